What follows belongs to an exercise in optimizing a design on an open flow for small area, a short achievable clock period and few clock cycles per item; a production flow would make more cautious choices.
At most, simulation tests tie the RTL to the original design; equivalence was not proved.
Order is by start time. A run may have started before the one above it ended, and the first run may already hold edits.
Some runs may be left out. An edit can pass the tests and still lose a function that they never use.
The RTL of run 2 was laid out without a check of its function.

==> design.v <==
module perm_build (
  input  wire        clk,
  input  wire        rst,       
  input  wire        start,     
  input  wire [63:0] seed,      
  input  wire [7:0]  rd_addr,
  output wire        busy,
  output wire        valid,
  output wire [7:0]  rd_data
);
  localparam [63:0] LCG_M  = 64'h5851F42D4C957F2D;
  localparam [63:0] LCG_C  = 64'h14057B7EF767814F;
  localparam [63:0] PICK_K = 64'd31;
  localparam [2:0] S_IDLE   = 3'd0;
  localparam [2:0] S_PREMIX = 3'd1;
  localparam [2:0] S_STEP   = 3'd2;
  localparam [2:0] S_MOD    = 3'd3;
  localparam [2:0] S_SWAP   = 3'd4;
  reg  [2:0]    state;
  reg           valid_q;
  reg  [63:0]   s;           
  reg  [1:0]    premix_cnt;
  reg  [7:0]    idx;         
  reg  [63:0]   dividend;    
  reg           neg;         
  reg  [8:0]    rem;         
  reg  [5:0]    bit_cnt;
  reg  [2047:0] tab;         
  wire [63:0] s_next = s * LCG_M + LCG_C;
  wire [63:0] v      = s_next + PICK_K;
  wire [63:0] v_abs  = v[63] ? (~v + 64'd1) : v;
  wire [8:0]  divisor = {1'b0, idx} + 9'd1;
  wire [8:0]  rem_sh  = {rem[7:0], dividend[63]};
  wire [8:0]  rem_nxt = (rem_sh >= divisor) ? (rem_sh - divisor) : rem_sh;
  wire [8:0]  r_full  = (neg && rem != 9'd0) ? (divisor - rem) : rem;
  wire [7:0]  r       = r_full[7:0];
  wire [7:0]  tab_i   = tab[8*idx +: 8];
  wire [7:0]  tab_r   = tab[8*r +: 8];
  wire        accept  = (state == S_IDLE) && start;
  always @(posedge clk) begin
    if (rst) begin
      state   <= S_IDLE;
      valid_q <= 1'b0;
    end else begin
      case (state)
        S_IDLE: begin
          if (start) begin
            s          <= seed;
            premix_cnt <= 2'd0;
            valid_q    <= 1'b0;
            state      <= S_PREMIX;
          end
        end
        S_PREMIX: begin
          s          <= s_next;
          premix_cnt <= premix_cnt + 2'd1;
          if (premix_cnt == 2'd2) begin
            idx   <= 8'd255;
            state <= S_STEP;
          end
        end
        S_STEP: begin
          s        <= s_next;
          dividend <= v_abs;
          neg      <= v[63];
          rem      <= 9'd0;
          bit_cnt  <= 6'd0;
          state    <= S_MOD;
        end
        S_MOD: begin
          rem      <= rem_nxt;
          dividend <= {dividend[62:0], 1'b0};
          bit_cnt  <= bit_cnt + 6'd1;
          if (bit_cnt == 6'd63)
            state <= S_SWAP;
        end
        S_SWAP: begin
          if (idx == 8'd0) begin
            valid_q <= 1'b1;
            state   <= S_IDLE;
          end else begin
            idx   <= idx - 8'd1;
            state <= S_STEP;
          end
        end
        default: state <= S_IDLE;
      endcase
    end
  end
  integer j;
  always @(posedge clk) begin
    if (!rst) begin
      if (accept) begin
        for (j = 0; j < 256; j = j + 1)
          tab[8*j +: 8] <= j[7:0];
      end else if (state == S_SWAP) begin
        for (j = 0; j < 256; j = j + 1) begin
          if (j[7:0] == idx)
            tab[8*j +: 8] <= tab_r;
          else if (j[7:0] == r)
            tab[8*j +: 8] <= tab_i;
        end
      end
    end
  end
  assign busy    = (state != S_IDLE);
  assign valid   = valid_q;
  assign rd_data = tab[8*rd_addr +: 8];
endmodule
==> run.sh <==
#!/bin/bash
# synth_recipe.tcl (not shown) runs the flow's synth.tcl, then flattens the netlist and writes it again
# the make line also repeats each setting of config.mk as NAME=value (left out here)
make -C /OpenROAD-flow-scripts/flow DESIGN_CONFIG=/design/flow/config.mk WORK_HOME=/design/flow/orfs CLKGATE_MAP_FILE= SYNTH_SCRIPT=/design/flow/synth_recipe.tcl finish
==> config.mk <==
export PLATFORM = sky130hd
export DESIGN_NAME = perm_build
export DESIGN_NICKNAME = perm_build
export VERILOG_FILES = /design/flow/design.v
export SDC_FILE = /design/flow/constraint.sdc
export NUM_CORES = 8
export LEC_CHECK = 0
export CAP_MARGIN = 20
export CORE_MARGIN = 2
export CORE_UTILIZATION = 30
export PLACE_DENSITY = 0.4
export SLEW_MARGIN = 20
==> constraint.sdc <==
create_clock -name core_clock -period 14.0 [get_ports {clk}]
set_input_delay 2.8000 -clock core_clock [delete_from_list [all_inputs] [get_ports {clk}]]
set_output_delay 2.8000 -clock core_clock [all_outputs]
set_load 0.01 [all_outputs]
==> out/metrics.yaml, run 1 <==
synthesis:
  synth_fp_nets: 21200
  ys_seq_area_share_pct: 34.5
  syn-cell-area_mm2: 0.192
  ys_ff_latch: 2206
  ys.flop_type: "edfxtp_1"
  ys_types: 100
  synth_edf_count: 2202
  synthCells: 19600
  ys.warnings.count: 1
  syn_area_per_cell_um2: 9.80
  async_reset_ff_share_pct: 0
run_status:
  run_status: "timing/DRC/antenna clean"
worst_setup_path:
  crit_required_ps: 14860
  worst-r2r-setup-slack_ps: 1120
  critPathArrivalTime_ps: 13740
  r2r_start: "s[18]"
  endpoint: "dividend[61]"
  crit_path_top_delay_cell: "or4b_1"
  end_kind: "register"
  crit_start: "s[18]"
  path_max_fanout: 9
  reg2reg_to: "dividend[61]"
  worstSetupPathType: "reg -> reg"
  critPathLaunchType: "register"
  reg2reg_depth: 34
  critical_path.max_stage_delay_ps: 690
  cp_common_cell: "fa_1"
cts:
  cts_sinks: 2206
  clock_path_buffers: 4
  post-cts-setup-buffer-count: 0
  clk_pin_slew_ps: 70
  hold_buffers: 0
  postCtsResizedCells: 0
  root_buffer: "clkbuf_16"
  clkLatencyLatePin_ps: 1030
  cts_htree_levels: 5
  numCtsBuffers: 302
  tritoncts: "built"
hold_path:
  hold_path.class: "reg -> reg"
  min_from: "dividend[2]"
placement:
  place.gp.congestion: 0.961
  dpl_worst_slack_ps: 1210
  dp.final_hpwl_mm: 731
  io_buffers: 84
timing:
  skew_ps: 69.6
  fin_crit_sh_pct: 92.0
  setup-tns-final_ps: 0
  fin_ws_ps: 1120
  clock.fmax_ghz: 0.0776
  drv_slew: 0
  hold_viol: 0
  min_period_ps: 12880
  finalSetupViolations: 0
  rsz0062_at_grt: "false"
  fin_hold_ws_ps: 496
  max-slew-margin-rel_pct: 10.1
  worst_pin_slew_ps: 1350
floorplan:
  die-area_mm2: 0.646
  core_mm2: 0.637
  die_h_um: 804
  ios: 85
  initial_core_util_pct: 30.1
  die_x_um: 804
  core.rowCount: 293
global_route:
  grt_pass1_vias: 160000
  antenna_found_initial: 117
  overflow: 0
  grt_max_degree: 166
  grt_pass1_wl_mm: 1440
  grt_usage_pct: 32.0
drt:
  detail_route.wl_per_cell_um: 38.7
  routed_wirelength_mm: 1070
  routed-via-count: 171000
  ant_nets: 0
  drt_iter0_markers: 25500
  dr.pass1.iters: 15
  post-route-drc-count: 0
  vias_per_cell: 6.21
finish:
  n_fill_cell: 64700
  final_layout_size_suffix_gt1_share_pct: 14.5
  final_core_util_pct: 33.5
  area_growth_pct: 11.2
  nets: 20400
job:
  max_cap_viol_count: 0
-- sequential cells by signal, summed over array words and instances (netlist names) --
name	flops
state	3
premix_cnt	2
valid_q	1
neg	1
dividend	64
tab	2048
bit_cnt	6
idx	8
rem	9
s	64
-- kinds of logic (layout without fill, tap and decap cells) --
family / Yosys count / in the layout / share of synthesized area, %
other: 0 / 145 / 0
DFF: 2206 / 2206 / 34.5
and+or+nand+nor: 7570 / 7570 / 16.1
AOI/OAI and AO/OA: 3424 / 3424 / 11.6
muxes: 1522 / 1522 / 16.7
adders and majority gates: 1562 / 1562 / 13.9
xor gates and xnor gates: 246 / 246 / 1.12
buffers and inverters: 3035 / 2507 / 5.95
-- synth_stat cells (31+ instances only) --
cell type | instances | area (um2)
and3_1 | 278 | 1740
edfxtp_1 | 2202 | 66100
buf_1 | 261 | 980
nor4_1 | 33 | 206
a22oi_1 | 57 | 428
xor2_1 | 66 | 578
a21oi_1 | 482 | 2410
mux2i_1 | 31 | 310
a211oi_1 | 654 | 4910
a21o_1 | 42 | 315
o21ai_0 | 992 | 4960
a31oi_1 | 401 | 2510
clkbuf_1 | 1470 | 5520
nand4_1 | 51 | 319
inv_1 | 1287 | 4830
nand3_1 | 580 | 2900
ha_1 | 609 | 7620
xnor2_1 | 180 | 1580
and2_1 | 35 | 219
mux2_2 | 161 | 1810
nor2_1 | 2638 | 9900
nand2_1 | 3604 | 13500
fa_1 | 953 | 19100
mux4_2 | 1329 | 29900
nor3_1 | 200 | 1000
a311oi_1 | 451 | 3950
o211ai_1 | 151 | 1130
-- worst min-delay path by stage --
stage	to	slack, ps	cells after the start
detailed placement	dividend[48]	510	2
floorplan	dividend[29]	480	2
finish	dividend[3]	500	2
CTS	dividend[3]	500	2
global route	dividend[3]	520	2
global placement	dividend[40]	500	2
-- worst max-delay path, delay by kind of cell (launching register included) --
family / cells / cell delay, ps
flops: 1 / 610
compound gates: 5 / 1630
xor+xnor: 1 / 250
buf+inv: 8 / 910
mux: 1 / 410
simple gates: 8 / 3230
fa+ha+maj: 11 / 5670
-- per-layer routing --
metal / global-route usage (%) / routed length [um] / vias to the layer above
li1: - / - / 69200
met1: 41.7 / 417000 / 88500
met2: 48.5 / 477000 / 11200
met3: 7.62 / 106000 / 2287
met4: 18.7 / 68400 / 44
met5: 0 / 318 / -
-- per-stage QoR --
stage	cell area [um2]	cells
2_1_floorplan	192000	19600
4_1_cts	213000	27400
3_5_place_dp	203000	26900
6_report	213000	27600
3_3_place_gp	203000	26900
5_1_grt	213000	27500
-- layout make-up --
| type | count | area (um2) | share of cell area (%) |
|---|---|---|---|
| multi-input combinational | 14300 | 115000 | 54.1 |
| timing repair buffer | 677 | 6110 | 2.87 |
| clock inverter | 172 | 1790 | 0.838 |
| inverter | 1289 | 4840 | 2.27 |
| tap | 8407 | 10500 | 4.93 |
| clock buffer | 369 | 8040 | 3.77 |
| sequential | 2206 | 66200 | 31.0 |
| antenna | 145 | 363 | 0.170 |
-- layout by cell type (no fill, tap or decap), drive strengths merged, types with 37 or more instances in the layout --
| cell | Yosys | final |
|---|---|---|
| a211oi | 657 | 657 |
| a21o | 43 | 43 |
| a21oi | 483 | 483 |
| a22oi | 57 | 57 |
| a311oi | 452 | 452 |
| a31oi | 401 | 401 |
| and2 | 37 | 37 |
| and3 | 278 | 278 |
| buf | 276 | 594 |
| clkbuf | 1470 | 374 |
| clkdlybuf4s50 | 0 | 78 |
| clkinv | 1 | 123 |
| diode | 0 | 145 |
| edfxtp | 2202 | 2202 |
| fa | 953 | 953 |
| ha | 609 | 609 |
| inv | 1288 | 1293 |
| mux2 | 161 | 161 |
| mux4 | 1329 | 1329 |
| nand2 | 3604 | 3604 |
| nand3 | 580 | 580 |
| nand4 | 51 | 51 |
| nor2 | 2640 | 2640 |
| nor3 | 200 | 200 |
| nor4 | 37 | 37 |
| o211ai | 152 | 152 |
| o21ai | 1004 | 1004 |
| xnor2 | 180 | 180 |
| xor2 | 66 | 66 |
Testbench counts, summed over its fixed seeds: cycles 540,800, builds 32.
Power of run 1 is left out: the tool's default activity adds up to more than one toggle a clock period on the data nets, which glitch-free logic cannot reach.
--- run 2: outline of the changes from run 1 ---
design.v: 109 -> 3616 lines; modules unchanged: 0
  perm_build: edited, 109 -> 3616 lines, shown in part
==> module perm_build, changes in run 2, first 51 of 3707 lines <==
@@ -1,109 +1,3616 @@
 module perm_build (
   input  wire        clk,
-  input  wire        rst,       
-  input  wire        start,     
-  input  wire [63:0] seed,      
+  input  wire        rst,
+  input  wire        start,
+  input  wire [63:0] seed,
   input  wire [7:0]  rd_addr,
   output wire        busy,
   output wire        valid,
   output wire [7:0]  rd_data
 );
-  localparam [63:0] LCG_M  = 64'h5851F42D4C957F2D;
-  localparam [63:0] LCG_C  = 64'h14057B7EF767814F;
-  localparam [63:0] PICK_K = 64'd31;
-  localparam [2:0] S_IDLE   = 3'd0;
-  localparam [2:0] S_PREMIX = 3'd1;
-  localparam [2:0] S_STEP   = 3'd2;
-  localparam [2:0] S_MOD    = 3'd3;
-  localparam [2:0] S_SWAP   = 3'd4;
-  reg  [2:0]    state;
-  reg           valid_q;
-  reg  [63:0]   s;           
-  reg  [1:0]    premix_cnt;
-  reg  [7:0]    idx;         
-  reg  [63:0]   dividend;    
-  reg           neg;         
-  reg  [8:0]    rem;         
-  reg  [5:0]    bit_cnt;
-  reg  [2047:0] tab;         
-  wire [63:0] s_next = s * LCG_M + LCG_C;
-  wire [63:0] v      = s_next + PICK_K;
-  wire [63:0] v_abs  = v[63] ? (~v + 64'd1) : v;
-  wire [8:0]  divisor = {1'b0, idx} + 9'd1;
-  wire [8:0]  rem_sh  = {rem[7:0], dividend[63]};
-  wire [8:0]  rem_nxt = (rem_sh >= divisor) ? (rem_sh - divisor) : rem_sh;
-  wire [8:0]  r_full  = (neg && rem != 9'd0) ? (divisor - rem) : rem;
-  wire [7:0]  r       = r_full[7:0];
-  wire [7:0]  tab_i   = tab[8*idx +: 8];
-  wire [7:0]  tab_r   = tab[8*r +: 8];
-  wire        accept  = (state == S_IDLE) && start;
+  reg busy_q, valid_q;
+  wire accept = start & ~busy_q;
+  reg  [63:0] w;
+  reg  [2:0]  pre_q;       
+  reg         gen_on;      
+  reg  [7:0]  gen_i;       
+  wire m1_1 = w[44] ^ ~w[42];
+  wire m1_2 = w[44] & ~w[42];
==> out/metrics.yaml, run 2 <==
finish:
  largest_reg_flops: 2048
  area_growth_pct: 13.1
  largestRegisters: "Q: 2048 flops, v1: 64 flops, w: 64 flops"
  nets: 26200
  most-common-layout-cells: "3,640 x nand2_1, 3,557 x dfxtp_1, 2,009 x inv_1"
  n_fill_cell: 74900
  final_layout_size_suffix_gt1_share_pct: 8.94
  regMostFlops: "Q"
  mostFrequentLayoutCell: "nand2_1"
worst_setup_path:
  worstSetupPathType: "in -> out"
  path_max_fanout: 51
  end_kind: "output pin"
  critPathLaunchType: "input port"
  crit_required_ps: 11200
  reg2reg_to: "rr1[7]"
  crit_start: "rd_addr[1]"
  critPathArrivalTime_ps: 9820
  endpoint: "rd_data[4]"
  reg2reg_depth: 42
  worst-r2r-setup-slack_ps: 2110
  r2r_start: "ib_g14[1]"
synthesis:
  synth_edf_count: 8
  ys.warnings.count: 1
  async_reset_ff_share_pct: 0
  ys_seq_area_share_pct: 32.6
  synth.area.top_cells: "dfxtp_1 32%, fa_1 11%, ha_1 6.6%, nand2_1 6.2%, a222oi_1 4.7%"
  syn_area_per_cell_um2: 9.15
  synth_fp_nets: 26500
  ys_ff_latch: 3578
  ys_top_cells_by_count: "3,656 x nand2_1, 3,570 x dfxtp_1, 2,016 x inv_1"
  yosysTopAreaCellShare_pct: 32.5
  ys.flop_type: "dfxtp_1"
  syn-cell-area_mm2: 0.220
  yosys.area.top_type: "dfxtp_1"
  synthCells: 24100
  yosysMostFrequentCell: "nand2_1"
  ys_types: 80
floorplan:
  ios: 85
  die_h_um: 861
  die-area_mm2: 0.741
  core.rowCount: 314
  initial_core_util_pct: 30.1
  core_mm2: 0.731
  die_x_um: 861
drt:
  vias_per_cell: 5.68
  post-route-drc-count: 0
  drt_iter0_markers: 23900
  detail_route.wl_per_cell_um: 30.7
  ant_nets: 0
  routed-via-count: 193000
  dr.pass1.iters: 13
  routed_wirelength_mm: 1040
cts:
  tritoncts: "built"
  cts_htree_levels: 5
  postCtsResizedCells: 0
  clock_path_buffers: 4
  post-cts-setup-buffer-count: 0
  root_buffer: "clkbuf_16"
  cts_sinks: 3578
  clkLatencyLatePin_ps: 1100
  numCtsBuffers: 416
  hold_buffers: 0
  clk_pin_slew_ps: 60
timing:
  skew_ps: 122
  finalSetupViolations: 0
  clock.fmax_ghz: 0.0792
  max-slew-margin-rel_pct: 5.61
  rsz0062_at_grt: "false"
  drv_slew: 0
  fin_crit_sh_pct: 90.2
  hold_viol: 0
  min_period_ps: 12620
  worst_pin_slew_ps: 1420
  setup-tns-final_ps: 0
job:
  max_cap_viol_count: 0
global_route:
  grt_max_degree: 185
  grt_usage_pct: 27.2
  grt_pass1_vias: 189000
  antenna_found_initial: 41
  grt_pass1_wl_mm: 1470
  overflow: 0
placement:
  dp.final_hpwl_mm: 746
  io_buffers: 84
  place.gp.congestion: 0.946
run_status:
  run_status: "timing/DRC/antenna clean"
hold_path:
  hold_path.class: "reg -> reg"
[run 2: changes by cell type after synthesis, moves of 560 or more]
cell,before,now
o221ai_1,1,1011
mux2i_1,31,591
nor2_1,2638,1651
edfxtp_1,2202,8
mux4_2,1329,330
inv_1,1287,2016
ha_1,609,1169
a21oi_1,482,1407
dfxtp_1,4,3570
xnor2_1,180,773
a222oi_1,0,1025
[run 2: area by class of cell]
class / instances / area [um2] / share of cell area (%)
Antenna cell: 35 / 87.6 / 0.0352
Clock buffer: 575 / 12000 / 4.81
Clock inverter: 199 / 2900 / 1.17
Inverter: 2017 / 7570 / 3.04
Multi-Input combinational cell: 17000 / 136000 / 54.7
Sequential cell: 3578 / 71700 / 28.8
Tap cell: 9796 / 12300 / 4.92
Timing Repair Buffer: 721 / 6230 / 2.50
[run 2: cell families (layout without fill, tap and decap cells)]
kind of cell,after synthesis,count (layout),share of synthesized area [%]
compound gates,6209,6209,20.6
xor+xnor,1160,1160,4.62
fa+ha+maj,2400,2400,17.8
buf+inv,3452,3512,5.92
flops,3578,3578,32.6
mux,1205,1205,7.52
other cells,0,35,0
simple gates,6057,6057,11.0
[run 2: worst min path at each step]
stage | cells after the start | slack [ps] | endpoint | start
3_5_place_dp | 0 | 310 | bits_10_0[10] | bits_9_0[10]
6_report | 0 | 280 | bits_5_0[31] | bits_4_0[31]
4_1_cts | 0 | 270 | bits_3_1[28] | bits_2_1[28]
5_1_grt | 0 | 280 | bits_3_1[28] | bits_2_1[28]
2_1_floorplan | 0 | 310 | bits_10_0[0] | bits_9_0[0]
3_3_place_gp | 0 | 310 | bits_2_1[8] | bits_1_1[8]
[run 2: through the flow]
stage | hold WS, ps | utilization, % | setup WS (ps) | instances | cell area [um2]
floorplan | 310 | - | 3520 | 24100 | 220000
global placement | 310 | 32.0 | 1310 | 33100 | 234000
detailed placement | 312 | 32.0 | 1470 | 33100 | 234000
CTS | 270 | 34.0 | 1420 | 33900 | 249000
global route | 276 | 34.1 | 1260 | 33900 | 249000
finish | 282 | 34.1 | 1380 | 34000 | 249000
[run 2: critical path, cell delays in order]
cell and delay (ps):
clkdlybuf4s50_1 550, mux2_2 410, ha_4 190, fa_4 530
xor2_4 310, buf_12 390, buf_12 420, mux4_2 460
mux4_2 680, o211ai_1 470, o21ai_0 170, o21ai_1 810
buf_4 270, xnor2_1 290, clkdlybuf4s50_1 760
[run 2: layer usage]
layer / track usage, % / vias to the layer above / routed length, um / share of wire, %
met1: 34.4 / 95600 / 421000 / 40
met3: 4.15 / 2383 / 74300 / 7.1
met4: 16.8 / 34 / 77600 / 7.4
met5: 0 / - / 234 / 0.022
met2: 43.7 / 9059 / 470000 / 45
li1: - / 85800 / - / -
Power of run 2 is left out for the same reason.
## Run 3: large edit since run 2, in outline
design.v: 3616 -> 3083 lines; modules unchanged: 0
  perm_build: edited, 3616 -> 3083 lines, shown in part
==> module perm_build as of run 3, first 44 of 3083 lines <==
module perm_build (
  input  wire        clk,
  input  wire        rst,
  input  wire        start,
  input  wire [63:0] seed,
  input  wire [7:0]  rd_addr,
  output wire        busy,
  output wire        valid,
  output wire [7:0]  rd_data
);
  reg busy_q, valid_q;
  wire accept = start & ~busy_q;
  reg  [63:0] w;
  reg  [63:0] wn;          
  reg  [1:0]  pre_q;       
  reg         gen_on;      
  reg  [7:0]  gen_i;       
  wire m2_1 = w[63] ^ w[60] ^ wn[58];
  wire m2_2 = (w[63] & w[60]) | (w[63] & wn[58]) | (w[60] & wn[58]);
  wire m2_3 = w[43] ^ w[40];
  wire m2_4 = w[43] & w[40];
  wire m2_5 = w[44] ^ w[41] ^ wn[39];
  wire m2_6 = (w[44] & w[41]) | (w[44] & wn[39]) | (w[41] & wn[39]);
  wire m2_7 = w[45] ^ w[42] ^ wn[40];
  wire m2_8 = (w[45] & w[42]) | (w[45] & wn[40]) | (w[42] & wn[40]);
  wire m2_9 = wn[36] ^ wn[33];
  wire m2_10 = wn[36] & wn[33];
  wire m2_11 = w[46] ^ w[43] ^ wn[41];
  wire m2_12 = (w[46] & w[43]) | (w[46] & wn[41]) | (w[43] & wn[41]);
  wire m2_13 = wn[37] ^ wn[34] ^ wn[32];
  wire m2_14 = (wn[37] & wn[34]) | (wn[37] & wn[32]) | (wn[34] & wn[32]);
  wire m2_15 = w[47] ^ w[44] ^ wn[42];
  wire m2_16 = (w[47] & w[44]) | (w[47] & wn[42]) | (w[44] & wn[42]);
  wire m2_17 = wn[38] ^ wn[35] ^ wn[33];
  wire m2_18 = (wn[38] & wn[35]) | (wn[38] & wn[33]) | (wn[35] & wn[33]);
  wire m2_19 = w[27] ^ wn[24];
  wire m2_20 = w[27] & wn[24];
  wire m2_21 = w[48] ^ w[45] ^ wn[43];
  wire m2_22 = (w[48] & w[45]) | (w[48] & wn[43]) | (w[45] & wn[43]);
  wire m2_23 = wn[39] ^ wn[36] ^ wn[34];
  wire m2_24 = (wn[39] & wn[36]) | (wn[39] & wn[34]) | (wn[36] & wn[34]);
  wire m2_25 = w[28] ^ wn[25] ^ w[23];
  wire m2_26 = (w[28] & wn[25]) | (w[28] & w[23]) | (wn[25] & w[23]);
  wire m2_27 = w[49] ^ w[46] ^ wn[44];
removed: run.sh
==> flow/run.sh (new file) <==
#!/bin/bash
# Standard layout, with the port buffers made of buf_4 cells instead of the
# delay buffers buffer_ports picks by default.
set -e
cp standard.sh standard_sh.log
export BUFFER_PORTS_ARGS="-buffer_cell sky130_fd_sc_hd__buf_4"
bash standard.sh > standard_run.log 2>&1
==> standard.sh (new file) <==
#!/bin/bash
# synth_recipe.tcl (not shown) runs the flow's synth.tcl, then flattens the netlist and writes it again
# the make line also repeats each setting of config.mk as NAME=value (left out here)
make -C /OpenROAD-flow-scripts/flow DESIGN_CONFIG=/design/flow/config.mk WORK_HOME=/design/flow/orfs CLKGATE_MAP_FILE= SYNTH_SCRIPT=/design/flow/synth_recipe.tcl "${@:-finish}"
--- a/config.mk
+++ b/config.mk
@@ -5,8 +5,11 @@
 export SDC_FILE = /design/flow/constraint.sdc
 export NUM_CORES = 8
 export LEC_CHECK = 0
+export ABC_AREA = 1
 export CAP_MARGIN = 20
 export CORE_MARGIN = 2
-export CORE_UTILIZATION = 30
-export PLACE_DENSITY = 0.4
+export CORE_UTILIZATION = 50
+export PLACE_DENSITY = 0.6
+export SETUP_SLACK_MARGIN = 4.5
 export SLEW_MARGIN = 20
+export TNS_END_PERCENT = 100
==> out/metrics.yaml, run 3 <==
synthesis:
  yosys.area_share.simple_pct: 24.7
  ys_seq_area_share_pct: 26.7
  synth_comb_area_leader: "simple AND/OR/NAND/NOR gates"
  synth_fp_nets: 33600
  async_reset_ff_share_pct: 0
  yosys.area.top_type: "dfxtp_1"
  muxShareOfSynthArea_pct: 0.0296
  syn-cell-area_mm2: 0.228
  ys.warnings.count: 1
  ys_types: 81
  yosysMostFrequentCell: "nand2_1"
  synth_edf_count: 7
  ys_top_cells_by_count: "8,106 x nand2_1, 4,652 x inv_1, 3,039 x dfxtp_1"
  ys.flop_type: "dfxtp_1"
  synthAdderAreaFrac_pct: 11.0
  synth_compound_area_share_pct: 21.1
  synthCells: 32100
  synth_xor_area_share_pct: 4.39
  syn_area_per_cell_um2: 7.11
  ys_ff_latch: 3046
  yosysTopAreaCellShare_pct: 26.7
  synth.area.top_cells: "dfxtp_1 27%, nand2_1 13%, fa_1 9.4%, inv_1 7.7%, o2111ai_1 5.3%"
worst_setup_path:
  critPathLaunchType: "input port"
  path_max_fanout: 88
  critPathArrivalTime_ps: 7070
  crit_required_ps: 11200
  end_kind: "output pin"
  worstSetupPathType: "in -> out"
drt:
  post-route-drc-count: 0
  dr.pass1.iters: 10
  routed-via-count: 243000
  routed_wirelength_mm: 1070
  detail_route.wl_per_cell_um: 28.5
  drt_iter0_markers: 35700
  ant_nets: 0
  vias_per_cell: 6.44
cts:
  clkLatencyLatePin_ps: 1050
  clk_pin_slew_ps: 60
  tritoncts: "built"
  numCtsBuffers: 366
  cts_sinks: 3046
  cts_htree_levels: 5
  root_buffer: "clkbuf_16"
  hold_buffers: 0
  clock_path_buffers: 4
finish:
  post-route-cell-area_mm2: 0.249
  nets: 32700
  n_fill_cell: 44300
  most-common-layout-cells: "8,010 x nand2_1, 4,623 x inv_1, 3,017 x dfxtp_1"
  final_layout_size_suffix_gt1_share_pct: 9.43
  regArea_mm2: 0.0611
  final_core_util_pct: 54.6
  mostFrequentLayoutCell: "nand2_1"
  area_growth_pct: 8.92
  multi_input_area_mm2: 0.141
  largestRegisters: "Q: 2048 flops, v3: 64 flops, w: 64 flops"
  largest_reg_flops: 2048
  regMostFlops: "Q"
timing:
  finalSetupViolations: 0
  worst_pin_slew_ps: 1370
  skew_ps: 71.8
  setup-tns-final_ps: 0
  drv_slew: 0
  max-slew-margin-rel_pct: 7.84
  clock.fmax_ghz: 0.101
  min_period_ps: 9870
  fin_crit_sh_pct: 70.5
  hold_viol: 0
  fin_hold_ws_ps: 278
  rsz0062_at_grt: "true"
global_route:
  grt_max_degree: 188
  overflow: 0
  grt_pass1_vias: 221000
  grt_usage_pct: 44.3
  grt_pass1_wl_mm: 1540
  antenna_found_initial: 81
job:
  max_cap_viol_count: 0
hold_path:
  hold_path.class: "reg -> reg"
floorplan:
  die-area_mm2: 0.462
  initial_core_util_pct: 50.1
  ios: 85
  die_x_um: 680
  die_h_um: 680
  core_mm2: 0.456
  core.rowCount: 248
placement:
  io_buffers: 84
  placed_area_mm2: 0.232
  dp.final_hpwl_mm: 701
  place.gp.congestion: 0.997
run_status:
  run_status: "timing/DRC/antenna clean"
[run 3: cell count changes in the layout (fill, tap and decap cells not counted), sizes merged, moves of 493 or more]
| cell | delta |
|---|---|
| nand2 | +5049 |
| inv | +2718 |
| nand3 | +1774 |
| o2111ai | +1368 |
| o21ai | +1315 |
| a222oi | -1025 |
| ha | -864 |
| o22ai | +863 |
| o221ai | -801 |
| xnor2 | -615 |
| mux2i | -591 |
| xor2 | +564 |
| dfxtp | -531 |
| a22oi | +493 |
[run 3: layout make-up]
cell class	count	share of cell area [%]
clock buffers	515	4.35
clock inverters	154	0.856
multi-input cells	22300	56.9
diodes	109	0.110
well taps	6000	3.02
inverters	4776	7.33
flip-flops and latches	3046	24.6
repair inverters	10	0.0287
repair buffers	755	2.82
[run 3: metrics by stage]
stage | cells | worst slack [ps]
global placement | 36700 | 3190
CTS | 37400 | 4460
detailed placement | 36700 | 3440
finish | 37700 | 4130
global route | 37600 | 3950
floorplan | 32100 | 5730
[run 3: repair_timing]
item	4_1_cts	5_1_grt
resized for setup	82	415
endpoints found under the setup margin	35	148
gates cloned	11	14
setup buffers	14	111
pin swaps	3	114
[run 3: kinds of logic (layout without fill, tap and decap cells)]
| logic type | after synthesis | after routing |
|---|---|---|
| muxes | 6 | 6 |
| adders and majority gates | 1374 | 1374 |
| buffers and inverters | 6760 | 6210 |
| and+or+nand+nor | 12700 | 12700 |
| DFF | 3046 | 3046 |
| xor gates and xnor gates | 1109 | 1109 |
| other | 0 | 109 |
| AOI/OAI and AO/OA | 7166 | 7166 |
[run 3: worst paths after layout]
check / cells past startpoint / slack [ps] / from / end
min: 0 / 280 / bits_4_0[1] / bits_5_0[1]
min reg2reg: 0 / 280 / bits_4_0[1] / bits_5_0[1]
max reg2reg: 92 / 4650 / ib_g0[1] / rem_1_1[0]
max: 13 / 4130 / rd_addr[1] / rd_data[2]
[run 3: layer usage]
| layer | share of wire, % | global-route usage, % |
|---|---|---|
| met2 | 40 | 63.1 |
| met3 | 14 | 14.3 |
| met4 | 7.9 | 29.2 |
| met5 | 0.042 | 0.0833 |
| met1 | 38 | 57.3 |
[run 3: critical path, stage by stage]
cell and delay [ps]:
buf_4 90, clkinvlp_4 240, o21ai_4 350, buf_16 400, buf_12 460, o21ai_0 190
a21oi_1 160, nor3_1 70, o311ai_2 650, nand3_1 430, o211ai_1 490, a31oi_1 290
buf_4 290
Testbench counts for the RTL of run 3, summed over its fixed seeds: cycles 4,512, builds 32.
Power of run 3 is left out for the same reason.
==> run 4, diff against run 3 <==
--- a/design.v
+++ b/design.v
@@ -2614,14 +2614,13 @@
   wire [7:0]  r_1_0_3 = rstep(r_1_0_2, bits_in_1_0[53], ~il_1_0);
   wire [7:0]  r_1_0_4 = rstep(r_1_0_3, bits_in_1_0[52], ~il_1_0);
   wire [7:0]  r_1_0_5 = rstep(r_1_0_4, bits_in_1_0[51], ~il_1_0);
-  wire [7:0]  r_1_0_6 = rstep(r_1_0_5, bits_in_1_0[50], ~il_1_0);
   reg        ng_1_0;
   reg [7:0]  rem_1_0;
-  reg [49:0] bits_1_0;
+  reg [50:0] bits_1_0;
   always @(posedge clk) begin
     ng_1_0  <= ng_in_1_0;
-    rem_1_0 <= r_1_0_6;
-    bits_1_0 <= bits_in_1_0[49:0];
+    rem_1_0 <= r_1_0_5;
+    bits_1_0 <= bits_in_1_0[50:0];
   end
   wire        ng_in_1_1 = ng_0_1;
   wire [56:0] bits_in_1_1 = bits_0_1;
@@ -2633,14 +2632,13 @@
   wire [7:0]  r_1_1_3 = rstep(r_1_1_2, bits_in_1_1[53], ~il_1_1);
   wire [7:0]  r_1_1_4 = rstep(r_1_1_3, bits_in_1_1[52], ~il_1_1);
   wire [7:0]  r_1_1_5 = rstep(r_1_1_4, bits_in_1_1[51], ~il_1_1);
-  wire [7:0]  r_1_1_6 = rstep(r_1_1_5, bits_in_1_1[50], ~il_1_1);
   reg        ng_1_1;
   reg [7:0]  rem_1_1;
-  reg [49:0] bits_1_1;
+  reg [50:0] bits_1_1;
   always @(posedge clk) begin
     ng_1_1  <= ng_in_1_1;
-    rem_1_1 <= r_1_1_6;
-    bits_1_1 <= bits_in_1_1[49:0];
+    rem_1_1 <= r_1_1_5;
+    bits_1_1 <= bits_in_1_1[50:0];
   end
   always @(posedge clk) begin
     if (rst) vld_g1 <= 1'b0; else vld_g1 <= vld_g0;
@@ -2649,42 +2647,40 @@
   reg        vld_g2;
   reg [7:0]  ib_g2;
   wire        ng_in_2_0 = ng_1_0;
-  wire [49:0] bits_in_2_0 = bits_1_0;
+  wire [50:0] bits_in_2_0 = bits_1_0;
   wire [7:0]  rem_in_2_0 = rem_1_0;
   wire [7:0]  il_2_0 = {ib_g1[7:1], 1'd1};
-  wire [7:0]  r_2_0_0 = rstep(rem_in_2_0, bits_in_2_0[49], ~il_2_0);
-  wire [7:0]  r_2_0_1 = rstep(r_2_0_0, bits_in_2_0[48], ~il_2_0);
-  wire [7:0]  r_2_0_2 = rstep(r_2_0_1, bits_in_2_0[47], ~il_2_0);
-  wire [7:0]  r_2_0_3 = rstep(r_2_0_2, bits_in_2_0[46], ~il_2_0);
-  wire [7:0]  r_2_0_4 = rstep(r_2_0_3, bits_in_2_0[45], ~il_2_0);
-  wire [7:0]  r_2_0_5 = rstep(r_2_0_4, bits_in_2_0[44], ~il_2_0);
-  wire [7:0]  r_2_0_6 = rstep(r_2_0_5, bits_in_2_0[43], ~il_2_0);
+  wire [7:0]  r_2_0_0 = rstep(rem_in_2_0, bits_in_2_0[50], ~il_2_0);
+  wire [7:0]  r_2_0_1 = rstep(r_2_0_0, bits_in_2_0[49], ~il_2_0);
+  wire [7:0]  r_2_0_2 = rstep(r_2_0_1, bits_in_2_0[48], ~il_2_0);
+  wire [7:0]  r_2_0_3 = rstep(r_2_0_2, bits_in_2_0[47], ~il_2_0);
+  wire [7:0]  r_2_0_4 = rstep(r_2_0_3, bits_in_2_0[46], ~il_2_0);
+  wire [7:0]  r_2_0_5 = rstep(r_2_0_4, bits_in_2_0[45], ~il_2_0);
   reg        ng_2_0;
   reg [7:0]  rem_2_0;
-  reg [42:0] bits_2_0;
+  reg [44:0] bits_2_0;
   always @(posedge clk) begin
     ng_2_0  <= ng_in_2_0;
-    rem_2_0 <= r_2_0_6;
-    bits_2_0 <= bits_in_2_0[42:0];
+    rem_2_0 <= r_2_0_5;
+    bits_2_0 <= bits_in_2_0[44:0];
   end
   wire        ng_in_2_1 = ng_1_1;
-  wire [49:0] bits_in_2_1 = bits_1_1;
+  wire [50:0] bits_in_2_1 = bits_1_1;
   wire [7:0]  rem_in_2_1 = rem_1_1;
   wire [7:0]  il_2_1 = {ib_g1[7:1], 1'd0};
-  wire [7:0]  r_2_1_0 = rstep(rem_in_2_1, bits_in_2_1[49], ~il_2_1);
-  wire [7:0]  r_2_1_1 = rstep(r_2_1_0, bits_in_2_1[48], ~il_2_1);
-  wire [7:0]  r_2_1_2 = rstep(r_2_1_1, bits_in_2_1[47], ~il_2_1);
-  wire [7:0]  r_2_1_3 = rstep(r_2_1_2, bits_in_2_1[46], ~il_2_1);
-  wire [7:0]  r_2_1_4 = rstep(r_2_1_3, bits_in_2_1[45], ~il_2_1);
-  wire [7:0]  r_2_1_5 = rstep(r_2_1_4, bits_in_2_1[44], ~il_2_1);
-  wire [7:0]  r_2_1_6 = rstep(r_2_1_5, bits_in_2_1[43], ~il_2_1);
+  wire [7:0]  r_2_1_0 = rstep(rem_in_2_1, bits_in_2_1[50], ~il_2_1);
+  wire [7:0]  r_2_1_1 = rstep(r_2_1_0, bits_in_2_1[49], ~il_2_1);
+  wire [7:0]  r_2_1_2 = rstep(r_2_1_1, bits_in_2_1[48], ~il_2_1);
+  wire [7:0]  r_2_1_3 = rstep(r_2_1_2, bits_in_2_1[47], ~il_2_1);
+  wire [7:0]  r_2_1_4 = rstep(r_2_1_3, bits_in_2_1[46], ~il_2_1);
+  wire [7:0]  r_2_1_5 = rstep(r_2_1_4, bits_in_2_1[45], ~il_2_1);
   reg        ng_2_1;
   reg [7:0]  rem_2_1;
-  reg [42:0] bits_2_1;
+  reg [44:0] bits_2_1;
   always @(posedge clk) begin
     ng_2_1  <= ng_in_2_1;
-    rem_2_1 <= r_2_1_6;
-    bits_2_1 <= bits_in_2_1[42:0];
+    rem_2_1 <= r_2_1_5;
+    bits_2_1 <= bits_in_2_1[44:0];
   end
   always @(posedge clk) begin
     if (rst) vld_g2 <= 1'b0; else vld_g2 <= vld_g1;
@@ -2693,42 +2689,40 @@
   reg        vld_g3;
   reg [7:0]  ib_g3;
   wire        ng_in_3_0 = ng_2_0;
-  wire [42:0] bits_in_3_0 = bits_2_0;
+  wire [44:0] bits_in_3_0 = bits_2_0;
   wire [7:0]  rem_in_3_0 = rem_2_0;
   wire [7:0]  il_3_0 = {ib_g2[7:1], 1'd1};
-  wire [7:0]  r_3_0_0 = rstep(rem_in_3_0, bits_in_3_0[42], ~il_3_0);
-  wire [7:0]  r_3_0_1 = rstep(r_3_0_0, bits_in_3_0[41], ~il_3_0);
-  wire [7:0]  r_3_0_2 = rstep(r_3_0_1, bits_in_3_0[40], ~il_3_0);
-  wire [7:0]  r_3_0_3 = rstep(r_3_0_2, bits_in_3_0[39], ~il_3_0);
-  wire [7:0]  r_3_0_4 = rstep(r_3_0_3, bits_in_3_0[38], ~il_3_0);
-  wire [7:0]  r_3_0_5 = rstep(r_3_0_4, bits_in_3_0[37], ~il_3_0);
-  wire [7:0]  r_3_0_6 = rstep(r_3_0_5, bits_in_3_0[36], ~il_3_0);
+  wire [7:0]  r_3_0_0 = rstep(rem_in_3_0, bits_in_3_0[44], ~il_3_0);
+  wire [7:0]  r_3_0_1 = rstep(r_3_0_0, bits_in_3_0[43], ~il_3_0);
+  wire [7:0]  r_3_0_2 = rstep(r_3_0_1, bits_in_3_0[42], ~il_3_0);
+  wire [7:0]  r_3_0_3 = rstep(r_3_0_2, bits_in_3_0[41], ~il_3_0);
+  wire [7:0]  r_3_0_4 = rstep(r_3_0_3, bits_in_3_0[40], ~il_3_0);
+  wire [7:0]  r_3_0_5 = rstep(r_3_0_4, bits_in_3_0[39], ~il_3_0);
   reg        ng_3_0;
   reg [7:0]  rem_3_0;
-  reg [35:0] bits_3_0;
+  reg [38:0] bits_3_0;
   always @(posedge clk) begin
     ng_3_0  <= ng_in_3_0;
-    rem_3_0 <= r_3_0_6;
-    bits_3_0 <= bits_in_3_0[35:0];
+    rem_3_0 <= r_3_0_5;
+    bits_3_0 <= bits_in_3_0[38:0];
   end
   wire        ng_in_3_1 = ng_2_1;
-  wire [42:0] bits_in_3_1 = bits_2_1;
+  wire [44:0] bits_in_3_1 = bits_2_1;
   wire [7:0]  rem_in_3_1 = rem_2_1;
   wire [7:0]  il_3_1 = {ib_g2[7:1], 1'd0};
-  wire [7:0]  r_3_1_0 = rstep(rem_in_3_1, bits_in_3_1[42], ~il_3_1);
-  wire [7:0]  r_3_1_1 = rstep(r_3_1_0, bits_in_3_1[41], ~il_3_1);
-  wire [7:0]  r_3_1_2 = rstep(r_3_1_1, bits_in_3_1[40], ~il_3_1);
-  wire [7:0]  r_3_1_3 = rstep(r_3_1_2, bits_in_3_1[39], ~il_3_1);
-  wire [7:0]  r_3_1_4 = rstep(r_3_1_3, bits_in_3_1[38], ~il_3_1);
-  wire [7:0]  r_3_1_5 = rstep(r_3_1_4, bits_in_3_1[37], ~il_3_1);
-  wire [7:0]  r_3_1_6 = rstep(r_3_1_5, bits_in_3_1[36], ~il_3_1);
+  wire [7:0]  r_3_1_0 = rstep(rem_in_3_1, bits_in_3_1[44], ~il_3_1);
+  wire [7:0]  r_3_1_1 = rstep(r_3_1_0, bits_in_3_1[43], ~il_3_1);
+  wire [7:0]  r_3_1_2 = rstep(r_3_1_1, bits_in_3_1[42], ~il_3_1);
+  wire [7:0]  r_3_1_3 = rstep(r_3_1_2, bits_in_3_1[41], ~il_3_1);
+  wire [7:0]  r_3_1_4 = rstep(r_3_1_3, bits_in_3_1[40], ~il_3_1);
+  wire [7:0]  r_3_1_5 = rstep(r_3_1_4, bits_in_3_1[39], ~il_3_1);
   reg        ng_3_1;
   reg [7:0]  rem_3_1;
-  reg [35:0] bits_3_1;
+  reg [38:0] bits_3_1;
   always @(posedge clk) begin
     ng_3_1  <= ng_in_3_1;
-    rem_3_1 <= r_3_1_6;
-    bits_3_1 <= bits_in_3_1[35:0];
+    rem_3_1 <= r_3_1_5;
+    bits_3_1 <= bits_in_3_1[38:0];
   end
   always @(posedge clk) begin
     if (rst) vld_g3 <= 1'b0; else vld_g3 <= vld_g2;
@@ -2737,42 +2731,40 @@
   reg        vld_g4;
   reg [7:0]  ib_g4;
   wire        ng_in_4_0 = ng_3_0;
-  wire [35:0] bits_in_4_0 = bits_3_0;
+  wire [38:0] bits_in_4_0 = bits_3_0;
   wire [7:0]  rem_in_4_0 = rem_3_0;
   wire [7:0]  il_4_0 = {ib_g3[7:1], 1'd1};
-  wire [7:0]  r_4_0_0 = rstep(rem_in_4_0, bits_in_4_0[35], ~il_4_0);
-  wire [7:0]  r_4_0_1 = rstep(r_4_0_0, bits_in_4_0[34], ~il_4_0);
-  wire [7:0]  r_4_0_2 = rstep(r_4_0_1, bits_in_4_0[33], ~il_4_0);
-  wire [7:0]  r_4_0_3 = rstep(r_4_0_2, bits_in_4_0[32], ~il_4_0);
-  wire [7:0]  r_4_0_4 = rstep(r_4_0_3, bits_in_4_0[31], ~il_4_0);
-  wire [7:0]  r_4_0_5 = rstep(r_4_0_4, bits_in_4_0[30], ~il_4_0);
-  wire [7:0]  r_4_0_6 = rstep(r_4_0_5, bits_in_4_0[29], ~il_4_0);
+  wire [7:0]  r_4_0_0 = rstep(rem_in_4_0, bits_in_4_0[38], ~il_4_0);
+  wire [7:0]  r_4_0_1 = rstep(r_4_0_0, bits_in_4_0[37], ~il_4_0);
+  wire [7:0]  r_4_0_2 = rstep(r_4_0_1, bits_in_4_0[36], ~il_4_0);
+  wire [7:0]  r_4_0_3 = rstep(r_4_0_2, bits_in_4_0[35], ~il_4_0);
+  wire [7:0]  r_4_0_4 = rstep(r_4_0_3, bits_in_4_0[34], ~il_4_0);
+  wire [7:0]  r_4_0_5 = rstep(r_4_0_4, bits_in_4_0[33], ~il_4_0);
   reg        ng_4_0;
   reg [7:0]  rem_4_0;
-  reg [28:0] bits_4_0;
+  reg [32:0] bits_4_0;
   always @(posedge clk) begin
     ng_4_0  <= ng_in_4_0;
-    rem_4_0 <= r_4_0_6;
-    bits_4_0 <= bits_in_4_0[28:0];
+    rem_4_0 <= r_4_0_5;
+    bits_4_0 <= bits_in_4_0[32:0];
   end
   wire        ng_in_4_1 = ng_3_1;
-  wire [35:0] bits_in_4_1 = bits_3_1;
+  wire [38:0] bits_in_4_1 = bits_3_1;
   wire [7:0]  rem_in_4_1 = rem_3_1;
   wire [7:0]  il_4_1 = {ib_g3[7:1], 1'd0};
-  wire [7:0]  r_4_1_0 = rstep(rem_in_4_1, bits_in_4_1[35], ~il_4_1);
-  wire [7:0]  r_4_1_1 = rstep(r_4_1_0, bits_in_4_1[34], ~il_4_1);
-  wire [7:0]  r_4_1_2 = rstep(r_4_1_1, bits_in_4_1[33], ~il_4_1);
-  wire [7:0]  r_4_1_3 = rstep(r_4_1_2, bits_in_4_1[32], ~il_4_1);
-  wire [7:0]  r_4_1_4 = rstep(r_4_1_3, bits_in_4_1[31], ~il_4_1);
-  wire [7:0]  r_4_1_5 = rstep(r_4_1_4, bits_in_4_1[30], ~il_4_1);
-  wire [7:0]  r_4_1_6 = rstep(r_4_1_5, bits_in_4_1[29], ~il_4_1);
+  wire [7:0]  r_4_1_0 = rstep(rem_in_4_1, bits_in_4_1[38], ~il_4_1);
+  wire [7:0]  r_4_1_1 = rstep(r_4_1_0, bits_in_4_1[37], ~il_4_1);
+  wire [7:0]  r_4_1_2 = rstep(r_4_1_1, bits_in_4_1[36], ~il_4_1);
+  wire [7:0]  r_4_1_3 = rstep(r_4_1_2, bits_in_4_1[35], ~il_4_1);
+  wire [7:0]  r_4_1_4 = rstep(r_4_1_3, bits_in_4_1[34], ~il_4_1);
+  wire [7:0]  r_4_1_5 = rstep(r_4_1_4, bits_in_4_1[33], ~il_4_1);
   reg        ng_4_1;
   reg [7:0]  rem_4_1;
-  reg [28:0] bits_4_1;
+  reg [32:0] bits_4_1;
   always @(posedge clk) begin
     ng_4_1  <= ng_in_4_1;
-    rem_4_1 <= r_4_1_6;
-    bits_4_1 <= bits_in_4_1[28:0];
+    rem_4_1 <= r_4_1_5;
+    bits_4_1 <= bits_in_4_1[32:0];
   end
   always @(posedge clk) begin
     if (rst) vld_g4 <= 1'b0; else vld_g4 <= vld_g3;
@@ -2781,42 +2773,40 @@
   reg        vld_g5;
   reg [7:0]  ib_g5;
   wire        ng_in_5_0 = ng_4_0;
-  wire [28:0] bits_in_5_0 = bits_4_0;
+  wire [32:0] bits_in_5_0 = bits_4_0;
   wire [7:0]  rem_in_5_0 = rem_4_0;
   wire [7:0]  il_5_0 = {ib_g4[7:1], 1'd1};
-  wire [7:0]  r_5_0_0 = rstep(rem_in_5_0, bits_in_5_0[28], ~il_5_0);
-  wire [7:0]  r_5_0_1 = rstep(r_5_0_0, bits_in_5_0[27], ~il_5_0);
-  wire [7:0]  r_5_0_2 = rstep(r_5_0_1, bits_in_5_0[26], ~il_5_0);
-  wire [7:0]  r_5_0_3 = rstep(r_5_0_2, bits_in_5_0[25], ~il_5_0);
-  wire [7:0]  r_5_0_4 = rstep(r_5_0_3, bits_in_5_0[24], ~il_5_0);
-  wire [7:0]  r_5_0_5 = rstep(r_5_0_4, bits_in_5_0[23], ~il_5_0);
-  wire [7:0]  r_5_0_6 = rstep(r_5_0_5, bits_in_5_0[22], ~il_5_0);
+  wire [7:0]  r_5_0_0 = rstep(rem_in_5_0, bits_in_5_0[32], ~il_5_0);
+  wire [7:0]  r_5_0_1 = rstep(r_5_0_0, bits_in_5_0[31], ~il_5_0);
+  wire [7:0]  r_5_0_2 = rstep(r_5_0_1, bits_in_5_0[30], ~il_5_0);
+  wire [7:0]  r_5_0_3 = rstep(r_5_0_2, bits_in_5_0[29], ~il_5_0);
+  wire [7:0]  r_5_0_4 = rstep(r_5_0_3, bits_in_5_0[28], ~il_5_0);
+  wire [7:0]  r_5_0_5 = rstep(r_5_0_4, bits_in_5_0[27], ~il_5_0);
   reg        ng_5_0;
   reg [7:0]  rem_5_0;
-  reg [21:0] bits_5_0;
+  reg [26:0] bits_5_0;
   always @(posedge clk) begin
     ng_5_0  <= ng_in_5_0;
-    rem_5_0 <= r_5_0_6;
-    bits_5_0 <= bits_in_5_0[21:0];
+    rem_5_0 <= r_5_0_5;
+    bits_5_0 <= bits_in_5_0[26:0];
   end
   wire        ng_in_5_1 = ng_4_1;
-  wire [28:0] bits_in_5_1 = bits_4_1;
+  wire [32:0] bits_in_5_1 = bits_4_1;
   wire [7:0]  rem_in_5_1 = rem_4_1;
   wire [7:0]  il_5_1 = {ib_g4[7:1], 1'd0};
-  wire [7:0]  r_5_1_0 = rstep(rem_in_5_1, bits_in_5_1[28], ~il_5_1);
-  wire [7:0]  r_5_1_1 = rstep(r_5_1_0, bits_in_5_1[27], ~il_5_1);
-  wire [7:0]  r_5_1_2 = rstep(r_5_1_1, bits_in_5_1[26], ~il_5_1);
-  wire [7:0]  r_5_1_3 = rstep(r_5_1_2, bits_in_5_1[25], ~il_5_1);
-  wire [7:0]  r_5_1_4 = rstep(r_5_1_3, bits_in_5_1[24], ~il_5_1);
-  wire [7:0]  r_5_1_5 = rstep(r_5_1_4, bits_in_5_1[23], ~il_5_1);
-  wire [7:0]  r_5_1_6 = rstep(r_5_1_5, bits_in_5_1[22], ~il_5_1);
+  wire [7:0]  r_5_1_0 = rstep(rem_in_5_1, bits_in_5_1[32], ~il_5_1);
+  wire [7:0]  r_5_1_1 = rstep(r_5_1_0, bits_in_5_1[31], ~il_5_1);
+  wire [7:0]  r_5_1_2 = rstep(r_5_1_1, bits_in_5_1[30], ~il_5_1);
+  wire [7:0]  r_5_1_3 = rstep(r_5_1_2, bits_in_5_1[29], ~il_5_1);
+  wire [7:0]  r_5_1_4 = rstep(r_5_1_3, bits_in_5_1[28], ~il_5_1);
+  wire [7:0]  r_5_1_5 = rstep(r_5_1_4, bits_in_5_1[27], ~il_5_1);
   reg        ng_5_1;
   reg [7:0]  rem_5_1;
-  reg [21:0] bits_5_1;
+  reg [26:0] bits_5_1;
   always @(posedge clk) begin
     ng_5_1  <= ng_in_5_1;
-    rem_5_1 <= r_5_1_6;
-    bits_5_1 <= bits_in_5_1[21:0];
+    rem_5_1 <= r_5_1_5;
+    bits_5_1 <= bits_in_5_1[26:0];
   end
   always @(posedge clk) begin
     if (rst) vld_g5 <= 1'b0; else vld_g5 <= vld_g4;
@@ -2825,42 +2815,40 @@
   reg        vld_g6;
   reg [7:0]  ib_g6;
   wire        ng_in_6_0 = ng_5_0;
-  wire [21:0] bits_in_6_0 = bits_5_0;
+  wire [26:0] bits_in_6_0 = bits_5_0;
   wire [7:0]  rem_in_6_0 = rem_5_0;
   wire [7:0]  il_6_0 = {ib_g5[7:1], 1'd1};
-  wire [7:0]  r_6_0_0 = rstep(rem_in_6_0, bits_in_6_0[21], ~il_6_0);
-  wire [7:0]  r_6_0_1 = rstep(r_6_0_0, bits_in_6_0[20], ~il_6_0);
-  wire [7:0]  r_6_0_2 = rstep(r_6_0_1, bits_in_6_0[19], ~il_6_0);
-  wire [7:0]  r_6_0_3 = rstep(r_6_0_2, bits_in_6_0[18], ~il_6_0);
-  wire [7:0]  r_6_0_4 = rstep(r_6_0_3, bits_in_6_0[17], ~il_6_0);
-  wire [7:0]  r_6_0_5 = rstep(r_6_0_4, bits_in_6_0[16], ~il_6_0);
-  wire [7:0]  r_6_0_6 = rstep(r_6_0_5, bits_in_6_0[15], ~il_6_0);
+  wire [7:0]  r_6_0_0 = rstep(rem_in_6_0, bits_in_6_0[26], ~il_6_0);
+  wire [7:0]  r_6_0_1 = rstep(r_6_0_0, bits_in_6_0[25], ~il_6_0);
+  wire [7:0]  r_6_0_2 = rstep(r_6_0_1, bits_in_6_0[24], ~il_6_0);
+  wire [7:0]  r_6_0_3 = rstep(r_6_0_2, bits_in_6_0[23], ~il_6_0);
+  wire [7:0]  r_6_0_4 = rstep(r_6_0_3, bits_in_6_0[22], ~il_6_0);
+  wire [7:0]  r_6_0_5 = rstep(r_6_0_4, bits_in_6_0[21], ~il_6_0);
   reg        ng_6_0;
   reg [7:0]  rem_6_0;
-  reg [14:0] bits_6_0;
+  reg [20:0] bits_6_0;
   always @(posedge clk) begin
     ng_6_0  <= ng_in_6_0;
-    rem_6_0 <= r_6_0_6;
-    bits_6_0 <= bits_in_6_0[14:0];
+    rem_6_0 <= r_6_0_5;
+    bits_6_0 <= bits_in_6_0[20:0];
   end
   wire        ng_in_6_1 = ng_5_1;
-  wire [21:0] bits_in_6_1 = bits_5_1;
+  wire [26:0] bits_in_6_1 = bits_5_1;
   wire [7:0]  rem_in_6_1 = rem_5_1;
   wire [7:0]  il_6_1 = {ib_g5[7:1], 1'd0};
-  wire [7:0]  r_6_1_0 = rstep(rem_in_6_1, bits_in_6_1[21], ~il_6_1);
-  wire [7:0]  r_6_1_1 = rstep(r_6_1_0, bits_in_6_1[20], ~il_6_1);
-  wire [7:0]  r_6_1_2 = rstep(r_6_1_1, bits_in_6_1[19], ~il_6_1);
-  wire [7:0]  r_6_1_3 = rstep(r_6_1_2, bits_in_6_1[18], ~il_6_1);
-  wire [7:0]  r_6_1_4 = rstep(r_6_1_3, bits_in_6_1[17], ~il_6_1);
-  wire [7:0]  r_6_1_5 = rstep(r_6_1_4, bits_in_6_1[16], ~il_6_1);
-  wire [7:0]  r_6_1_6 = rstep(r_6_1_5, bits_in_6_1[15], ~il_6_1);
+  wire [7:0]  r_6_1_0 = rstep(rem_in_6_1, bits_in_6_1[26], ~il_6_1);
+  wire [7:0]  r_6_1_1 = rstep(r_6_1_0, bits_in_6_1[25], ~il_6_1);
+  wire [7:0]  r_6_1_2 = rstep(r_6_1_1, bits_in_6_1[24], ~il_6_1);
+  wire [7:0]  r_6_1_3 = rstep(r_6_1_2, bits_in_6_1[23], ~il_6_1);
+  wire [7:0]  r_6_1_4 = rstep(r_6_1_3, bits_in_6_1[22], ~il_6_1);
+  wire [7:0]  r_6_1_5 = rstep(r_6_1_4, bits_in_6_1[21], ~il_6_1);
   reg        ng_6_1;
   reg [7:0]  rem_6_1;
-  reg [14:0] bits_6_1;
+  reg [20:0] bits_6_1;
   always @(posedge clk) begin
     ng_6_1  <= ng_in_6_1;
-    rem_6_1 <= r_6_1_6;
-    bits_6_1 <= bits_in_6_1[14:0];
+    rem_6_1 <= r_6_1_5;
+    bits_6_1 <= bits_in_6_1[20:0];
   end
   always @(posedge clk) begin
     if (rst) vld_g6 <= 1'b0; else vld_g6 <= vld_g5;
@@ -2869,42 +2857,40 @@
   reg        vld_g7;
   reg [7:0]  ib_g7;
   wire        ng_in_7_0 = ng_6_0;
-  wire [14:0] bits_in_7_0 = bits_6_0;
+  wire [20:0] bits_in_7_0 = bits_6_0;
   wire [7:0]  rem_in_7_0 = rem_6_0;
   wire [7:0]  il_7_0 = {ib_g6[7:1], 1'd1};
-  wire [7:0]  r_7_0_0 = rstep(rem_in_7_0, bits_in_7_0[14], ~il_7_0);
-  wire [7:0]  r_7_0_1 = rstep(r_7_0_0, bits_in_7_0[13], ~il_7_0);
-  wire [7:0]  r_7_0_2 = rstep(r_7_0_1, bits_in_7_0[12], ~il_7_0);
-  wire [7:0]  r_7_0_3 = rstep(r_7_0_2, bits_in_7_0[11], ~il_7_0);
-  wire [7:0]  r_7_0_4 = rstep(r_7_0_3, bits_in_7_0[10], ~il_7_0);
-  wire [7:0]  r_7_0_5 = rstep(r_7_0_4, bits_in_7_0[9], ~il_7_0);
-  wire [7:0]  r_7_0_6 = rstep(r_7_0_5, bits_in_7_0[8], ~il_7_0);
+  wire [7:0]  r_7_0_0 = rstep(rem_in_7_0, bits_in_7_0[20], ~il_7_0);
+  wire [7:0]  r_7_0_1 = rstep(r_7_0_0, bits_in_7_0[19], ~il_7_0);
+  wire [7:0]  r_7_0_2 = rstep(r_7_0_1, bits_in_7_0[18], ~il_7_0);
+  wire [7:0]  r_7_0_3 = rstep(r_7_0_2, bits_in_7_0[17], ~il_7_0);
+  wire [7:0]  r_7_0_4 = rstep(r_7_0_3, bits_in_7_0[16], ~il_7_0);
+  wire [7:0]  r_7_0_5 = rstep(r_7_0_4, bits_in_7_0[15], ~il_7_0);
   reg        ng_7_0;
   reg [7:0]  rem_7_0;
-  reg [7:0] bits_7_0;
+  reg [14:0] bits_7_0;
   always @(posedge clk) begin
     ng_7_0  <= ng_in_7_0;
-    rem_7_0 <= r_7_0_6;
-    bits_7_0 <= bits_in_7_0[7:0];
+    rem_7_0 <= r_7_0_5;
+    bits_7_0 <= bits_in_7_0[14:0];
   end
   wire        ng_in_7_1 = ng_6_1;
-  wire [14:0] bits_in_7_1 = bits_6_1;
+  wire [20:0] bits_in_7_1 = bits_6_1;
   wire [7:0]  rem_in_7_1 = rem_6_1;
   wire [7:0]  il_7_1 = {ib_g6[7:1], 1'd0};
-  wire [7:0]  r_7_1_0 = rstep(rem_in_7_1, bits_in_7_1[14], ~il_7_1);
-  wire [7:0]  r_7_1_1 = rstep(r_7_1_0, bits_in_7_1[13], ~il_7_1);
-  wire [7:0]  r_7_1_2 = rstep(r_7_1_1, bits_in_7_1[12], ~il_7_1);
-  wire [7:0]  r_7_1_3 = rstep(r_7_1_2, bits_in_7_1[11], ~il_7_1);
-  wire [7:0]  r_7_1_4 = rstep(r_7_1_3, bits_in_7_1[10], ~il_7_1);
-  wire [7:0]  r_7_1_5 = rstep(r_7_1_4, bits_in_7_1[9], ~il_7_1);
-  wire [7:0]  r_7_1_6 = rstep(r_7_1_5, bits_in_7_1[8], ~il_7_1);
+  wire [7:0]  r_7_1_0 = rstep(rem_in_7_1, bits_in_7_1[20], ~il_7_1);
+  wire [7:0]  r_7_1_1 = rstep(r_7_1_0, bits_in_7_1[19], ~il_7_1);
+  wire [7:0]  r_7_1_2 = rstep(r_7_1_1, bits_in_7_1[18], ~il_7_1);
+  wire [7:0]  r_7_1_3 = rstep(r_7_1_2, bits_in_7_1[17], ~il_7_1);
+  wire [7:0]  r_7_1_4 = rstep(r_7_1_3, bits_in_7_1[16], ~il_7_1);
+  wire [7:0]  r_7_1_5 = rstep(r_7_1_4, bits_in_7_1[15], ~il_7_1);
   reg        ng_7_1;
   reg [7:0]  rem_7_1;
-  reg [7:0] bits_7_1;
+  reg [14:0] bits_7_1;
   always @(posedge clk) begin
     ng_7_1  <= ng_in_7_1;
-    rem_7_1 <= r_7_1_6;
-    bits_7_1 <= bits_in_7_1[7:0];
+    rem_7_1 <= r_7_1_5;
+    bits_7_1 <= bits_in_7_1[14:0];
   end
   always @(posedge clk) begin
     if (rst) vld_g7 <= 1'b0; else vld_g7 <= vld_g6;
@@ -2913,42 +2899,40 @@
   reg        vld_g8;
   reg [7:0]  ib_g8;
   wire        ng_in_8_0 = ng_7_0;
-  wire [7:0] bits_in_8_0 = bits_7_0;
+  wire [14:0] bits_in_8_0 = bits_7_0;
   wire [7:0]  rem_in_8_0 = rem_7_0;
   wire [7:0]  il_8_0 = {ib_g7[7:1], 1'd1};
-  wire [7:0]  r_8_0_0 = rstep(rem_in_8_0, bits_in_8_0[7], ~il_8_0);
-  wire [7:0]  r_8_0_1 = rstep(r_8_0_0, bits_in_8_0[6], ~il_8_0);
-  wire [7:0]  r_8_0_2 = rstep(r_8_0_1, bits_in_8_0[5], ~il_8_0);
-  wire [7:0]  r_8_0_3 = rstep(r_8_0_2, bits_in_8_0[4], ~il_8_0);
-  wire [7:0]  r_8_0_4 = rstep(r_8_0_3, bits_in_8_0[3], ~il_8_0);
-  wire [7:0]  r_8_0_5 = rstep(r_8_0_4, bits_in_8_0[2], ~il_8_0);
-  wire [7:0]  r_8_0_6 = rstep(r_8_0_5, bits_in_8_0[1], ~il_8_0);
+  wire [7:0]  r_8_0_0 = rstep(rem_in_8_0, bits_in_8_0[14], ~il_8_0);
+  wire [7:0]  r_8_0_1 = rstep(r_8_0_0, bits_in_8_0[13], ~il_8_0);
+  wire [7:0]  r_8_0_2 = rstep(r_8_0_1, bits_in_8_0[12], ~il_8_0);
+  wire [7:0]  r_8_0_3 = rstep(r_8_0_2, bits_in_8_0[11], ~il_8_0);
+  wire [7:0]  r_8_0_4 = rstep(r_8_0_3, bits_in_8_0[10], ~il_8_0);
+  wire [7:0]  r_8_0_5 = rstep(r_8_0_4, bits_in_8_0[9], ~il_8_0);
   reg        ng_8_0;
   reg [7:0]  rem_8_0;
-  reg [0:0] bits_8_0;
+  reg [8:0] bits_8_0;
   always @(posedge clk) begin
     ng_8_0  <= ng_in_8_0;
-    rem_8_0 <= r_8_0_6;
-    bits_8_0 <= bits_in_8_0[0:0];
+    rem_8_0 <= r_8_0_5;
+    bits_8_0 <= bits_in_8_0[8:0];
   end
   wire        ng_in_8_1 = ng_7_1;
-  wire [7:0] bits_in_8_1 = bits_7_1;
+  wire [14:0] bits_in_8_1 = bits_7_1;
   wire [7:0]  rem_in_8_1 = rem_7_1;
   wire [7:0]  il_8_1 = {ib_g7[7:1], 1'd0};
-  wire [7:0]  r_8_1_0 = rstep(rem_in_8_1, bits_in_8_1[7], ~il_8_1);
-  wire [7:0]  r_8_1_1 = rstep(r_8_1_0, bits_in_8_1[6], ~il_8_1);
-  wire [7:0]  r_8_1_2 = rstep(r_8_1_1, bits_in_8_1[5], ~il_8_1);
-  wire [7:0]  r_8_1_3 = rstep(r_8_1_2, bits_in_8_1[4], ~il_8_1);
-  wire [7:0]  r_8_1_4 = rstep(r_8_1_3, bits_in_8_1[3], ~il_8_1);
-  wire [7:0]  r_8_1_5 = rstep(r_8_1_4, bits_in_8_1[2], ~il_8_1);
-  wire [7:0]  r_8_1_6 = rstep(r_8_1_5, bits_in_8_1[1], ~il_8_1);
+  wire [7:0]  r_8_1_0 = rstep(rem_in_8_1, bits_in_8_1[14], ~il_8_1);
+  wire [7:0]  r_8_1_1 = rstep(r_8_1_0, bits_in_8_1[13], ~il_8_1);
+  wire [7:0]  r_8_1_2 = rstep(r_8_1_1, bits_in_8_1[12], ~il_8_1);
+  wire [7:0]  r_8_1_3 = rstep(r_8_1_2, bits_in_8_1[11], ~il_8_1);
+  wire [7:0]  r_8_1_4 = rstep(r_8_1_3, bits_in_8_1[10], ~il_8_1);
+  wire [7:0]  r_8_1_5 = rstep(r_8_1_4, bits_in_8_1[9], ~il_8_1);
   reg        ng_8_1;
   reg [7:0]  rem_8_1;
-  reg [0:0] bits_8_1;
+  reg [8:0] bits_8_1;
   always @(posedge clk) begin
     ng_8_1  <= ng_in_8_1;
-    rem_8_1 <= r_8_1_6;
-    bits_8_1 <= bits_in_8_1[0:0];
+    rem_8_1 <= r_8_1_5;
+    bits_8_1 <= bits_in_8_1[8:0];
   end
   always @(posedge clk) begin
     if (rst) vld_g8 <= 1'b0; else vld_g8 <= vld_g7;
@@ -2957,33 +2941,79 @@
   reg        vld_g9;
   reg [7:0]  ib_g9;
   wire        ng_in_9_0 = ng_8_0;
-  wire [0:0] bits_in_9_0 = bits_8_0;
+  wire [8:0] bits_in_9_0 = bits_8_0;
   wire [7:0]  rem_in_9_0 = rem_8_0;
   wire [7:0]  il_9_0 = {ib_g8[7:1], 1'd1};
-  wire [7:0]  r_9_0_0 = rstep(rem_in_9_0, bits_in_9_0[0], ~il_9_0);
-  wire [7:0]  rr_in0 = ng_in_9_0 ? (il_9_0 - r_9_0_0) : r_9_0_0;
-  reg  [7:0]  rr0, rs0;
-  always @(posedge clk) begin
-    rr0 <= rr_in0;
-    rs0 <= rr_in0 + ~{ib_g8[7:1], 1'd1};    
+  wire [7:0]  r_9_0_0 = rstep(rem_in_9_0, bits_in_9_0[8], ~il_9_0);
+  wire [7:0]  r_9_0_1 = rstep(r_9_0_0, bits_in_9_0[7], ~il_9_0);
+  wire [7:0]  r_9_0_2 = rstep(r_9_0_1, bits_in_9_0[6], ~il_9_0);
+  wire [7:0]  r_9_0_3 = rstep(r_9_0_2, bits_in_9_0[5], ~il_9_0);
+  wire [7:0]  r_9_0_4 = rstep(r_9_0_3, bits_in_9_0[4], ~il_9_0);
+  wire [7:0]  r_9_0_5 = rstep(r_9_0_4, bits_in_9_0[3], ~il_9_0);
+  reg        ng_9_0;
+  reg [7:0]  rem_9_0;
+  reg [2:0] bits_9_0;
+  always @(posedge clk) begin
+    ng_9_0  <= ng_in_9_0;
+    rem_9_0 <= r_9_0_5;
+    bits_9_0 <= bits_in_9_0[2:0];
   end
   wire        ng_in_9_1 = ng_8_1;
-  wire [0:0] bits_in_9_1 = bits_8_1;
+  wire [8:0] bits_in_9_1 = bits_8_1;
   wire [7:0]  rem_in_9_1 = rem_8_1;
   wire [7:0]  il_9_1 = {ib_g8[7:1], 1'd0};
-  wire [7:0]  r_9_1_0 = rstep(rem_in_9_1, bits_in_9_1[0], ~il_9_1);
-  wire [7:0]  rr_in1 = ng_in_9_1 ? (il_9_1 - r_9_1_0) : r_9_1_0;
+  wire [7:0]  r_9_1_0 = rstep(rem_in_9_1, bits_in_9_1[8], ~il_9_1);
+  wire [7:0]  r_9_1_1 = rstep(r_9_1_0, bits_in_9_1[7], ~il_9_1);
+  wire [7:0]  r_9_1_2 = rstep(r_9_1_1, bits_in_9_1[6], ~il_9_1);
+  wire [7:0]  r_9_1_3 = rstep(r_9_1_2, bits_in_9_1[5], ~il_9_1);
+  wire [7:0]  r_9_1_4 = rstep(r_9_1_3, bits_in_9_1[4], ~il_9_1);
+  wire [7:0]  r_9_1_5 = rstep(r_9_1_4, bits_in_9_1[3], ~il_9_1);
+  reg        ng_9_1;
+  reg [7:0]  rem_9_1;
+  reg [2:0] bits_9_1;
+  always @(posedge clk) begin
+    ng_9_1  <= ng_in_9_1;
+    rem_9_1 <= r_9_1_5;
+    bits_9_1 <= bits_in_9_1[2:0];
+  end
+  always @(posedge clk) begin
+    if (rst) vld_g9 <= 1'b0; else vld_g9 <= vld_g8;
+    ib_g9 <= ib_g8;
+  end
+  reg        vld_g10;
+  reg [7:0]  ib_g10;
+  wire        ng_in_10_0 = ng_9_0;
+  wire [2:0] bits_in_10_0 = bits_9_0;
+  wire [7:0]  rem_in_10_0 = rem_9_0;
+  wire [7:0]  il_10_0 = {ib_g9[7:1], 1'd1};
+  wire [7:0]  r_10_0_0 = rstep(rem_in_10_0, bits_in_10_0[2], ~il_10_0);
+  wire [7:0]  r_10_0_1 = rstep(r_10_0_0, bits_in_10_0[1], ~il_10_0);
+  wire [7:0]  r_10_0_2 = rstep(r_10_0_1, bits_in_10_0[0], ~il_10_0);
+  wire [7:0]  rr_in0 = ng_in_10_0 ? (il_10_0 - r_10_0_2) : r_10_0_2;
+  reg  [7:0]  rr0, rs0;
+  always @(posedge clk) begin
+    rr0 <= rr_in0;
+    rs0 <= rr_in0 + ~{ib_g9[7:1], 1'd1};    
+  end
+  wire        ng_in_10_1 = ng_9_1;
+  wire [2:0] bits_in_10_1 = bits_9_1;
+  wire [7:0]  rem_in_10_1 = rem_9_1;
+  wire [7:0]  il_10_1 = {ib_g9[7:1], 1'd0};
+  wire [7:0]  r_10_1_0 = rstep(rem_in_10_1, bits_in_10_1[2], ~il_10_1);
+  wire [7:0]  r_10_1_1 = rstep(r_10_1_0, bits_in_10_1[1], ~il_10_1);
+  wire [7:0]  r_10_1_2 = rstep(r_10_1_1, bits_in_10_1[0], ~il_10_1);
+  wire [7:0]  rr_in1 = ng_in_10_1 ? (il_10_1 - r_10_1_2) : r_10_1_2;
   reg  [7:0]  rr1, rs1;
   always @(posedge clk) begin
     rr1 <= rr_in1;
-    rs1 <= rr_in1 + ~{ib_g8[7:1], 1'd1};    
+    rs1 <= rr_in1 + ~{ib_g9[7:1], 1'd1};    
   end
   always @(posedge clk) begin
-    if (rst) vld_g9 <= 1'b0; else vld_g9 <= vld_g8;
-    ib_g9 <= ib_g8;
+    if (rst) vld_g10 <= 1'b0; else vld_g10 <= vld_g9;
+    ib_g10 <= ib_g9;
   end
-  wire       sw_act = vld_g9;
-  wire [7:0] ib_s   = ib_g9;
+  wire       sw_act = vld_g10;
+  wire [7:0] ib_s   = ib_g10;
   wire last_sw = sw_act & (ib_s[7:1] == 7'd0);
   always @(posedge clk) begin
     if (rst) begin
@@ -2998,10 +3028,8 @@
     end
   end
   reg  [2047:0] Q;    
-  wire [7:0] p0 = busy_q ? rs0 : rd_addr;
-  wire [7:0] q0 = Q[8*p0 +: 8];
-  assign rd_data = q0;
-  wire [7:0] rv0 = q0 ^ rr0;
+  assign rd_data = Q[8*rd_addr +: 8];
+  wire [7:0] rv0 = Q[8*rs0 +: 8] ^ rr0;
   wire [7:0] rv1 = Q[8*rs1 +: 8] ^ rr1;
   wire [7:0] tv0 = Q[2040 +: 8] ^ {ib_s[7:1], 1'd1};
   wire [7:0] tv1 = Q[2032 +: 8] ^ {ib_s[7:1], 1'd0};
--- a/config.mk
+++ b/config.mk
@@ -8,8 +8,8 @@
 export ABC_AREA = 1
 export CAP_MARGIN = 20
 export CORE_MARGIN = 2
-export CORE_UTILIZATION = 50
-export PLACE_DENSITY = 0.6
-export SETUP_SLACK_MARGIN = 4.5
+export CORE_UTILIZATION = 45
+export PLACE_DENSITY = 0.55
+export SETUP_SLACK_MARGIN = 5
 export SLEW_MARGIN = 20
 export TNS_END_PERCENT = 100
==> out/metrics.yaml, run 4 <==
synthesis:
  ys.warnings.count: 1
  syn_area_per_cell_um2: 7.01
  synthAdderAreaFrac_pct: 10.6
  synth_xor_area_share_pct: 4.09
  yosysMostFrequentCell: "nand2_1"
  ys_ff_latch: 3150
  yosysTopAreaCellShare_pct: 26.5
  syn-cell-area_mm2: 0.238
  ys_top_cells_by_count: "5,884 x nand2_1, 4,796 x inv_1, 3,603 x o21ai_0"
  synth_fp_nets: 35400
  async_reset_ff_share_pct: 0
  ys.flop_type: "dfxtp_1"
  synth_compound_area_share_pct: 27.0
  synth_comb_area_leader: "compound AO/OA/AOI/OAI gates"
  muxShareOfSynthArea_pct: 0.0284
  synth.area.top_cells: "dfxtp_1 26%, nand2_1 9.3%, fa_1 9.0%, o21ai_0 7.6%, inv_1 7.6%"
  synth_edf_count: 7
  ys_seq_area_share_pct: 26.6
  ys_types: 74
  yosys.area_share.simple_pct: 20.0
  yosys.area.top_type: "dfxtp_1"
  synthCells: 33900
finish:
  fin_cells: 40500
  nets: 34500
  final_layout_size_suffix_gt1_share_pct: 8.64
  largestRegisters: "Q: 2048 flops, v3: 64 flops, w: 64 flops"
  most-common-layout-cells: "5,821 x nand2_1, 4,764 x inv_1, 3,578 x o21ai_0"
  area_growth_pct: 10.1
  largest_reg_flops: 2048
  regMostFlops: "Q"
  mostFrequentLayoutCell: "nand2_1"
  final_core_util_pct: 49.8
placement:
  dp.final_hpwl_mm: 873
  dpl.cell_count: 39500
  io_buffers: 84
  place.gp.congestion: 1.08
run_status:
  run_status: "failed layout checks"
  so_faults: "capacitance limit, slew limit"
global_route:
  overflow: 0
  grt_usage_pct: 47.0
  antenna_found_initial: 135
  grt_max_degree: 177
  grt_pass1_vias: 244000
  grt_pass1_wl_mm: 1830
drt:
  detail_route.wl_per_cell_um: 32.5
  post-route-drc-count: 0
  ant_nets: 0
  routed_wirelength_mm: 1320
  drt_iter0_markers: 45000
  dr.pass1.iters: 12
  vias_per_cell: 6.69
  routed-via-count: 271000
cts:
  hold_buffers: 0
  clock_path_buffers: 4
  cts_htree_levels: 5
  root_buffer: "clkbuf_16"
  clk_pin_slew_ps: 70
  tritoncts: "built"
  clkLatencyLatePin_ps: 1140
  numCtsBuffers: 386
  cts_sinks: 3150
worst_setup_path:
  worstSetupPathType: "in -> out"
  critPathLaunchType: "input port"
  crit_required_ps: 11200
  critPathArrivalTime_ps: 6630
  end_kind: "output pin"
  path_max_fanout: 74
timing:
  skew_ps: 176
  drv_slew: 1
  clock.fmax_ghz: 0.106
  worst_pin_slew_ps: 1580
  hold_viol: 0
  rsz0062_at_grt: "true"
  setup-tns-final_ps: 0
  finalSetupViolations: 0
  fin_crit_sh_pct: 67.4
  min_period_ps: 9430
  max-slew-margin-rel_pct: -5.29
floorplan:
  die_x_um: 731
  core_mm2: 0.526
  die-area_mm2: 0.534
  initial_core_util_pct: 45.2
  ios: 85
  die_h_um: 731
  core.rowCount: 266
job:
  max_cap_viol_count: 1
hold_path:
  hold_path.class: "reg -> reg"
[run 4: cell count changes in the layout (fill, tap and decap cells not counted), moves of 161 or more]
cell       delta
nand2_1    -2189
o21ai_0    +1607
a21oi_1    +1057
o2111ai_1   -991
o22ai_1     +944
nor2_1      +586
o221ai_1    +540
o211ai_1    -240
nand3_1     +174
a221oi_1    +173
or3_1       -161
[run 4: timing repair]
item / in CTS / in global routing
setup buffers: 8 / 88
setup endpoints to repair: 39 / 99
cloned: 10 / 12
pin swaps: 3 / 79
resized for setup: 143 / 311
[run 4: layout make-up]
type	instances	area, um2
Sequential cell	3150	63200
Inverter	4978	19000
Antenna cell	193	483
Timing Repair Buffer	881	8150
Multi-Input combinational cell	23600	148000
Clock inverter	179	2610
Clock buffer	539	11200
Tap cell	6968	8720
Fill cell	52600	264000
Timing Repair inverter	1	5.00
[run 4: metal layers]
metal | part of all wire [%] | global-route usage, % | wire (um)
met1 | 38 | 59.7 | 497000
met2 | 38 | 63.1 | 505000
met3 | 16 | 21.2 | 209000
met4 | 8.0 | 31.3 | 105000
met5 | 0.085 | 1.31 | 1110
[run 4: path summary, 6_finish.rpt]
kind | startpoint | endpoint | slack, ps | depth (start not counted)
max | rd_addr[0] | rd_data[1] | 4570 | 11
min | bits_1_1[41] | bits_2_1[41] | 240 | 0
max reg2reg | wn[15] | v3[60] | 5500 | 39
min reg2reg | bits_1_1[41] | bits_2_1[41] | 240 | 0
[run 4: through the flow]
| step | hold WS (ps) | setup WS, ps | area [um2] |
|---|---|---|---|
| after floorplan | 310 | 6120 | 238000 |
| after global placement | 310 | 3610 | 244000 |
| after detailed placement | 312 | 3620 | 244000 |
| after CTS | 237 | 5000 | 259000 |
| after global routing | 239 | 4660 | 261000 |
| final | 240 | 4570 | 262000 |
[run 4: cells by family (layout without fill, tap and decap cells)]
family / Yosys count / after routing
buf+inv: 7137 / 6578
xor+xnor: 1087 / 1087
simple gates: 10800 / 10800
mux: 6 / 6
other cells: 0 / 193
compound gates: 10400 / 10400
flops: 3150 / 3150
fa+ha+maj: 1376 / 1376
[run 4: worst max-delay path, stage by stage]
cell and delay, ps:
buf_12 330, inv_16 160, buf_16 420, o21ai_0 190, a21oi_1 60, o311ai_0 610
nand3_1 420, a21oi_4 390, o21ai_2 240, a31oi_4 460, buf_4 200
Testbench counts for the RTL of run 4, summed over its fixed seeds: cycles 4,544, builds 32.
Power of run 4 is left out for the same reason.
==> run 5, diff against run 4 <==
==> design.v: back to that of run 3 <==
==> config.mk (replaced) <==
export PLATFORM = sky130hd
export DESIGN_NAME = perm_build
export DESIGN_NICKNAME = perm_build
export VERILOG_FILES = /design/flow/design.v
export SDC_FILE = /design/flow/constraint.sdc
export NUM_CORES = 8
export LEC_CHECK = 0
export ABC_AREA = 1
export CAP_MARGIN = 30
export CORE_MARGIN = 2
export CORE_UTILIZATION = 56
export PLACE_DENSITY = 0.66
export SETUP_SLACK_MARGIN = 4.5
export SLEW_MARGIN = 30
export TNS_END_PERCENT = 100
==> out/metrics.yaml, run 5 <==
synthesis:
  synthAdderAreaFrac_pct: 11.0
  synth_xor_area_share_pct: 4.39
  syn-cell-area_mm2: 0.228
  synth_edf_count: 7
  ys.flop_type: "dfxtp_1"
  synth_compound_area_share_pct: 21.1
  synth.area.top_cells: "dfxtp_1 27%, nand2_1 13%, fa_1 9.4%, inv_1 7.7%, o2111ai_1 5.3%"
  synth_fp_nets: 33600
  yosysTopAreaCellShare_pct: 26.7
  ys_top_cells_by_count: "8,106 x nand2_1, 4,652 x inv_1, 3,039 x dfxtp_1"
  ys.warnings.count: 1
  yosys.area_share.simple_pct: 24.7
  ys_ff_latch: 3046
  synth_comb_area_leader: "simple AND/OR/NAND/NOR gates"
  yosysMostFrequentCell: "nand2_1"
  syn_area_per_cell_um2: 7.11
  yosys.area.top_type: "dfxtp_1"
  async_reset_ff_share_pct: 0
  muxShareOfSynthArea_pct: 0.0296
  ys_seq_area_share_pct: 26.7
  ys_types: 81
  synthCells: 32100
finish:
  most-common-layout-cells: "8,008 x nand2_1, 4,626 x inv_1, 3,019 x dfxtp_1"
  final_layout_size_suffix_gt1_share_pct: 9.19
  area_growth_pct: 8.18
  n_fill_cell: 37600
  mostFrequentLayoutCell: "nand2_1"
  regMostFlops: "Q"
  largestRegisters: "Q: 2048 flops, v3: 64 flops, w: 64 flops"
  largest_reg_flops: 2048
  nets: 32600
floorplan:
  core_mm2: 0.406
  die_x_um: 642
  die_h_um: 642
  die-area_mm2: 0.413
  ios: 85
  initial_core_util_pct: 56.2
  core.rowCount: 234
timing:
  fin_hold_ws_ps: 291
  hold_viol: 0
  drv_slew: 0
  fin_crit_sh_pct: 70.4
  clock.fmax_ghz: 0.101
  skew_ps: 108
  max-slew-margin-rel_pct: 19.9
  worst_pin_slew_ps: 1180
  min_period_ps: 9860
  rsz0062_at_grt: "true"
  finalSetupViolations: 0
  setup-tns-final_ps: 0
cts:
  root_buffer: "clkbuf_16"
  numCtsBuffers: 353
  clock_path_buffers: 4
  cts_htree_levels: 5
  tritoncts: "built"
  clkLatencyLatePin_ps: 1060
  cts_sinks: 3046
  clk_pin_slew_ps: 60
drt:
  detail_route.wl_per_cell_um: 27.4
  post-route-drc-count: 0
  dr.pass1.iters: 12
  drt_iter0_markers: 38300
  vias_per_cell: 6.58
  ant_nets: 0
  routed-via-count: 244000
  routed_wirelength_mm: 1020
worst_setup_path:
  path_max_fanout: 104
  path_cells: "buf_4 > inv_1 > o21ai_4 > buf_12 > buf_8 > buf_16 > o21ai_0 > a21oi_1 > nor3_1 > o311ai_1 > nand3_1 > a31oi_2 > a31oi_1 > buf_4"
  crit_required_ps: 11200
  cp_common_cell: "buf_4"
  end_kind: "output pin"
  critPathArrivalTime_ps: 7060
  critical_path.max_stage_delay_ps: 660
  worstSetupPathType: "in -> out"
  crit_path_top_delay_cell: "o311ai_1"
  critPathLaunchType: "input port"
run_status:
  run_status: "timing/DRC/antenna clean"
placement:
  dp.final_hpwl_mm: 663
  place.gp.congestion: 1.04
  io_buffers: 84
global_route:
  grt_usage_pct: 46.8
  antenna_found_initial: 89
  grt_pass1_wl_mm: 1470
  grt_max_degree: 202
  overflow: 0
  grt_pass1_vias: 221000
hold_path:
  hold_path.class: "reg -> reg"
job:
  max_cap_viol_count: 0
==> run 5: cell types whose count changed after synthesis, sizes merged, moves of 158 or more <==
cell     previous run  this run
nand2            6292      8705
o21ai            3661      2035
a21oi            2018       962
o2111ai           378      1369
o22ai            1860       891
nor2             1859      1259
o221ai            751       211
o211ai            294       534
a221oi            235        56
inv              4890      4725
or3                67       228
clkbuf           1771      1613
==> run 5: worst max-delay path, delay by kind of cell <==
kind | cells | cell delay, ps
AO/OA/AOI/OAI | 6 | 1980
buffers and inverters | 6 | 1540
AND/OR/NAND/NOR | 2 | 520
==> run 5: layer usage <==
metal	vias up	global-route usage [%]	share of wire, %
li1	105000	-	-
met1	113000	60.4	37
met2	20000	63.8	39
met3	5096	20.2	16
met4	48	28.9	7.5
met5	-	0.243	0.052
==> run 5: final timing paths <==
path	from	end	slack, ps	cells past startpoint
hold / removal	bits_6_1[0]	bits_7_1[0]	290	0
setup reg to reg	bits_0_1[56]	rem_1_1[6]	4900	96
setup / recovery	rd_addr[1]	rd_data[6]	4140	14
hold reg to reg	bits_6_1[0]	bits_7_1[0]	290	0
==> run 5: kinds of logic (layout without fill, tap and decap cells) <==
| kind of cell | Yosys count | count (layout) |
|---|---|---|
| AND/OR/NAND/NOR | 12700 | 12700 |
| AO/OA/AOI/OAI | 7166 | 7166 |
| buffers and inverters | 6760 | 6132 |
| flip-flops | 3046 | 3046 |
| adder cells (fa/ha/maj) | 1374 | 1374 |
| XOR/XNOR | 1109 | 1109 |
| multiplexers | 6 | 6 |
| other | 0 | 155 |
==> run 5: timing repair <==
action	CTS	global route
hold buffers	0	0
gates cloned	3	13
gates resized for setup	65	370
pin swaps	2	104
setup buffers	8	112
endpoints found under the setup margin	29	131
==> run 5: area by class of cell <==
class                      count  area, um2  share of cell area, %
antenna                      155        388                  0.157
clock buffer                 485      10100                   4.11
clock inverter               163       2280                  0.924
inverter                    4776      18200                   7.36
multi-input combinational  22300     141000                   57.3
sequential                  3046      61100                   24.7
tap                         5428       6790                   2.75
timing repair buffer         703       6530                   2.64
timing repair inverter         5       31.3                 0.0127
==> run 5: stage by stage <==
stage	utilization, %	setup WS [ps]	cell area (um2)	cells
3_3_place_gp	56.9	3500	231000	36100
4_1_cts	60.1	4390	244000	36800
3_5_place_dp	56.9	3760	231000	36100
5_1_grt	60.7	4060	247000	36900
6_report	60.8	4140	247000	37100
2_1_floorplan	-	5730	228000	32100
Testbench counts for the RTL of run 5, summed over its fixed seeds: cycles 4,512, builds 32.
Power of run 5 is left out for the same reason.

==> static timing again, ports no longer ideal <==
How much do the figures lean on ideal ports? The routed layouts below were timed once more, with nothing changed but the port constraints. Step 1: set_driving_cell puts a clkbuf_16 on clk and a buf_2 on each other input, an assumption about the parent block. Step 2 times the ports against the registers' clock, not the clock port: input delays grow and output delays shrink by t, the midpoint of the rising clock arrivals with the driver on. Three values: ideal ports, drivers, drivers and shift; two values: the first two.
run | t, ns | slack for setup (ns) | worst setup path at the end | latest minus earliest clock arrival (ns) | pins driven straight from the clock port
run 1 | 1.135 | 1.119 / 1.119 / 1.119 | register to register | 0.080 / 0.079 | 1
run 2 | 1.165 | 1.378 / 1.354 / 1.354 | input to output | 0.145 / 0.145 | 1
run 3 | 1.147 | 4.133 / 4.106 / 4.106 | input to output | 0.093 / 0.093 | 1
run 4 | 1.200 | 4.567 / 4.428 / 4.428 | input to output | 0.176 / 0.176 | 1
run 5 | 1.135 | 4.143 / 4.106 / 4.106 | input to output | 0.118 / 0.118 | 1
For run 4, which loses most, drivers alone change the setup slack by -0.139 ns; drivers and shift together by -0.139 ns.
